Context: an optimization exercise on an open-source flow, tuned for small area. The choices shown serve that exercise and are no tape-out recipe. Where RTL was checked, it was by simulation tests only, not by an equivalence proof against the original. Runs are listed by start time; runs that overlapped did not see each other's results, and the first one shown may already differ from the original design. Not every run is shown, and edits may drop behaviour that the tests do not exercise. The RTL of runs 6 and 9 to 11 was laid out without a check of its function.

==> design/flow/design.v <==
module pfe (
    input  wire        clk,
    input  wire        rst,
    input  wire        cmd_valid,
    output wire        cmd_ready,
    input  wire [63:0] cmd,
    output reg         rsp_valid,
    output wire [63:0] rsp,
    output wire        mem_en,
    output wire        mem_we,
    output wire [11:0] mem_addr,
    output wire [7:0]  mem_wdata,
    input  wire [7:0]  mem_rdata
);
    localparam [3:0] OP_NOP = 4'h0, OP_SIZE = 4'h1, OP_START = 4'h2, OP_CONVERT = 4'h3,
                     OP_ENCODE = 4'h4, OP_ENDROW = 4'h5, OP_FINISH = 4'h6, OP_ABORT = 4'h7,
                     OP_RDREG = 4'h8, OP_RDBUF = 4'h9;
    localparam [1:0] ST_IDLE = 2'd0, ST_ACTIVE = 2'd1, ST_DONE = 2'd2, ST_ERROR = 2'd3;
    localparam [3:0] S_IDLE = 4'd0, S_MA = 4'd1, S_MB = 4'd2, S_CHK = 4'd3, S_MT = 4'd4,
                     S_DIV = 4'd5, S_ENC = 4'd6, S_RMW = 4'd7, S_RDB = 4'd8, S_RDW = 4'd9,
                     S_RC = 4'd10, S_RS = 4'd11, S_RL = 4'd12;
    localparam [2:0] RC_OK = 3'd0, RC_FAULT = 3'd7;
    reg [1:0]  FMT, TMODE;
    reg        INV, LE, DITHER;
    reg [15:0] WIDTH;
    reg [12:0] HEIGHT, FRAMES, TROWS, SIZE, CUR, ROW;
    reg [15:0] COL;
    reg [1:0]  STATE;
    reg [2:0]  ERRCLASS;
    reg [7:0]  ERRINFO;
    reg        WARN, ALPHASRC;
    reg        Z;           
    reg [3:0]  seq;
    reg        stm;         
    reg [5:0]  cnt;
    reg        d1, d2, cy;  
    reg [2:0]  code;
    reg [6:0]  tcfg;        
    reg [15:0] tW, tH, tF;  
    reg [49:0] P;
    wire idle = (seq == S_IDLE);
    assign cmd_ready = idle;
    wire fault_rsp = (code == RC_FAULT);
    assign rsp = {fault_rsp, (code != RC_OK) & ~fault_rsp,
                  fault_rsp ? {ERRCLASS, ERRINFO} : {8'd0, code},
                  1'b0, P};
    wire [3:0]  op      = cmd[63:60];
    wire [15:0] c_w     = cmd[47:32];
    wire [15:0] c_h     = cmd[31:16];
    wire [15:0] c_f     = cmd[15:0];
    reg illegal;
    always @(*) begin
        case (op)
            OP_NOP, OP_ENDROW, OP_FINISH: illegal = (cmd[59:0] != 60'd0);
            OP_SIZE:    illegal = (cmd[55:48] != 8'd0) || (cmd[57:56] == 2'd3);
            OP_START:   illegal = (cmd[52:48] != 5'd0) || (cmd[57:56] == 2'd3);
            OP_CONVERT: illegal = (cmd[59:1] != 59'd0);
            OP_ENCODE:  illegal = (cmd[59:32] != 28'd0);
            OP_ABORT, OP_RDREG: illegal = (cmd[59:8] != 52'd0);
            OP_RDBUF:   illegal = (cmd[59:50] != 10'd0);
            default:    illegal = 1'b1;
        endcase
    end
    wire c_zero = (c_w == 16'd0) || (c_h == 16'd0) || (c_f == 16'd0);
    reg [2:0] legal_err;
    always @(*) begin
        if (cmd[59:58] == 2'd0 && cmd[57:56] == 2'd2)                    legal_err = 3'd1;
        else if (cmd[55] && cmd[59:58] != 2'd0 && cmd[57:56] != 2'd2)    legal_err = 3'd2;
        else if (cmd[54] && cmd[59:58] != 2'd2)                          legal_err = 3'd3;
        else                                                             legal_err = 3'd0;
    end
    wire active  = (STATE == ST_ACTIVE);
    wire bin     = (FMT == 2'd0);
    wire [2:0] BIT = bin ? COL[2:0] : 3'd0;
    wire row_end = (ROW == TROWS);
    wire col_end = (COL == WIDTH);
    wire addr_ok = (cmd[49:13] == 37'd0) && (cmd[12:0] < SIZE);
    wire [1:0] layout = bin ? 2'd0 : (FMT == 2'd1) ? 2'd1 : 2'd2;
    reg [3:0] sel;
    always @(*) begin
        case (seq)
            S_IDLE:  sel = (op == OP_RDREG) ? cmd[3:0] : (op == OP_CONVERT) ? 4'd12 : 4'd9;
            S_RS:    sel = 4'd8;
            S_RL:    sel = 4'd13;
            default: sel = 4'd9;
        endcase
    end
    reg [15:0] rv;
    always @(*) begin
        case (sel)
            4'd0:  rv = {14'd0, STATE};
            4'd1:  rv = {5'd0, ERRCLASS, ERRINFO};
            4'd2:  rv = {14'd0, ALPHASRC, WARN};
            4'd3:  rv = {9'd0, DITHER, LE, INV, TMODE, FMT};
            4'd4:  rv = WIDTH;
            4'd5:  rv = {3'd0, HEIGHT};
            4'd6:  rv = {3'd0, FRAMES};
            4'd7:  rv = {3'd0, TROWS};
            4'd8:  rv = {3'd0, SIZE};
            4'd9:  rv = {3'd0, CUR};
            4'd10: rv = {13'd0, BIT};
            4'd11: rv = COL;
            4'd12: rv = {3'd0, ROW};
            default: rv = {14'd0, layout};
        endcase
        if (Z && sel[3:1] != 3'd0) rv = 16'd0;
    end
    wire [1:0] t_fmt = tcfg[6:5];
    wire [1:0] t_tm  = tcfg[4:3];
    wire k2 = (seq == S_MA) && ((t_fmt == 2'd2) || (t_fmt == 2'd3 && t_tm != 2'd2));
    wire k1 = (seq != S_MA) || t_fmt[1] == 1'b0 || (t_fmt == 2'd2 && t_tm == 2'd2)
                             || (t_fmt == 2'd3 && t_tm != 2'd2);
    wire k4 = (seq == S_MA) && (t_fmt == 2'd3 && t_tm == 2'd2);
    wire f_bit = ~cnt[4] & tF[cnt[3:0]];
    wire s1 = k1 & f_bit;
    wire s2 = k2 & d1;
    wire s4 = k4 & d2;
    wire x_str = s1 ^ s2 ^ s4 ^ cy;
    wire [15:0] rbw = (t_fmt == 2'd0) ? ({3'd0, tW[15:3]} + {15'd0, tW[2:0] != 3'd0}) : tW;
    wire in_ma  = (seq == S_MA) || (seq == S_MT);
    wire in_div = (seq == S_DIV);
    reg  [17:0] madd;
    always @(*) begin
        if (in_div)             madd = {5'h1F, ~HEIGHT};
        else if (seq == S_MB)   madd = P[0] ? {rbw, 2'b00} : 18'd0;
        else                    madd = x_str ? {2'b00, tH} : 18'd0;
    end
    wire [18:0] sum = {1'b0, P[49:32]} + {1'b0, madd} + {18'd0, in_div};
    wire size_big = (P[49:13] != 37'd0) || (P[12] && P[11:0] != 12'd0);
    wire [7:0] pr = tH[15:8], pg = tH[7:0], pb = tF[15:8], pa = tF[7:0];
    wire [7:0] a_out = INV ? ~pa : pa;
    wire       bb = tF[0] ^ INV;
    wire       ck = (TMODE == 2'd1);
    wire       am = (TMODE == 2'd2);
    reg [7:0] g_v;
    always @(*) begin
        g_v = pb;
        if (ck) begin
            if (g_v == 8'h01)  g_v = 8'h00;
            if (pa != 8'hFF)   g_v = 8'h01;
        end
        if (INV) g_v = ~g_v;
        if (am && pa != 8'hFF) g_v = pa;
    end
    reg [4:0] q_r, q_b;
    reg [5:0] q_g;
    always @(*) begin
        q_r = pr[7:3]; q_g = pg[7:2]; q_b = pb[7:3];
        if (ck) begin
            if (!pa[7]) begin
                q_r = 5'd0; q_g = 6'd1; q_b = 5'd0;
            end else if (q_r == 5'd0 && q_g == 6'd1 && q_b == 5'd0) begin
                q_g = 6'd0;
            end
        end
    end
    wire [15:0] v565 = {q_r, q_g, q_b};
    reg [7:0] r8, g8, b8;
    always @(*) begin
        r8 = pr; g8 = pg; b8 = pb;
        if (ck) begin
            if (!pa[7]) begin
                r8 = 8'd0; g8 = 8'd1; b8 = 8'd0;
            end else if (r8 == 8'd0 && g8 == 8'd1 && b8 == 8'd0) begin
                g8 = 8'd0;
            end
        end
    end
    wire [1:0] j = cnt[1:0];
    reg [7:0] wbyte;
    reg       wlast;
    always @(*) begin
        case (FMT)
            2'd1: begin wbyte = g_v; wlast = 1'b1; end
            2'd2: begin
                case (j)
                    2'd0:    wbyte = LE ? v565[7:0] : v565[15:8];
                    2'd1:    wbyte = LE ? v565[15:8] : v565[7:0];
                    default: wbyte = a_out;
                endcase
                wlast = (j == {am, ~am});
            end
            default: begin
                case (j)
                    2'd0:    wbyte = r8;
                    2'd1:    wbyte = g8;
                    2'd2:    wbyte = b8;
                    default: wbyte = a_out;
                endcase
                wlast = (j == {1'b1, am});
            end
        endcase
    end
    wire [7:0] mask = 8'h80 >> COL[2:0];
    wire in_enc = (seq == S_ENC);
    wire in_rmw = (seq == S_RMW);
    wire in_rdb = (seq == S_RDB);
    wire bin_rmw = bin && (COL[2:0] != 3'd0);    
    assign mem_en    = (in_enc && (!bin_rmw || bb)) || in_rmw || in_rdb;
    assign mem_we    = (in_enc && !bin_rmw) || in_rmw;
    assign mem_addr  = in_rdb ? tF[11:0] : CUR[11:0];
    assign mem_wdata = in_rmw ? (mem_rdata | mask) : bin ? {bb, 7'd0} : wbyte;
    task automatic refuse(input [2:0] reason);
        begin
            code      <= reason;
            rsp_valid <= 1'b1;
        end
    endtask
    task automatic fault(input [2:0] cls, input [7:0] info);
        begin
            STATE     <= ST_ERROR;
            ERRCLASS  <= cls;
            ERRINFO   <= info;
            code      <= RC_FAULT;
            rsp_valid <= 1'b1;
        end
    endtask
    always @(posedge clk) begin
        rsp_valid <= 1'b0;
        if (idle) begin
            cnt <= 6'd0;
            d1  <= 1'b0;
            d2  <= 1'b0;
            cy  <= 1'b0;
        end
        if (idle && cmd_valid) begin
            tcfg <= cmd[59:53];
            tW   <= c_w;
            tH   <= c_h;
            tF   <= c_f;
        end
        case (seq)
            S_IDLE: begin
                if (cmd_valid) begin
                    P    <= 50'd0;
                    code <= RC_OK;
                    if (illegal) begin
                        refuse(3'd1);
                    end else begin
                        case (op)
                            OP_NOP: rsp_valid <= 1'b1;
                            OP_SIZE: begin
                                if (c_zero) refuse(3'd5);
                                else begin
                                    stm <= 1'b0;
                                    seq <= S_MA;
                                end
                            end
                            OP_START: begin
                                if (active)                  refuse(3'd2);
                                else if (c_zero)             fault(3'd1, 8'd4);
                                else if (legal_err != 3'd0)  fault(3'd1, {5'd0, legal_err});
                                else begin
                                    stm <= 1'b1;
                                    seq <= S_MA;
                                end
                            end
                            OP_CONVERT: begin
                                if (!active) refuse(3'd2);
                                else if (COL != 16'd0 || row_end) fault(3'd4, 8'd5);
                                else begin
                                    P   <= {2'b00, rv, 32'd0};
                                    seq <= S_DIV;
                                end
                            end
                            OP_ENCODE: begin
                                if (!active)      refuse(3'd2);
                                else if (row_end) fault(3'd4, 8'd3);
                                else if (col_end) fault(3'd4, 8'd1);
                                else              seq <= S_ENC;
                            end
                            OP_ENDROW: begin
                                if (!active)       refuse(3'd2);
                                else if (!col_end) fault(3'd4, 8'd2);
                                else begin
                                    COL <= 16'd0;
                                    ROW <= ROW + 13'd1;
                                    if (bin && COL[2:0] != 3'd0) CUR <= CUR + 13'd1;
                                    seq <= S_RC;
                                end
                            end
                            OP_FINISH: begin
                                if (!active)                           refuse(3'd2);
                                else if (!row_end || COL != 16'd0)     fault(3'd4, 8'd4);
                                else if (CUR != SIZE)                  fault(3'd2, 8'd1);
                                else begin
                                    STATE     <= ST_DONE;
                                    P         <= {34'd0, rv};
                                    rsp_valid <= 1'b1;
                                end
                            end
                            OP_ABORT: begin
                                if (!active) refuse(3'd2);
                                else         fault(3'd3, cmd[7:0]);
                            end
                            OP_RDREG: begin
                                if (cmd[7:0] > 8'd13) refuse(3'd4);
                                else begin
                                    P         <= {34'd0, rv};
                                    rsp_valid <= 1'b1;
                                end
                            end
                            default: begin  
                                if (STATE != ST_DONE) refuse(3'd2);
                                else if (!addr_ok)    refuse(3'd3);
                                else                  seq <= S_RDB;
                            end
                        endcase
                    end
                end
            end
            S_MA, S_MT: begin
                P   <= {sum, P[31:1]};
                cnt <= cnt + 6'd1;
                d1  <= f_bit;
                d2  <= d1;
                cy  <= (s1 & s2) | (cy & (s1 | s2));
                if (cnt == 6'd31) begin
                    cnt <= 6'd0;
                    seq <= (seq == S_MA) ? S_MB : S_RS;
                end
            end
            S_MB: begin
                P   <= {sum, P[31:1]};
                cnt <= cnt + 6'd1;
                if (cnt == 6'd33) begin
                    if (stm) seq <= S_CHK;
                    else begin
                        rsp_valid <= 1'b1;
                        seq       <= S_IDLE;
                    end
                end
            end
            S_CHK: begin
                P   <= 50'd0;
                cnt <= 6'd0;
                d1  <= 1'b0;
                d2  <= 1'b0;
                cy  <= 1'b0;
                if (size_big) begin
                    fault(3'd2, 8'd2);
                    seq <= S_IDLE;
                end else begin
                    FMT <= t_fmt; TMODE <= t_tm; INV <= tcfg[2]; LE <= tcfg[1];
                    DITHER <= tcfg[0];
                    WIDTH <= tW; HEIGHT <= tH[12:0]; FRAMES <= tF[12:0];
                    SIZE <= P[12:0];
                    CUR <= 13'd0; COL <= 16'd0; ROW <= 13'd0;
                    WARN <= 1'b0; ALPHASRC <= 1'b0;
                    ERRCLASS <= 3'd0; ERRINFO <= 8'd0;
                    STATE <= ST_ACTIVE;
                    Z <= 1'b0;
                    seq <= S_MT;
                end
            end
            S_RS: begin
                TROWS     <= P[12:0];
                P         <= {34'd0, rv};
                rsp_valid <= 1'b1;
                seq       <= S_IDLE;
            end
            S_DIV: begin
                if (sum[18]) begin
                    P[49:32] <= sum[17:0];
                end else if (P[44:32] == 13'd0) begin
                    ALPHASRC <= tF[0] && FMT[1] == 1'b0;
                    if (FMT == 2'd1 && tF[0]) begin
                        WARN  <= 1'b1;
                        TMODE <= 2'd2;
                    end
                    seq <= S_RL;
                end else begin
                    P   <= 50'd0;
                    fault(3'd4, 8'd5);
                    seq <= S_IDLE;
                end
            end
            S_RL, S_RC: begin
                P         <= {34'd0, rv};
                rsp_valid <= 1'b1;
                seq       <= S_IDLE;
            end
            S_ENC: begin
                if (bin) begin
                    if (bin_rmw && bb) begin
                        seq <= S_RMW;
                    end else begin
                        COL <= COL + 16'd1;
                        if (COL[2:0] == 3'd7) CUR <= CUR + 13'd1;
                        seq <= S_RC;
                    end
                end else begin
                    CUR <= CUR + 13'd1;
                    cnt <= cnt + 6'd1;
                    if (wlast) begin
                        COL <= COL + 16'd1;
                        seq <= S_RC;
                    end
                end
            end
            S_RMW: begin
                COL <= COL + 16'd1;
                if (COL[2:0] == 3'd7) CUR <= CUR + 13'd1;
                seq <= S_RC;
            end
            S_RDB: seq <= S_RDW;
            S_RDW: begin
                P         <= {42'd0, mem_rdata};
                rsp_valid <= 1'b1;
                seq       <= S_IDLE;
            end
            default: seq <= S_IDLE;
        endcase
        if (rst) begin
            seq       <= S_IDLE;
            rsp_valid <= 1'b0;
            STATE     <= ST_IDLE;
            ERRCLASS  <= 3'd0;
            ERRINFO   <= 8'd0;
            Z         <= 1'b1;
        end
    end
endmodule
==> design/flow/run.sh <==
#!/bin/bash
# synth_recipe.tcl (not shown) runs the flow's synth.tcl, then flattens the netlist and writes it again
# the make line also repeats each setting of config.mk as NAME=value (left out here)
make -C /OpenROAD-flow-scripts/flow DESIGN_CONFIG=/design/flow/config.mk WORK_HOME=/design/flow/orfs CLKGATE_MAP_FILE= SYNTH_SCRIPT=/design/flow/synth_recipe.tcl finish
==> design/flow/config.mk <==
export PLATFORM = sky130hd
export DESIGN_NAME = pfe
export DESIGN_NICKNAME = pfe
export VERILOG_FILES = /design/flow/design.v
export SDC_FILE = /design/flow/constraint.sdc
export NUM_CORES = 4
export LEC_CHECK = 0
export CAP_MARGIN = 20
export CORE_MARGIN = 2
export CORE_UTILIZATION = 40
export SLEW_MARGIN = 20
==> design/flow/constraint.sdc <==
create_clock -name core_clock -period 17.0 [get_ports {clk}]
set_input_delay 3.4000 -clock core_clock [delete_from_list [all_inputs] [get_ports {clk}]]
set_output_delay 3.4000 -clock core_clock [all_outputs]
set_load 0.01 [all_outputs]
==> results of run 1 <==
## critical path: stages
cell and delay, ns:
clkdlybuf4s50_1 0.50, nor3b_1 0.08, a311oi_1 0.29, clkdlybuf4s50_1 0.58
## per-layer routing
layer,routed length [um],up-vias
met4,4338,0
met3,6078,178
met2,29240,861
met5,0,-
li1,-,6598
met1,27270,7304
## cell type report
class | instances | area (um2)
clock buffer | 43 | 862.1
fill | 3867 | 21040
multi-input combinational | 1259 | 8388
sequential | 256 | 7437
tap | 532 | 665.6
clock inverter | 13 | 175.2
timing repair buffer | 186 | 1807
inverter | 47 | 176.4
## state kept, by name, summed over array words and instances, names as in the netlist, 8 cells and up
register / flops
tW: 16
WIDTH: 16
CUR: 13
SIZE: 13
ROW: 13
COL: 16
tF: 16
TROWS: 13
P: 50
HEIGHT: 13
ERRINFO: 8
FRAMES: 13
tH: 16
## metrics by stage
| step | std cells | hold WS (ns) |
|---|---|---|
| 4_1_cts | 2336 | 0.4248 |
| 2_1_floorplan | 1653 | 0.4003 |
| 6_report | 2336 | 0.4259 |
| 3_3_place_gp | 2279 | 0.4055 |
| 3_5_place_dp | 2280 | 0.4110 |
| 5_1_grt | 2336 | 0.4324 |
## Yosys cell counts, types with 6 or more instances
cell and count:
a211o_1 9, a211oi_1 28, a21o_1 18, a21oi_1 92, a221oi_1 20, a222oi_1 21
a22o_1 16, a22oi_1 39, a31oi_1 11, and2_1 29, and3_1 32, and4_1 12
buf_1 6, buf_2 15, buf_4 6, clkbuf_1 61, dfxtp_1 25, edfxtp_1 231
ha_1 51, inv_1 46, mux2_2 17, mux2i_1 14, nand2_1 159, nand2b_1 30
nand3_1 50, nand4_1 23, nor2_1 122, nor2b_1 20, nor3_1 43, nor4_1 37
o211ai_1 9, o21a_1 10, o21ai_0 83, o221ai_1 11, o22ai_1 12, o31ai_1 13
or3_1 21, xnor2_1 43, xor2_1 67
## final timing paths
check | depth (start not counted) | startpoint | slack [ns] | end
max | 4 | mem_rdata[7] | 8.75 | mem_wdata[7]
min | 0 | tcfg[2] | 0.43 | INV
max reg2reg | 21 | cnt[0] | 9.74 | ERRCLASS[1]
min reg2reg | 0 | tcfg[2] | 0.43 | INV
## logic make-up after synthesis
logic type	count (synthesis)	synth area share (%)
compound gates	445	18.82
xor+xnor	110	5.892
buf+inv	138	3.581
flops	256	45.48
mux	39	2.923
fa+ha+maj	53	4.147
simple gates	611	19.13
other cells	1	0.02293
==> impl_metrics.py, run 1 <==
metrics = {
    "floorplanning": {
        "die-area_mm2": 0.04251,
        "fp.dieW_um": 206.2,
        "std_cell_rows": 74,
        "core_area_mm2": 0.04055,
        "start_util_pct": 40.32,
        "fp.dieH_um": 206.2,
        "io_pins": 163,
    },
    "timing": {
        "timing.final.crit_share_pct": 48.52,
        "final.min_clock_period_ns": 8.249,
        "maxSlewViolCount": 0,
        "layout_setup_ws_ns": 8.751,
        "rsz0062_at_grt": "no",
        "tns_ns": 0,
        "hold_viol": 0,
        "fmax_ghz": 0.1212,
        "worst_pin_slew_ns": 1.157,
        "fin_skew_ns": 0.01941,
        "slew_headroom_pct": 22.47,
        "setup-violations-final": 0,
    },
    "place": {
        "place_congestion": 0.9928,
        "hpwl_um": 52090,
        "post-place-ws_ns": 8.742,
        "io_buffer_count": 161,
        "placed_cell_area_mm2": 0.01846,
    },
    "critical_path": {
        "cp.required_ns": 13.60,
        "path_class": "input port to output port",
        "worstPathMaxFanout": 2,
        "cp-start-kind": "input port",
        "endpoint_kind": "output port",
        "crit_arrival_ns": 4.85,
    },
    "logic_synthesis": {
        "synth_edf_count": 231,
        "synth-seq-cells": 256,
        "netlist_top_cells_area": "edfxtp_1 42%, ha_1 3.9%, nand2_1 3.6%",
        "syn_avg_cell_area_um2": 9.892,
        "synth_area_mm2": 0.01635,
        "ys_warn_count": 1,
        "ys_types": 84,
        "synth_nets": 1781,
        "seq_area_frac_synth_pct": 45.48,
        "async_reset_ff_share_pct": 0,
        "yosys.area.top_type": "edfxtp_1",
        "yosysTopAreaCellShare_pct": 42.42,
        "synthCells": 1653,
        "synth-main-ff-cell": "edfxtp_1",
    },
    "detailed_routing": {
        "wl_per_cell_um": 28.65,
        "drt-initial-drc-count": 2001,
        "drc": 0,
        "routed_via_density": 6.396,
        "dr.pass1.iters": 7,
        "num_vias": 14940,
        "drt-total-wl_um": 66930,
        "postRouteAntennaNets": 0,
    },
    "global_route": {
        "grt-ovfl-total": 0,
        "grt_usage_pct": 31.14,
        "busiest_layer": "met2",
        "use_met3_pct": 4.525,
        "grt_pass1_wl_um": 95780,
        "grt_antenna_before_repair": 0,
        "grt_pass1_vias": 13970,
        "grt_max_degree": 45,
        "use_met2_pct": 47.16,
        "grtUsageMet1_pct": 42.62,
    },
    "cts": {
        "cts_hold_buf": 0,
        "cts_buffers": 30,
        "cts_root_buffer": "clkbuf_16",
        "htreeDepth": 1,
        "clkLatencyLatePin_ns": 0.58,
        "cts_resized": 0,
        "clock_path_buffers": 3,
        "post_cts_buffers": 0,
        "clk_pin_slew_ns": 0.06,
        "numClockSinks": 256,
        "tritoncts": "done",
    },
    "worst_hold_path": {
        "hold_path.class": "flip-flop to flip-flop",
    },
    "flow_run": {
        "cap_violations": 0,
    },
    "final_layout": {
        "syn_to_final_growth_pct": 19.32,
        "final_common_cell": "edfxtp_1",
        "diodes": 0,
        "finalInstanceArea_mm2": 0.01951,
        "final_cell_mix": "231 x edfxtp_1, 161 x clkdlybuf4s50_1, 159 x nand2_1",
        "fin_nets": 1908,
        "fin_util_pct": 48.11,
        "drive_above_1_share_pct": 7.040,
    },
    "status": {
        "status": "complete, no violations",
    },
}
Power of run 1 is not shown: the default activity estimate is doubtful for this run.
==> run 2, diff against run 1 <==
==> design/flow/design.v (replaced) <==
module pfe (
    input  wire        clk,
    input  wire        rst,
    input  wire        cmd_valid,
    output wire        cmd_ready,
    input  wire [63:0] cmd,
    output reg         rsp_valid,
    output wire [63:0] rsp,
    output wire        mem_en,
    output wire        mem_we,
    output wire [11:0] mem_addr,
    output wire [7:0]  mem_wdata,
    input  wire [7:0]  mem_rdata
);
    localparam [3:0] OP_NOP = 4'h0, OP_SIZE = 4'h1, OP_START = 4'h2, OP_CONVERT = 4'h3,
                     OP_ENCODE = 4'h4, OP_ENDROW = 4'h5, OP_FINISH = 4'h6, OP_ABORT = 4'h7,
                     OP_RDREG = 4'h8, OP_RDBUF = 4'h9;
    localparam [1:0] ST_IDLE = 2'd0, ST_ACTIVE = 2'd1, ST_DONE = 2'd2, ST_ERROR = 2'd3;
    localparam [3:0] S_IDLE = 4'd0, S_MA = 4'd1, S_MB = 4'd2, S_CM = 4'd3, S_MT = 4'd4,
                     S_TR = 4'd5, S_DV0 = 4'd6, S_DV = 4'd7, S_EN = 4'd8, S_EW = 4'd9,
                     S_ER = 4'd10, S_SR1 = 4'd11, S_SR2 = 4'd12, S_RB = 4'd13, S_RD = 4'd14;
    localparam [2:0] RC_OK = 3'd0, RC_FAULT = 3'd7;
    reg  [3:0] ph;
    wire p0  = (ph == 4'd0);
    wire p1  = (ph == 4'd1);
    wire p15 = (ph == 4'd15);
    reg [15:0] WIDTH, HEIGHT, FRAMES, TROWS, SIZE, CUR, COL, ROW;
    reg [15:0] tW, tH, tF;     
    reg [1:0]  FMT, TMODE;
    reg        INV, LE, DITHER;
    reg [1:0]  STATE;
    reg [2:0]  ERRCLASS;
    reg [7:0]  ERRINFO;
    reg        WARN, ALPHASRC;
    reg        Z;              
    reg [3:0]  seq;
    reg        stm;            
    reg [5:0]  cnt;
    reg        d1, d2, cy;     
    reg [2:0]  code;
    reg [3:0]  rsel;           
    reg [6:0]  tcfg;           
    reg [49:0] P;
    reg        fl;             
    reg        ca, cb;         
    reg        zs;
    reg        s_rt, s_cw, s_cs, s_cz;
    wire idle = (seq == S_IDLE);
    assign cmd_ready = idle & p15;
    wire acc = idle & p15 & cmd_valid;
    wire fault_rsp = (code == RC_FAULT);
    assign rsp = {fault_rsp, (code != RC_OK) & ~fault_rsp,
                  fault_rsp ? {ERRCLASS, ERRINFO} : {8'd0, code},
                  1'b0, P};
    wire e_rt = s_rt & (ROW[0] == TROWS[0]);
    wire e_cw = s_cw & (COL[0] == WIDTH[0]);
    wire e_cs = s_cs & (CUR[0] == SIZE[0]);
    wire e_cz = s_cz & ~COL[0];
    always @(posedge clk) begin
        ph   <= rst ? 4'd0 : ph + 4'd1;
        s_rt <= (p0 | s_rt) & (ROW[0] == TROWS[0]);
        s_cw <= (p0 | s_cw) & (COL[0] == WIDTH[0]);
        s_cs <= (p0 | s_cs) & (CUR[0] == SIZE[0]);
        s_cz <= (p0 | s_cz) & ~COL[0];
    end
    wire [3:0]  op      = cmd[63:60];
    wire [15:0] c_w     = cmd[47:32];
    wire [15:0] c_h     = cmd[31:16];
    wire [15:0] c_f     = cmd[15:0];
    reg illegal;
    always @(*) begin
        case (op)
            OP_NOP, OP_ENDROW, OP_FINISH: illegal = (cmd[59:0] != 60'd0);
            OP_SIZE:    illegal = (cmd[55:48] != 8'd0) || (cmd[57:56] == 2'd3);
            OP_START:   illegal = (cmd[52:48] != 5'd0) || (cmd[57:56] == 2'd3);
            OP_CONVERT: illegal = (cmd[59:1] != 59'd0);
            OP_ENCODE:  illegal = (cmd[59:32] != 28'd0);
            OP_ABORT, OP_RDREG: illegal = (cmd[59:8] != 52'd0);
            OP_RDBUF:   illegal = (cmd[59:50] != 10'd0);
            default:    illegal = 1'b1;
        endcase
    end
    wire c_zero = (c_w == 16'd0) || (c_h == 16'd0) || (c_f == 16'd0);
    reg [2:0] legal_err;
    always @(*) begin
        if (cmd[59:58] == 2'd0 && cmd[57:56] == 2'd2)                    legal_err = 3'd1;
        else if (cmd[55] && cmd[59:58] != 2'd0 && cmd[57:56] != 2'd2)    legal_err = 3'd2;
        else if (cmd[54] && cmd[59:58] != 2'd2)                          legal_err = 3'd3;
        else                                                             legal_err = 3'd0;
    end
    wire active = (STATE == ST_ACTIVE);
    wire bin    = (FMT == 2'd0);
    wire [1:0] layout = bin ? 2'd0 : (FMT == 2'd1) ? 2'd1 : 2'd2;
    wire [10:0] errw = {ERRCLASS, ERRINFO};
    wire [6:0]  cfgw = {DITHER, LE, INV, TMODE, FMT};
    reg sbit;
    always @(*) begin
        case (rsel)
            4'd0:  sbit = (ph[3:1] == 3'd0) & STATE[ph[0]];
            4'd1:  sbit = (ph < 4'd11) & errw[ph];
            4'd2:  sbit = (ph[3:1] == 3'd0) & (ph[0] ? ALPHASRC : WARN);
            4'd3:  sbit = (ph < 4'd7) & cfgw[ph[2:0]];
            4'd4:  sbit = WIDTH[0];
            4'd5:  sbit = HEIGHT[0];
            4'd6:  sbit = FRAMES[0];
            4'd7:  sbit = TROWS[0];
            4'd8:  sbit = SIZE[0];
            4'd9:  sbit = CUR[0];
            4'd10: sbit = bin & (ph < 4'd3) & COL[0];
            4'd11: sbit = COL[0];
            4'd12: sbit = ROW[0];
            default: sbit = (ph[3:1] == 3'd0) & layout[ph[0]];
        endcase
        if (Z && rsel[3:1] != 3'd0) sbit = 1'b0;
    end
    wire [1:0] t_fmt = tcfg[6:5];
    wire [1:0] t_tm  = tcfg[4:3];
    wire in_ma = (seq == S_MA);
    wire k1 = !in_ma || t_fmt[1] == 1'b0 || (t_fmt == 2'd2 && t_tm == 2'd2)
                     || (t_fmt == 2'd3 && t_tm != 2'd2);
    wire k2 = in_ma && ((t_fmt == 2'd2) || (t_fmt == 2'd3 && t_tm != 2'd2));
    wire k4 = in_ma && (t_fmt == 2'd3 && t_tm == 2'd2);
    wire f_bit = ~cnt[4] & tF[cnt[3:0]];
    wire s1 = k1 & f_bit;
    wire s2 = k2 & d1;
    wire s4 = k4 & d2;
    wire x_str = s1 ^ s2 ^ s4 ^ cy;
    wire [15:0] rbw = (t_fmt == 2'd0) ? ({3'd0, tW[15:3]} + {15'd0, tW[2:0] != 3'd0}) : tW;
    wire step_a = p0 && (in_ma || seq == S_MT);
    wire step_b = p0 && (seq == S_MB);
    wire in_sr1 = (seq == S_SR1);
    wire [17:0] madd = step_b ? (P[0] ? {rbw, 2'b00} : 18'd0)
                              : ((step_a & x_str) ? {2'b00, tH} : 18'd0);
    wire [18:0] sum = {1'b0, P[49:32]} + {1'b0, madd} + {18'd0, in_sr1 & sbit};
    wire shift = step_a || step_b || seq == S_CM || seq == S_TR || in_sr1 || seq == S_SR2;
    wire size_big = (P[49:13] != 37'd0) || (P[12] && P[11:0] != 12'd0);
    wire [7:0] pr = tH[15:8], pg = tH[7:0], pb = tF[15:8], pa = tF[7:0];
    wire [7:0] a_out = INV ? ~pa : pa;
    wire       bb = tF[0] ^ INV;
    wire       ck = (TMODE == 2'd1);
    wire       am = (TMODE == 2'd2);
    reg [7:0] g_v;
    always @(*) begin
        g_v = pb;
        if (ck) begin
            if (g_v == 8'h01)  g_v = 8'h00;
            if (pa != 8'hFF)   g_v = 8'h01;
        end
        if (INV) g_v = ~g_v;
        if (am && pa != 8'hFF) g_v = pa;
    end
    reg [4:0] q_r, q_b;
    reg [5:0] q_g;
    always @(*) begin
        q_r = pr[7:3]; q_g = pg[7:2]; q_b = pb[7:3];
        if (ck) begin
            if (!pa[7]) begin
                q_r = 5'd0; q_g = 6'd1; q_b = 5'd0;
            end else if (q_r == 5'd0 && q_g == 6'd1 && q_b == 5'd0) begin
                q_g = 6'd0;
            end
        end
    end
    wire [15:0] v565 = {q_r, q_g, q_b};
    reg [7:0] r8, g8, b8;
    always @(*) begin
        r8 = pr; g8 = pg; b8 = pb;
        if (ck) begin
            if (!pa[7]) begin
                r8 = 8'd0; g8 = 8'd1; b8 = 8'd0;
            end else if (r8 == 8'd0 && g8 == 8'd1 && b8 == 8'd0) begin
                g8 = 8'd0;
            end
        end
    end
    wire [1:0] j = cnt[1:0];
    reg [7:0] wbyte;
    reg       wlast;
    always @(*) begin
        case (FMT)
            2'd1: begin wbyte = g_v; wlast = 1'b1; end
            2'd2: begin
                case (j)
                    2'd0:    wbyte = LE ? v565[7:0] : v565[15:8];
                    2'd1:    wbyte = LE ? v565[15:8] : v565[7:0];
                    default: wbyte = a_out;
                endcase
                wlast = (j == {am, ~am});
            end
            default: begin
                case (j)
                    2'd0:    wbyte = r8;
                    2'd1:    wbyte = g8;
                    2'd2:    wbyte = b8;
                    default: wbyte = a_out;
                endcase
                wlast = (j == {1'b1, am});
            end
        endcase
    end
    wire in_en = (seq == S_EN);
    wire in_ew = (seq == S_EW);
    wire in_er = (seq == S_ER);
    wire in_rd = (seq == S_RD);
    wire in_cm = (seq == S_CM);
    wire bit0  = (COL[2:0] == 3'd0);           
    wire [7:0] mask = 8'h80 >> COL[2:0];       
    assign mem_en    = p0 && ((in_en && (!bin || bit0 || bb)) || in_ew || in_rd);
    assign mem_we    = p0 && ((in_en && (!bin || bit0)) || in_ew);
    assign mem_addr  = in_rd ? tF[11:0] : CUR[11:0];
    assign mem_wdata = in_ew ? (P[7:0] | mask) : bin ? {bb, 7'd0} : wbyte;
    wire rmw_now = bin && !bit0 && bb;         
    reg ca_init, cb_init;
    always @(*) begin
        ca_init = 1'b0;
        cb_init = 1'b0;
        if (in_en) begin
            if (bin) begin
                ca_init = !rmw_now && (COL[2:0] == 3'd7);
                cb_init = !rmw_now;
            end else begin
                ca_init = 1'b1;
                cb_init = wlast;
            end
        end else if (in_ew) begin
            ca_init = (COL[2:0] == 3'd7);
            cb_init = 1'b1;
        end else if (in_er) begin
            ca_init = bin && !bit0;
            cb_init = 1'b1;
        end
    end
    wire ca_in = p0 ? ca_init : ca;
    wire cb_in = p0 ? cb_init : cb;
    wire inc_pass = in_en || in_ew || in_er;
    wire bw_in = ~p0 & cb;
    wire dv_d  = tW[0] ^ HEIGHT[0] ^ bw_in;
    wire dv_bo = (~tW[0] & HEIGHT[0]) | (~(tW[0] ^ HEIGHT[0]) & bw_in);
    wire zs_in = p0 | zs;
    wire lt_in = ~p0 & ca;
    wire lt_o  = (~tF[0] & SIZE[0]) | (~(tF[0] ^ SIZE[0]) & lt_in);
    always @(posedge clk) begin
        WIDTH  <= {in_cm ? tW[0] : WIDTH[0],  WIDTH[15:1]};
        HEIGHT <= {in_cm ? tH[0] : HEIGHT[0], HEIGHT[15:1]};
        FRAMES <= {in_cm ? tF[0] : FRAMES[0], FRAMES[15:1]};
        SIZE   <= {in_cm ? P[0]  : SIZE[0],   SIZE[15:1]};
        TROWS  <= {(seq == S_TR) ? P[0] : TROWS[0], TROWS[15:1]};
        CUR    <= {~in_cm & (CUR[0] ^ (inc_pass & ca_in)), CUR[15:1]};
        COL    <= {~in_cm & ~in_er & (COL[0] ^ ((in_en | in_ew) & cb_in)), COL[15:1]};
        ROW    <= {~in_cm & (ROW[0] ^ (in_er & cb_in)), ROW[15:1]};
        if (acc) begin
            tW <= c_w;
            tH <= c_h;
            tF <= c_f;
        end else begin
            tW <= {(seq == S_DV0) ? ROW[0] : (seq == S_DV) ? dv_d : tW[0], tW[15:1]};
            tH <= {tH[0], tH[15:1]};
            tF <= {tF[0], tF[15:1]};
        end
    end
    task automatic refuse(input [2:0] reason);
        begin
            code      <= reason;
            rsp_valid <= 1'b1;
        end
    endtask
    task automatic fault(input [2:0] cls, input [7:0] info);
        begin
            STATE     <= ST_ERROR;
            ERRCLASS  <= cls;
            ERRINFO   <= info;
            code      <= RC_FAULT;
            rsp_valid <= 1'b1;
        end
    endtask
    task automatic respond_ok;
        begin
            code      <= RC_OK;
            rsp_valid <= 1'b1;
        end
    endtask
    always @(posedge clk) begin
        rsp_valid <= 1'b0;
        ca <= inc_pass ? (CUR[0] & ca_in) : lt_o;
        cb <= in_er ? (ROW[0] & cb_in) : (in_en | in_ew) ? (COL[0] & cb_in) : dv_bo;
        zs <= zs_in & ~tW[0];
        if (shift) P <= {sum, P[31:1]};
        if (step_a) begin
            d1  <= f_bit;
            d2  <= d1;
            cy  <= (s1 & s2) | (cy & (s1 | s2));
        end
        if (step_a || step_b) cnt <= cnt + 6'd1;
        case (seq)
            S_IDLE: begin
                cnt <= 6'd0;
                d1  <= 1'b0;
                d2  <= 1'b0;
                cy  <= 1'b0;
                if (acc) begin
                    tcfg <= cmd[59:53];
                    P    <= 50'd0;
                    code <= RC_OK;
                    rsel <= 4'd9;
                    if (illegal) begin
                        refuse(3'd1);
                    end else begin
                        case (op)
                            OP_NOP: respond_ok;
                            OP_SIZE: begin
                                if (c_zero) refuse(3'd5);
                                else begin
                                    stm <= 1'b0;
                                    seq <= S_MA;
                                end
                            end
                            OP_START: begin
                                if (active)                  refuse(3'd2);
                                else if (c_zero)             fault(3'd1, 8'd4);
                                else if (legal_err != 3'd0)  fault(3'd1, {5'd0, legal_err});
                                else begin
                                    stm <= 1'b1;
                                    seq <= S_MA;
                                end
                            end
                            OP_CONVERT: begin
                                if (!active)               refuse(3'd2);
                                else if (!e_cz || e_rt)    fault(3'd4, 8'd5);
                                else                       seq <= S_DV0;
                            end
                            OP_ENCODE: begin
                                if (!active)   refuse(3'd2);
                                else if (e_rt) fault(3'd4, 8'd3);
                                else if (e_cw) fault(3'd4, 8'd1);
                                else           seq <= S_EN;
                            end
                            OP_ENDROW: begin
                                if (!active)    refuse(3'd2);
                                else if (!e_cw) fault(3'd4, 8'd2);
                                else            seq <= S_ER;
                            end
                            OP_FINISH: begin
                                if (!active)                refuse(3'd2);
                                else if (!e_rt || !e_cz)    fault(3'd4, 8'd4);
                                else if (!e_cs)             fault(3'd2, 8'd1);
                                else begin
                                    STATE <= ST_DONE;
                                    seq   <= S_SR1;
                                end
                            end
                            OP_ABORT: begin
                                if (!active) refuse(3'd2);
                                else         fault(3'd3, cmd[7:0]);
                            end
                            OP_RDREG: begin
                                if (cmd[7:0] > 8'd13) refuse(3'd4);
                                else begin
                                    rsel <= cmd[3:0];
                                    seq  <= S_SR1;
                                end
                            end
                            default: begin  
                                if (STATE != ST_DONE)         refuse(3'd2);
                                else if (cmd[49:16] != 34'd0) refuse(3'd3);
                                else                          seq <= S_RB;
                            end
                        endcase
                    end
                end
            end
            S_MA, S_MT: begin
                if (p15 && cnt == 6'd32) begin
                    cnt <= 6'd0;
                    seq <= (seq == S_MA) ? S_MB : S_TR;
                end
            end
            S_MB: begin
                if (p15 && cnt == 6'd34) begin
                    if (!stm) begin
                        respond_ok;
                        seq <= S_IDLE;
                    end else if (size_big) begin
                        P   <= 50'd0;
                        fault(3'd2, 8'd2);
                        seq <= S_IDLE;
                    end else begin
                        seq <= S_CM;
                    end
                end
            end
            S_CM: begin
                if (p15) begin
                    FMT <= t_fmt; TMODE <= t_tm; INV <= tcfg[2]; LE <= tcfg[1];
                    DITHER <= tcfg[0];
                    WARN <= 1'b0; ALPHASRC <= 1'b0;
                    ERRCLASS <= 3'd0; ERRINFO <= 8'd0;
                    STATE <= ST_ACTIVE;
                    Z   <= 1'b0;
                    P   <= 50'd0;
                    cnt <= 6'd0;
                    d1  <= 1'b0;
                    d2  <= 1'b0;
                    cy  <= 1'b0;
                    seq <= S_MT;
                end
            end
            S_TR: begin
                if (p15) begin
                    P    <= 50'd0;
                    rsel <= 4'd8;
                    seq  <= S_SR1;
                end
            end
            S_DV0: if (p15) seq <= S_DV;
            S_DV: begin
                if (p15 && dv_bo) begin
                    if (zs_in & ~tW[0]) begin
                        ALPHASRC <= tF[1] && FMT[1] == 1'b0;
                        if (FMT == 2'd1 && tF[1]) begin
                            WARN  <= 1'b1;
                            TMODE <= 2'd2;
                        end
                        rsel <= 4'd13;
                        seq  <= S_SR1;
                    end else begin
                        fault(3'd4, 8'd5);
                        seq <= S_IDLE;
                    end
                end
            end
            S_EN: begin
                if (p0) fl <= rmw_now;
                if (p1 && fl) P[7:0] <= mem_rdata;
                if (p15) begin
                    if (bin) seq <= fl ? S_EW : S_SR1;
                    else if (wlast) seq <= S_SR1;
                    else cnt <= cnt + 6'd1;
                end
            end
            S_EW, S_ER: if (p15) seq <= S_SR1;
            S_SR1: if (p15) seq <= S_SR2;
            S_SR2: begin
                if (p15) begin
                    respond_ok;
                    seq <= S_IDLE;
                end
            end
            S_RB: begin
                if (p15) begin
                    if (lt_o) seq <= S_RD;
                    else begin
                        refuse(3'd3);
                        seq <= S_IDLE;
                    end
                end
            end
            S_RD: begin
                if (p1) begin
                    P[7:0] <= mem_rdata;
                    respond_ok;
                    seq <= S_IDLE;
                end
            end
            default: seq <= S_IDLE;
        endcase
        if (rst) begin
            seq       <= S_IDLE;
            rsp_valid <= 1'b0;
            STATE     <= ST_IDLE;
            ERRCLASS  <= 3'd0;
            ERRINFO   <= 8'd0;
            Z         <= 1'b1;
        end
    end
endmodule
--- a/design/flow/config.mk
+++ b/design/flow/config.mk
@@ -7,5 +7,5 @@
 export LEC_CHECK = 0
 export CAP_MARGIN = 20
 export CORE_MARGIN = 2
-export CORE_UTILIZATION = 40
+export CORE_UTILIZATION = 70
 export SLEW_MARGIN = 20
==> impl_metrics.py, run 2 <==
metrics = {
    "final_layout": {
        "largest_reg_flops": 50,
        "final_common_cell": "nand2_1",
        "fill_cells": 1006,
        "final_cell_mix": "348 x nand2_1, 265 x dfxtp_1, 161 x clkdlybuf4s50_1",
        "syn_to_final_growth_pct": 19.24,
        "drive_above_1_share_pct": 6.302,
        "fin_nets": 1884,
        "top_register": "P",
    },
    "logic_synthesis": {
        "synth_edf_count": 25,
        "synthCells": 1666,
        "ys_warn_count": 1,
        "yosysMostFrequentCell": "nand2_1",
        "yosys.area.top_type": "dfxtp_1",
        "ys_types": 84,
        "synth_area_mm2": 0.01402,
        "synth-main-ff-cell": "dfxtp_1",
        "async_reset_ff_share_pct": 0,
        "synth_nets": 1778,
        "syn_avg_cell_area_um2": 8.417,
        "seq_area_frac_synth_pct": 43.19,
        "netlist_top_cells_area": "dfxtp_1 38%, nand2_1 9.3%, edfxtp_1 5.4%",
        "ys_top_cells_by_count": "348 x nand2_1, 265 x dfxtp_1, 122 x a21oi_1",
        "yosysTopAreaCellShare_pct": 37.83,
        "synth-seq-cells": 290,
    },
    "detailed_routing": {
        "drc": 0,
        "drt-initial-drc-count": 2752,
        "num_vias": 14640,
        "routed_via_density": 7.108,
        "drt-total-wl_um": 50950,
        "postRouteAntennaNets": 0,
        "wl_per_cell_um": 24.73,
        "dr.pass1.iters": 10,
    },
    "status": {
        "status": "complete, no violations",
    },
    "cts": {
        "clkLatencyLatePin_ns": 0.57,
        "cts_buffers": 28,
        "cts_hold_buf": 0,
        "post_cts_buffers": 0,
        "tritoncts": "done",
        "clock_path_buffers": 3,
        "numClockSinks": 290,
        "cts_root_buffer": "clkbuf_16",
        "cts_resized": 0,
        "clk_pin_slew_ns": 0.07,
        "htreeDepth": 1,
    },
    "floorplanning": {
        "fp.dieW_um": 145.5,
        "std_cell_rows": 51,
        "start_util_pct": 71.58,
        "io_pins": 163,
        "die-area_mm2": 0.02118,
        "fp.dieH_um": 145.5,
        "core_area_mm2": 0.01959,
    },
    "global_route": {
        "grt-ovfl-total": 0,
        "grt_usage_pct": 46.50,
        "grt_antenna_before_repair": 1,
        "grt_pass1_vias": 14070,
        "grt_max_degree": 50,
        "grt_pass1_wl_um": 78310,
    },
    "critical_path": {
        "path_class": "flip-flop to output port",
        "cp_cell_sequence": "nor2b_1 -> nand2b_1 -> nand2_1 -> nor2_1 -> a221oi_1 -> a2111oi_0 -> a211oi_1 -> a21oi_1 -> clkdlybuf4s50_1",
        "slowest_stage": "a2111oi_0",
        "cp.required_ns": 13.60,
        "crit_arrival_ns": 4.03,
        "cp_num_buf_inv": 1,
        "max_stage_delay_ns": 0.89,
        "endpoint_kind": "output port",
        "cp-start-kind": "flip-flop",
        "worstPathMaxFanout": 11,
        "crit_family": "compound AO/OA/AOI/OAI gates",
    },
    "flow_run": {
        "cap_violations": 0,
    },
    "place": {
        "io_buffer_count": 161,
        "hpwl_um": 32840,
        "place_congestion": 1.038,
        "post-place-ws_ns": 9.576,
    },
    "timing": {
        "layout_setup_ws_ns": 9.568,
        "rsz0062_at_grt": "no",
        "hold_viol": 0,
        "final.min_clock_period_ns": 7.432,
        "hold_ws_ns": 0.3126,
        "timing.final.crit_share_pct": 43.72,
        "fmax_ghz": 0.1346,
        "worst_pin_slew_ns": 1.152,
        "maxSlewViolCount": 0,
        "slew_headroom_pct": 22.47,
        "setup-violations-final": 0,
        "fin_skew_ns": 0.02835,
        "tns_ns": 0,
    },
    "worst_hold_path": {
        "hold_path.class": "flip-flop to flip-flop",
    },
}
run 2: changes by cell type after synthesis, sizes merged, moves of 31 or more:
cell    change
a21oi      +31
dfxtp     +240
edfxtp    -206
nand2     +189
xor2       -45
run 2: worst paths after layout:
kind	start	end	slack, ns	cells after the start
setup / recovery	TMODE[0]	mem_wdata[7]	9.57	9
hold / removal	HEIGHT[1]	HEIGHT[0]	0.31	0
setup reg to reg	seq[0]	P[43]	10.89	20
hold reg to reg	HEIGHT[1]	HEIGHT[0]	0.31	0
run 2: through the flow:
step | util [%] | instance area, um2 | cells
final | 85.35 | 16720 | 2060
after global placement | 80.24 | 15720 | 2007
after CTS | 85.26 | 16700 | 2058
after detailed placement | 80.24 | 15720 | 2007
after global routing | 85.32 | 16710 | 2058
after floorplan | - | 14020 | 1666
run 2: area by class of cell:
class	instances	area, um2	share of cell area (%)
flip-flops and latches	290	6056	36.22
clock buffers	36	823.3	4.924
well taps	265	331.6	1.983
diodes	2	5.005	0.02993
multi-input cells	1239	7477	44.72
repair buffers	177	1732	10.36
clock inverters	15	160.2	0.9579
inverters	36	135.1	0.8082
run 2: logic make-up (layout without fill, tap and decap cells):
logic type      count (synthesis)  in the layout  synth area share [%]
compound gates                429            429                 20.39
xor+xnor                       50             50                 3.123
fa+ha+maj                      37             37                 3.462
buf+inv                       137            264                 3.801
flops                         290            290                 43.19
mux                            35             35                 3.301
other cells                     1              3               0.02674
simple gates                  687            687                 22.71
run 2: routing by layer:
metal	global-route usage [%]	vias up	wire [um]
met2	71.59	1399	21990
li1	-	6178	-
met1	57.14	6647	17500
met5	0	-	0
met4	29.75	0	4359
met3	13.98	419	7100
run 2: worst reg2reg max path, delay by kind of cell, from the launching register on:
kind / cells / cell delay (ns)
and+or+nand+nor: 8 / 2.18
xor gates and xnor gates: 2 / 0.38
AOI/OAI and AO/OA: 6 / 1.58
DFF: 1 / 0.32
adders and majority gates: 2 / 0.70
buffers and inverters: 2 / 0.86
Power of run 2 is not shown: the default activity estimate is doubtful for this run.
==> run 3, diff against run 2 <==
--- a/design/flow/config.mk
+++ b/design/flow/config.mk
@@ -7,5 +7,5 @@
 export LEC_CHECK = 0
 export CAP_MARGIN = 20
 export CORE_MARGIN = 2
-export CORE_UTILIZATION = 70
+export CORE_UTILIZATION = 85
 export SLEW_MARGIN = 20
==> impl_metrics.py, run 3 <==
metrics = {
    "status": {
        "status": "did not finish",
        "failed_stage": "global placement (3_3_place_gp)",
        "firstError": "[ERROR GPL-0301] Utilization 107.751 % exceeds 100%.",
    },
    "logic_synthesis": {
        "synth_area_mm2": 0.01402,
        "yosysTopAreaCellShare_pct": 37.83,
        "yosys.area.top_type": "dfxtp_1",
        "synth-main-ff-cell": "dfxtp_1",
        "synth_edf_count": 25,
        "synth-seq-cells": 290,
        "yosysMostFrequentCell": "nand2_1",
        "ys_top_cells_by_count": "348 x nand2_1, 265 x dfxtp_1, 122 x a21oi_1",
        "syn_avg_cell_area_um2": 8.417,
        "ys_warn_count": 1,
        "ys_types": 84,
        "netlist_top_cells_area": "dfxtp_1 38%, nand2_1 9.3%, edfxtp_1 5.4%",
        "synthCells": 1666,
        "seq_area_frac_synth_pct": 43.19,
        "async_reset_ff_share_pct": 0,
        "synth_nets": 1778,
    },
    "floorplanning": {
        "fp.dieW_um": 132.4,
        "start_util_pct": 87.64,
        "io_pins": 163,
        "std_cell_rows": 46,
        "fp.dieH_um": 132.4,
    },
    "place": {
        "io_buffer_count": 161,
    },
}
==> run 3: cell families after synthesis <==
logic type	Yosys count	share of synthesized area, %
XOR/XNOR	50	3.123
buffers and inverters	137	3.801
AND/OR/NAND/NOR	687	22.71
multiplexers	35	3.301
other	1	0.02674
flip-flops	290	43.19
AO/OA/AOI/OAI	429	20.39
adder cells (fa/ha/maj)	37	3.462
==> run 4, diff against run 3 <==
--- a/design/flow/config.mk
+++ b/design/flow/config.mk
@@ -6,6 +6,8 @@
 export NUM_CORES = 4
 export LEC_CHECK = 0
 export CAP_MARGIN = 20
+export CELL_PAD_IN_SITES_DETAIL_PLACEMENT = 0
+export CELL_PAD_IN_SITES_GLOBAL_PLACEMENT = 0
 export CORE_MARGIN = 2
 export CORE_UTILIZATION = 85
 export SLEW_MARGIN = 20
==> impl_metrics.py, run 4 <==
metrics = {
    "logic_synthesis": {
        "synth-main-ff-cell": "dfxtp_1",
        "async_reset_ff_share_pct": 0,
        "synth_edf_count": 25,
        "synthCells": 1666,
        "yosysMostFrequentCell": "nand2_1",
        "seq_area_frac_synth_pct": 43.19,
        "synth-seq-cells": 290,
        "ys_warn_count": 1,
        "synth_area_mm2": 0.01402,
        "ys_types": 84,
        "yosys.area.top_type": "dfxtp_1",
        "synth_nets": 1778,
        "syn_avg_cell_area_um2": 8.417,
        "yosysTopAreaCellShare_pct": 37.83,
        "ys_top_cells_by_count": "348 x nand2_1, 265 x dfxtp_1, 122 x a21oi_1",
        "netlist_top_cells_area": "dfxtp_1 38%, nand2_1 9.3%, edfxtp_1 5.4%",
    },
    "floorplanning": {
        "fp.dieW_um": 132.4,
        "std_cell_rows": 46,
        "start_util_pct": 87.64,
        "fp.dieH_um": 132.4,
        "io_pins": 163,
    },
    "status": {
        "status": "did not finish",
        "failed_stage": "global placement (3_3_place_gp)",
        "firstError": "[ERROR GPL-0301] Utilization 107.751 % exceeds 100%.",
    },
    "place": {
        "io_buffer_count": 161,
    },
}
==> run 4: cell counts after synthesis <==
No cell type changed its count.
==> run 4: cell families after synthesis <==
family / Yosys count / synth area share, %
AOI/OAI and AO/OA: 429 / 20.39
xor gates and xnor gates: 50 / 3.123
adders and majority gates: 37 / 3.462
buffers and inverters: 137 / 3.801
DFF: 290 / 43.19
muxes: 35 / 3.301
other: 1 / 0.02674
and+or+nand+nor: 687 / 22.71
==> run 5, diff against run 4 <==
==> design/flow/flow/run.sh (new file) <==
#!/bin/bash
# Layout flow: the standard ORFS flow, with the port buffers made of the
# smallest buffer cell. Each make run's full output goes to its own log here.
set -euo pipefail
export BUFFER_PORTS_ARGS="-buffer_cell sky130_fd_sc_hd__buf_1"
bash standard.sh synth > log_synth.txt 2>&1
bash standard.sh finish > log_finish.txt 2>&1
==> design/flow/standard.sh (new file) <==
#!/bin/bash
# synth_recipe.tcl (not shown) runs the flow's synth.tcl, then flattens the netlist and writes it again
# the make line also repeats each setting of config.mk as NAME=value (left out here)
make -C /OpenROAD-flow-scripts/flow DESIGN_CONFIG=/design/flow/config.mk WORK_HOME=/design/flow/orfs CLKGATE_MAP_FILE= SYNTH_SCRIPT=/design/flow/synth_recipe.tcl "${@:-finish}"
==> design/flow/config.mk (replaced) <==
export PLATFORM = sky130hd
export DESIGN_NAME = pfe
export DESIGN_NICKNAME = pfe
export VERILOG_FILES = /design/flow/design.v
export SDC_FILE = /design/flow/constraint.sdc
export NUM_CORES = 4
export LEC_CHECK = 0
export CAP_MARGIN = 20
export CORE_MARGIN = 2
export CORE_UTILIZATION = 70
export SLEW_MARGIN = 20
removed: design/flow/run.sh
==> impl_metrics.py, run 5 <==
metrics = {
    "logic_synthesis": {
        "seq_area_frac_synth_pct": 43.19,
        "synth_nets": 1778,
        "synthCells": 1666,
        "ys_warn_count": 1,
        "yosys.area.top_type": "dfxtp_1",
        "netlist_top_cells_area": "dfxtp_1 38%, nand2_1 9.3%, edfxtp_1 5.4%",
        "async_reset_ff_share_pct": 0,
        "synth_edf_count": 25,
        "synth-seq-cells": 290,
        "yosysTopAreaCellShare_pct": 37.83,
        "ys_top_cells_by_count": "348 x nand2_1, 265 x dfxtp_1, 122 x a21oi_1",
        "ys_types": 84,
        "synth-main-ff-cell": "dfxtp_1",
        "yosysMostFrequentCell": "nand2_1",
        "syn_avg_cell_area_um2": 8.417,
        "synth_area_mm2": 0.01402,
    },
    "critical_path": {
        "endpoint_kind": "output port",
        "cp-start-kind": "flip-flop",
        "path_class": "flip-flop to output port",
        "cp.required_ns": 13.60,
        "worstPathMaxFanout": 15,
        "timing.critical_path.mode_cell": "a21oi_1",
        "crit_arrival_ns": 3.42,
        "slowest_stage": "dfxtp_1",
        "cp_cell_sequence": "inv_1 -> ha_1 -> or2_2 -> o21ai_0 -> nand2_1 -> o221ai_1 -> a21oi_1 -> or3b_2 -> a21oi_1 -> buf_1",
        "max_stage_delay_ns": 0.61,
        "rr_worst_depth": 20,
    },
    "final_layout": {
        "final_common_cell": "nand2_1",
        "syn_to_final_growth_pct": 11.75,
        "finalInstanceArea_mm2": 0.01567,
        "largest_reg_flops": 50,
        "fill_cells": 1267,
        "top_register": "P",
        "diodes": 0,
        "drive_above_1_share_pct": 6.400,
        "final_cell_mix": "348 x nand2_1, 265 x dfxtp_1, 161 x buf_1",
        "fin_nets": 1887,
    },
    "status": {
        "status": "complete, no violations",
    },
    "global_route": {
        "grt-ovfl-total": 0,
        "grt_pass1_vias": 12820,
        "grt_max_degree": 50,
        "grt_antenna_before_repair": 0,
        "grt_usage_pct": 40.32,
        "grt_pass1_wl_um": 68920,
    },
    "place": {
        "hpwl_um": 31130,
        "place_congestion": 1.014,
        "io_buffer_count": 161,
        "placed_cell_area_mm2": 0.01474,
    },
    "floorplanning": {
        "fp.dieH_um": 145.5,
        "io_pins": 163,
        "die-area_mm2": 0.02118,
        "std_cell_rows": 51,
        "start_util_pct": 71.58,
        "fp.dieW_um": 145.5,
        "core_area_mm2": 0.01959,
    },
    "timing": {
        "worst_pin_slew_ns": 1.266,
        "maxSlewViolCount": 0,
        "timing.final.crit_share_pct": 40.13,
        "rsz0062_at_grt": "no",
        "slew_headroom_pct": 14.80,
        "tns_ns": 0,
        "hold_viol": 0,
        "setup-violations-final": 0,
        "final.min_clock_period_ns": 6.822,
        "fmax_ghz": 0.1466,
        "fin_skew_ns": 0.03587,
    },
    "detailed_routing": {
        "num_vias": 13870,
        "drt-initial-drc-count": 1904,
        "drt-total-wl_um": 44620,
        "wl_per_cell_um": 21.64,
        "postRouteAntennaNets": 0,
        "routed_via_density": 6.727,
        "dr.pass1.iters": 8,
        "drc": 0,
    },
    "cts": {
        "clkLatencyLatePin_ns": 0.57,
        "numClockSinks": 290,
        "htreeDepth": 1,
        "cts_root_buffer": "clkbuf_16",
        "post_cts_buffers": 0,
        "cts_resized": 0,
        "tritoncts": "done",
        "clock_path_buffers": 3,
        "cts_buffers": 28,
        "clk_pin_slew_ns": 0.07,
        "cts_hold_buf": 0,
    },
    "flow_run": {
        "cap_violations": 0,
    },
    "worst_hold_path": {
        "hold_path.class": "flip-flop to flip-flop",
        "hold_path_depth": 0,
    },
}
-- run 5: cell counts after synthesis --
Identical to the previous run, type by type.
-- run 5: path summary, 6_finish.rpt --
check	from	slack [ns]	end
max	cnt[0]	10.18	mem_wdata[7]
min	TROWS[3]	0.30	TROWS[2]
max reg2reg	seq[0]	11.13	P[43]
min reg2reg	TROWS[3]	0.30	TROWS[2]
-- run 5: layout make-up --
cell class              count  area, um2  area share [%]
clock inverters            17      153.9          0.9821
inverters                  36      135.1          0.8623
flip-flops and latches    290       6056           38.65
clock buffers              35      757.0           4.831
well taps                 265      331.6           2.116
multi-input cells        1239       7490           47.80
repair buffers            180      747.0           4.767
-- run 5: routing by layer --
| layer | part of all wire [%] | vias to the layer above | GRT usage, % |
|---|---|---|---|
| met5 | 0 | - | 0 |
| met4 | 5.4 | 0 | 19.22 |
| met3 | 12 | 211 | 9.781 |
| met2 | 44 | 1040 | 61.47 |
| met1 | 38 | 6418 | 54.30 |
| li1 | - | 6203 | - |
-- run 5: worst max-delay path: cells and delay by family (launching register included) --
family / cells / cell delay, ns
buffers and inverters: 2 / 0.30
and+or+nand+nor: 3 / 0.95
DFF: 1 / 0.61
adders and majority gates: 1 / 0.43
AOI/OAI and AO/OA: 4 / 0.54
-- run 5: logic make-up after synthesis --
family / synth area share [%]
compound gates: 20.39
xor+xnor: 3.123
fa+ha+maj: 3.462
buf+inv: 3.801
flops: 43.19
mux: 3.301
other cells: 0.02674
simple gates: 22.71
-- run 5: through the flow --
| stage | utilization (%) | hold WS, ns | setup slack, ns | std cells |
|---|---|---|---|---|
| 3_5_place_dp | 75.24 | 0.3121 | 9.892 | 2010 |
| 3_3_place_gp | 75.21 | 0.3114 | 10.08 | 2010 |
| 6_report | 79.99 | 0.3010 | 10.18 | 2062 |
| 2_1_floorplan | - | 0.3096 | 11.00 | 1666 |
| 4_1_cts | 79.89 | 0.3095 | 10.24 | 2062 |
| 5_1_grt | 79.99 | 0.3073 | 9.962 | 2062 |
Power of run 5 is not shown: the default activity estimate is doubtful for this run.
==> run 6, diff against run 5 <==
--- a/design/flow/design.v
+++ b/design/flow/design.v
@@ -18,7 +18,8 @@
     localparam [1:0] ST_IDLE = 2'd0, ST_ACTIVE = 2'd1, ST_DONE = 2'd2, ST_ERROR = 2'd3;
     localparam [3:0] S_IDLE = 4'd0, S_MA = 4'd1, S_MB = 4'd2, S_CM = 4'd3, S_MT = 4'd4,
                      S_TR = 4'd5, S_DV0 = 4'd6, S_DV = 4'd7, S_EN = 4'd8, S_EW = 4'd9,
-                     S_ER = 4'd10, S_SR1 = 4'd11, S_SR2 = 4'd12, S_RB = 4'd13, S_RD = 4'd14;
+                     S_ER = 4'd10, S_SR1 = 4'd11, S_SR2 = 4'd12, S_RB = 4'd13, S_RD = 4'd14,
+                     S_EF = 4'd15;
     localparam [2:0] RC_OK = 3'd0, RC_FAULT = 3'd7;
     reg  [3:0] ph;
     wire p0  = (ph == 4'd0);
@@ -42,6 +43,7 @@
     reg [6:0]  tcfg;           
     reg [49:0] P;
     reg        fl;             
+    reg        fa, fb;         
     reg        ca, cb;         
     reg        zs;
     reg        s_rt, s_cw, s_cs, s_cz;
@@ -132,73 +134,50 @@
     wire [17:0] madd = step_b ? (P[0] ? {rbw, 2'b00} : 18'd0)
                               : ((step_a & x_str) ? {2'b00, tH} : 18'd0);
     wire [18:0] sum = {1'b0, P[49:32]} + {1'b0, madd} + {18'd0, in_sr1 & sbit};
-    wire shift = step_a || step_b || seq == S_CM || seq == S_TR || in_sr1 || seq == S_SR2;
+    wire shift = step_a || step_b || seq == S_CM || seq == S_TR || in_sr1 || seq == S_SR2
+                 || ((seq == S_EF || (seq == S_EN && FMT != 2'd0)) && ph[3]);
     wire size_big = (P[49:13] != 37'd0) || (P[12] && P[11:0] != 12'd0);
-    wire [7:0] pr = tH[15:8], pg = tH[7:0], pb = tF[15:8], pa = tF[7:0];
-    wire [7:0] a_out = INV ? ~pa : pa;
     wire       bb = tF[0] ^ INV;
     wire       ck = (TMODE == 2'd1);
     wire       am = (TMODE == 2'd2);
-    reg [7:0] g_v;
-    always @(*) begin
-        g_v = pb;
-        if (ck) begin
-            if (g_v == 8'h01)  g_v = 8'h00;
-            if (pa != 8'hFF)   g_v = 8'h01;
-        end
-        if (INV) g_v = ~g_v;
-        if (am && pa != 8'hFF) g_v = pa;
-    end
-    reg [4:0] q_r, q_b;
-    reg [5:0] q_g;
-    always @(*) begin
-        q_r = pr[7:3]; q_g = pg[7:2]; q_b = pb[7:3];
-        if (ck) begin
-            if (!pa[7]) begin
-                q_r = 5'd0; q_g = 6'd1; q_b = 5'd0;
-            end else if (q_r == 5'd0 && q_g == 6'd1 && q_b == 5'd0) begin
-                q_g = 6'd0;
-            end
-        end
-    end
-    wire [15:0] v565 = {q_r, q_g, q_b};
-    reg [7:0] r8, g8, b8;
-    always @(*) begin
-        r8 = pr; g8 = pg; b8 = pb;
-        if (ck) begin
-            if (!pa[7]) begin
-                r8 = 8'd0; g8 = 8'd1; b8 = 8'd0;
-            end else if (r8 == 8'd0 && g8 == 8'd1 && b8 == 8'd0) begin
-                g8 = 8'd0;
-            end
-        end
-    end
+    wire       gray = (FMT == 2'd1);
+    wire fa_n = gray ? (tF[7:0] != 8'hFF) : (ck & ~tF[7]);
+    wire fb_n = gray ? (tF[15:8] == 8'h01)
+              : ck & ((FMT == 2'd2) ? (tH[15:11] == 5'd0 && tH[7:2] == 6'd1 && tF[15:11] == 5'd0)
+                                    : (tH == 16'h0001 && tF[15:8] == 8'd0));
+    wire [2:0] k = ph[2:0];
     wire [1:0] j = cnt[1:0];
-    reg [7:0] wbyte;
-    reg       wlast;
+    wire hi565 = ~fa & ((k < 3'd3) ? tH[13] : tH[0]);
+    wire lo565 = fa ? (k == 3'd5) : (k < 3'd5) ? tF[3] : (~fb & tH[5]);
+    wire a_bit = tF[8] ^ INV;
+    reg  fbit;
     always @(*) begin
         case (FMT)
-            2'd1: begin wbyte = g_v; wlast = 1'b1; end
+            2'd1: begin
+                if (am && fa) fbit = tF[8];
+                else fbit = INV ^ (ck ? (fa ? (k == 3'd0) : (~fb & tF[0])) : tF[0]);
+            end
             2'd2: begin
                 case (j)
-                    2'd0:    wbyte = LE ? v565[7:0] : v565[15:8];
-                    2'd1:    wbyte = LE ? v565[15:8] : v565[7:0];
-                    default: wbyte = a_out;
+                    2'd0:    fbit = LE ? lo565 : hi565;
+                    2'd1:    fbit = LE ? hi565 : lo565;
+                    default: fbit = a_bit;
                 endcase
-                wlast = (j == {am, ~am});
             end
             default: begin
                 case (j)
-                    2'd0:    wbyte = r8;
-                    2'd1:    wbyte = g8;
-                    2'd2:    wbyte = b8;
-                    default: wbyte = a_out;
+                    2'd0:    fbit = ~fa & tH[0];
+                    2'd1:    fbit = fa ? (k == 3'd0) : (~fb & tH[8]);
+                    2'd2:    fbit = ~fa & tF[0];
+                    default: fbit = a_bit;
                 endcase
-                wlast = (j == {1'b1, am});
             end
         endcase
     end
+    wire [2:0] nbytes = gray ? 3'd1 : 3'd2 + {2'd0, FMT[0]} + {2'd0, am};
     wire in_en = (seq == S_EN);
+    wire in_ef = (seq == S_EF);
+    wire fmt_sh = (in_ef || (in_en && !bin)) && ph[3];
     wire in_ew = (seq == S_EW);
     wire in_er = (seq == S_ER);
     wire in_rd = (seq == S_RD);
@@ -208,7 +187,7 @@
     assign mem_en    = p0 && ((in_en && (!bin || bit0 || bb)) || in_ew || in_rd);
     assign mem_we    = p0 && ((in_en && (!bin || bit0)) || in_ew);
     assign mem_addr  = in_rd ? tF[11:0] : CUR[11:0];
-    assign mem_wdata = in_ew ? (P[7:0] | mask) : bin ? {bb, 7'd0} : wbyte;
+    assign mem_wdata = in_ew ? (P[7:0] | mask) : bin ? {bb, 7'd0} : P[7:0];
     wire rmw_now = bin && !bit0 && bb;         
     reg ca_init, cb_init;
     always @(*) begin
@@ -220,7 +199,7 @@
                 cb_init = !rmw_now;
             end else begin
                 ca_init = 1'b1;
-                cb_init = wlast;
+                cb_init = (cnt[2:0] + 3'd1 == nbytes);
             end
         end else if (in_ew) begin
             ca_init = (COL[2:0] == 3'd7);
@@ -285,6 +264,7 @@
         cb <= in_er ? (ROW[0] & cb_in) : (in_en | in_ew) ? (COL[0] & cb_in) : dv_bo;
         zs <= zs_in & ~tW[0];
         if (shift) P <= {sum, P[31:1]};
+        if (fmt_sh) P[7] <= fbit;
         if (step_a) begin
             d1  <= f_bit;
             d2  <= d1;
@@ -332,7 +312,7 @@
                                 if (!active)   refuse(3'd2);
                                 else if (e_rt) fault(3'd4, 8'd3);
                                 else if (e_cw) fault(3'd4, 8'd1);
-                                else           seq <= S_EN;
+                                else           seq <= bin ? S_EN : S_EF;
                             end
                             OP_ENDROW: begin
                                 if (!active)    refuse(3'd2);
@@ -428,13 +408,20 @@
                     end
                 end
             end
+            S_EF: begin
+                if (p0) begin
+                    fa <= fa_n;
+                    fb <= fb_n;
+                end
+                if (p15) seq <= S_EN;
+            end
             S_EN: begin
                 if (p0) fl <= rmw_now;
                 if (p1 && fl) P[7:0] <= mem_rdata;
+                if (p1 && !bin) cnt <= cnt + 6'd1;
                 if (p15) begin
                     if (bin) seq <= fl ? S_EW : S_SR1;
-                    else if (wlast) seq <= S_SR1;
-                    else cnt <= cnt + 6'd1;
+                    else if (cnt[2:0] == nbytes) seq <= S_SR1;
                 end
             end
             S_EW, S_ER: if (p15) seq <= S_SR1;
--- a/design/flow/config.mk
+++ b/design/flow/config.mk
@@ -8,4 +8,5 @@
 export CAP_MARGIN = 20
 export CORE_MARGIN = 2
 export CORE_UTILIZATION = 70
+export CTS_BUF_LIST = sky130_fd_sc_hd__clkbuf_4
 export SLEW_MARGIN = 20
==> impl_metrics.py, run 6 <==
metrics = {
    "status": {
        "status": "complete, no violations",
    },
    "timing": {
        "rsz0062_at_grt": "no",
        "final.min_clock_period_ns": 6.885,
        "hold_viol": 0,
        "tns_ns": 0,
        "slew_headroom_pct": 21.46,
        "worst_pin_slew_ns": 1.169,
        "fin_skew_ns": 0.06224,
        "maxSlewViolCount": 0,
        "timing.final.crit_share_pct": 40.50,
        "fmax_ghz": 0.1453,
        "setup-violations-final": 0,
    },
    "detailed_routing": {
        "wl_per_cell_um": 20.40,
        "drt-initial-drc-count": 1760,
        "num_vias": 13510,
        "drt-total-wl_um": 42850,
        "routed_via_density": 6.428,
        "drc": 0,
        "dr.pass1.iters": 9,
        "postRouteAntennaNets": 0,
    },
    "logic_synthesis": {
        "yosys.area.top_type": "dfxtp_1",
        "ys_warn_count": 1,
        "synth_nets": 1740,
        "synth-main-ff-cell": "dfxtp_1",
        "ys_types": 88,
        "ys_top_cells_by_count": "363 x nand2_1, 265 x dfxtp_1, 104 x a21oi_1",
        "syn_avg_cell_area_um2": 8.459,
        "async_reset_ff_share_pct": 0,
        "synth_area_mm2": 0.01377,
        "seq_area_frac_synth_pct": 44.41,
        "yosysMostFrequentCell": "nand2_1",
        "netlist_top_cells_area": "dfxtp_1 39%, nand2_1 9.9%, edfxtp_1 5.9%",
        "synthCells": 1628,
        "synth_edf_count": 27,
        "synth-seq-cells": 292,
        "yosysTopAreaCellShare_pct": 38.52,
    },
    "flow_run": {
        "cap_violations": 0,
    },
    "place": {
        "place_congestion": 0.9881,
        "hpwl_um": 30450,
        "io_buffer_count": 161,
    },
    "cts": {
        "cts_buffers": 72,
        "cts_resized": 0,
        "tritoncts": "done",
        "clk_pin_slew_ns": 0.07,
        "htreeDepth": 3,
        "clkLatencyLatePin_ns": 0.73,
        "post_cts_buffers": 0,
        "cts_hold_buf": 0,
        "numClockSinks": 292,
        "clock_path_buffers": 3,
        "cts_root_buffer": "clkbuf_4",
    },
    "final_layout": {
        "fin_nets": 1898,
        "syn_to_final_growth_pct": 11.76,
        "final_cell_mix": "363 x nand2_1, 265 x dfxtp_1, 161 x buf_1",
        "final_common_cell": "nand2_1",
        "drive_above_1_share_pct": 9.155,
        "top_register": "P",
        "largest_reg_flops": 50,
    },
    "critical_path": {
        "path_class": "flip-flop to output port",
        "endpoint_kind": "output port",
        "crit_arrival_ns": 3.48,
        "worstPathMaxFanout": 26,
        "cp.required_ns": 13.60,
        "cp-start-kind": "flip-flop",
    },
    "global_route": {
        "grt_pass1_wl_um": 65030,
        "grt-ovfl-total": 0,
        "grt_usage_pct": 40.70,
        "grt_pass1_vias": 12480,
        "grt_max_degree": 56,
        "grt_antenna_before_repair": 2,
    },
    "floorplanning": {
        "std_cell_rows": 51,
        "fp.dieW_um": 144.3,
        "core_area_mm2": 0.01940,
        "fp.dieH_um": 144.3,
        "die-area_mm2": 0.02081,
        "start_util_pct": 70.99,
        "io_pins": 163,
    },
    "worst_hold_path": {
        "hold_path.class": "flip-flop to flip-flop",
    },
}
[run 6: metrics by stage]
stage / instances / util, % / hold WS [ns] / worst slack [ns] / instance area [um2]
floorplan: 1628 / - / 0.3096 / 11.51 / 13770
global placement: 1977 / 74.54 / 0.3100 / 10.74 / 14460
detailed placement: 1977 / 74.54 / 0.3121 / 10.64 / 14460
CTS: 2100 / 79.32 / 0.2814 / 10.28 / 15390
global route: 2101 / 79.34 / 0.2933 / 10.02 / 15390
finish: 2101 / 79.34 / 0.2849 / 10.12 / 15390
[run 6: cell families after synthesis]
| kind of cell | count (synthesis) | synth area share, % |
|---|---|---|
| flops | 292 | 44.41 |
| fa+ha+maj | 37 | 3.525 |
| simple gates | 726 | 24.84 |
| other cells | 1 | 0.02723 |
| compound gates | 365 | 17.36 |
| buf+inv | 133 | 3.752 |
| xor+xnor | 29 | 1.844 |
| mux | 45 | 4.243 |
[run 6: worst paths after layout]
| path | from | endpoint | slack (ns) | depth (start not counted) |
|---|---|---|---|---|
| worst max-delay path | seq[3] | mem_en | 10.12 | 6 |
| worst min-delay path | CUR[13] | CUR[12] | 0.28 | 0 |
| worst max register to register | cnt[0] | P[47] | 11.20 | 19 |
| worst min register to register | CUR[13] | CUR[12] | 0.28 | 0 |
[run 6: area by class of cell]
cell class | instances | area (um2)
antenna | 1 | 2.502
fill | 1279 | 4008
multi-input combinational | 1203 | 7151
timing repair buffer | 174 | 701.9
clock inverter | 17 | 131.4
tap | 265 | 331.6
sequential | 292 | 6116
clock buffer | 106 | 795.8
inverter | 43 | 161.4
[run 6: critical path, stage by stage (launching register included)]
cell and delay, ns:
dfxtp_1 0.98, nor2b_1 0.75, nand2_1 0.20, and2_1 0.28, a21oi_1 0.22, o21bai_1 0.16
buf_1 0.17
[run 6: routing by layer]
metal,wire length (um),up-vias,GRT usage [%],part of all wire [%]
met5,17,-,0,0.040
met4,2639,2,25.04,6.2
met3,4786,192,8.609,11
met2,19830,954,67.02,46
met1,15580,6208,49.00,36
li1,-,6150,-,-
Power of run 6 is not shown: the default activity estimate is doubtful for this run.
==> run 7, diff against run 6 <==
==> design/flow/design.v (replaced) <==
module pfe (
    input  wire        clk,
    input  wire        rst,
    input  wire        cmd_valid,
    output wire        cmd_ready,
    input  wire [63:0] cmd,
    output wire        rsp_valid,
    output wire [63:0] rsp,
    output wire        mem_en,
    output wire        mem_we,
    output wire [11:0] mem_addr,
    output wire [7:0]  mem_wdata,
    input  wire [7:0]  mem_rdata
);
    localparam [3:0] OP_NOP = 4'h0, OP_SIZE = 4'h1, OP_START = 4'h2, OP_CONVERT = 4'h3,
                     OP_ENCODE = 4'h4, OP_ENDROW = 4'h5, OP_FINISH = 4'h6, OP_ABORT = 4'h7,
                     OP_RDREG = 4'h8, OP_RDBUF = 4'h9;
    localparam [1:0] ST_IDLE = 2'd0, ST_ACTIVE = 2'd1, ST_DONE = 2'd2, ST_ERROR = 2'd3;
    localparam [4:0] S_IDLE = 5'd0,
                     S_LD   = 5'd1,    
                     S_MA   = 5'd2,    
                     S_MB   = 5'd3,    
                     S_CM   = 5'd4,    
                     S_LT   = 5'd5,    
                     S_MT   = 5'd6,    
                     S_TR   = 5'd7,    
                     S_DV0  = 5'd8,    
                     S_DV   = 5'd9,    
                     S_WT   = 5'd10,   
                     S_EF   = 5'd11,   
                     S_EN   = 5'd12,   
                     S_EB   = 5'd13,   
                     S_EW   = 5'd14,   
                     S_ER   = 5'd15,   
                     S_SR   = 5'd16,   
                     S_RD   = 5'd17;   
    localparam [2:0] RC_OK = 3'd0, RC_FAULT = 3'd7;
    reg  [5:0] sp;
    wire [3:0] ph  = sp[3:0];
    wire p0  = (ph == 4'd0);
    wire p15 = (ph == 4'd15);
    wire f0  = (sp == 6'd0);
    wire f63 = (sp == 6'd63);
    wire w0  = (sp[5:4] == 2'd0);
    reg [15:0] WIDTH, HEIGHT, FRAMES, TROWS, SIZE, CUR, COL, ROW;
    reg [15:0] tW, tH, tF;
    reg [63:0] P;
    reg [1:0]  FMT, TMODE;
    reg        INV, LE, DITHER;
    reg [1:0]  STATE;
    reg [2:0]  ERRCLASS;
    reg [7:0]  ERRINFO;
    reg        WARN, ALPHASRC;
    reg        Z;              
    reg [4:0]  seq;
    reg        stm;            
    reg [5:0]  cnt;
    reg        d1, d2, cy;     
    reg        mx, mc, cw;     
    reg        big, blo;       
    reg [2:0]  code;
    reg [3:0]  rsel;           
    reg [6:0]  tcfg;           
    reg        fl;             
    reg        fa, fb;         
    reg        ca, cb;         
    reg        zs;
    reg        s_rt, s_cw, s_cs, s_cz;
    wire idle = (seq == S_IDLE);
    wire resp = f63 && (seq == S_SR || seq == S_RD || seq == S_TR
                        || (seq == S_MB && cnt == 6'd33 && !stm));
    assign rsp_valid = resp;
    assign cmd_ready = f63 & (idle | resp);
    wire acc = cmd_ready & cmd_valid;
    wire fault_rsp = (code == RC_FAULT);
    assign rsp = {fault_rsp, (code != RC_OK) & ~fault_rsp,
                  fault_rsp ? {ERRCLASS, ERRINFO} : {8'd0, code},
                  1'b0, P[50:1]};
    wire e_rt = s_rt & (ROW[0] == TROWS[0]);
    wire e_cw = s_cw & (COL[0] == WIDTH[0]);
    wire e_cs = s_cs & (CUR[0] == SIZE[0]);
    wire e_cz = s_cz & ~COL[0];
    always @(posedge clk) begin
        sp   <= rst ? 6'd0 : sp + 6'd1;
        s_rt <= (p0 | s_rt) & (ROW[0] == TROWS[0]);
        s_cw <= (p0 | s_cw) & (COL[0] == WIDTH[0]);
        s_cs <= (p0 | s_cs) & (CUR[0] == SIZE[0]);
        s_cz <= (p0 | s_cz) & ~COL[0];
    end
    wire [3:0]  op      = cmd[63:60];
    wire [15:0] c_w     = cmd[47:32];
    wire [15:0] c_h     = cmd[31:16];
    wire [15:0] c_f     = cmd[15:0];
    reg illegal;
    always @(*) begin
        case (op)
            OP_NOP, OP_ENDROW, OP_FINISH: illegal = (cmd[59:0] != 60'd0);
            OP_SIZE:    illegal = (cmd[55:48] != 8'd0) || (cmd[57:56] == 2'd3);
            OP_START:   illegal = (cmd[52:48] != 5'd0) || (cmd[57:56] == 2'd3);
            OP_CONVERT: illegal = (cmd[59:1] != 59'd0);
            OP_ENCODE:  illegal = (cmd[59:32] != 28'd0);
            OP_ABORT, OP_RDREG: illegal = (cmd[59:8] != 52'd0);
            OP_RDBUF:   illegal = (cmd[59:50] != 10'd0);
            default:    illegal = 1'b1;
        endcase
    end
    wire c_zero = (c_w == 16'd0) || (c_h == 16'd0) || (c_f == 16'd0);
    reg [2:0] legal_err;
    always @(*) begin
        if (cmd[59:58] == 2'd0 && cmd[57:56] == 2'd2)                    legal_err = 3'd1;
        else if (cmd[55] && cmd[59:58] != 2'd0 && cmd[57:56] != 2'd2)    legal_err = 3'd2;
        else if (cmd[54] && cmd[59:58] != 2'd2)                          legal_err = 3'd3;
        else                                                             legal_err = 3'd0;
    end
    wire active = (STATE == ST_ACTIVE);
    wire bin    = (FMT == 2'd0);
    wire gray   = (FMT == 2'd1);
    wire [1:0] layout = bin ? 2'd0 : gray ? 2'd1 : 2'd2;
    wire [10:0] errw = {ERRCLASS, ERRINFO};
    wire [6:0]  cfgw = {DITHER, LE, INV, TMODE, FMT};
    reg sbit;
    always @(*) begin
        case (rsel)
            4'd0:  sbit = (ph[3:1] == 3'd0) & STATE[ph[0]];
            4'd1:  sbit = (ph < 4'd11) & errw[ph];
            4'd2:  sbit = (ph[3:1] == 3'd0) & (ph[0] ? ALPHASRC : WARN);
            4'd3:  sbit = (ph < 4'd7) & cfgw[ph[2:0]];
            4'd4:  sbit = WIDTH[0];
            4'd5:  sbit = HEIGHT[0];
            4'd6:  sbit = FRAMES[0];
            4'd7:  sbit = TROWS[0];
            4'd8:  sbit = SIZE[0];
            4'd9:  sbit = CUR[0];
            4'd10: sbit = bin & (ph < 4'd3) & COL[0];
            4'd11: sbit = COL[0];
            4'd12: sbit = ROW[0];
            4'd13: sbit = (ph[3:1] == 3'd0) & layout[ph[0]];
            default: sbit = 1'b0;
        endcase
        if (Z && rsel[3:1] != 3'd0) sbit = 1'b0;
        if (!w0) sbit = 1'b0;
    end
    wire [1:0] t_fmt = tcfg[6:5];
    wire [1:0] t_tm  = tcfg[4:3];
    wire in_ld = (seq == S_LD);
    wire k1 = !in_ld || t_fmt[1] == 1'b0 || (t_fmt == 2'd2 && t_tm == 2'd2)
                     || (t_fmt == 2'd3 && t_tm != 2'd2);
    wire k2 = in_ld && ((t_fmt == 2'd2) || (t_fmt == 2'd3 && t_tm != 2'd2));
    wire k4 = in_ld && (t_fmt == 2'd3 && t_tm == 2'd2);
    wire f_bit = w0 & tF[0];
    wire s1 = k1 & f_bit;
    wire s2 = k2 & d1;
    wire s4 = k4 & d2;
    wire x_str = s1 ^ s2 ^ s4 ^ cy;
    wire in_ma = (seq == S_MA) || (seq == S_MT);
    wire in_mb = (seq == S_MB);
    wire ma_bit = (sp >= 6'd17) && (sp <= 6'd32) && tH[15];
    wire wb3    = (sp <= 6'd45) & tW[2];                   
    wire mb_bit = (t_fmt == 2'd0) ? ((sp >= 6'd33) && (sp <= 6'd46) && (wb3 ^ cw))
                                  : ((sp >= 6'd33) && (sp <= 6'd48) && tW[15]);
    wire m_bit  = mx & (in_ma ? ma_bit : mb_bit);
    wire p_nx   = ~f63 & P[1];                             
    wire m_sum  = p_nx ^ m_bit ^ (~f0 & mc);
    wire m_cy   = (p_nx & m_bit) | ((p_nx ^ m_bit) & ~f0 & mc);
    wire       bb = tF[0] ^ INV;
    wire       ck = (TMODE == 2'd1);
    wire       am = (TMODE == 2'd2);
    wire fa_n = gray ? (tF[7:0] != 8'hFF) : (ck & ~tF[7]);
    wire fb_n = gray ? (tF[15:8] == 8'h01)
              : ck & ((FMT == 2'd2) ? (tH[15:11] == 5'd0 && tH[7:2] == 6'd1 && tF[15:11] == 5'd0)
                                    : (tH == 16'h0001 && tF[15:8] == 8'd0));
    wire [2:0] k = ph[2:0];
    wire [1:0] j = sp[5:4];
    wire fa_e = (seq == S_EF && f0) ? fa_n : fa;
    wire fb_e = (seq == S_EF && f0) ? fb_n : fb;
    wire hi565 = ~fa_e & ((k < 3'd3) ? tH[5] : tH[8]);
    wire lo565 = fa_e ? (k == 3'd5) : (k < 3'd5) ? tF[11] : (~fb_e & tH[13]);
    wire a_bit = tF[0] ^ INV;
    reg  fbit;
    always @(*) begin
        case (FMT)
            2'd1: begin
                if (am && fa_e) fbit = tF[0];
                else fbit = INV ^ (ck ? (fa_e ? (k == 3'd0) : (~fb_e & tF[8])) : tF[8]);
            end
            2'd2: begin
                case (j)
                    2'd0:    fbit = LE ? lo565 : hi565;
                    2'd1:    fbit = LE ? hi565 : lo565;
                    default: fbit = a_bit;
                endcase
            end
            default: begin
                case (j)
                    2'd0:    fbit = ~fa_e & tH[8];
                    2'd1:    fbit = fa_e ? (k == 3'd0) : (~fb_e & tH[0]);
                    2'd2:    fbit = ~fa_e & tF[8];
                    default: fbit = a_bit;
                endcase
            end
        endcase
    end
    wire [2:0] nbytes = gray ? 3'd1 : 3'd2 + {2'd0, FMT[0]} + {2'd0, am};
    wire in_en = (seq == S_EN);
    wire in_ef = (seq == S_EF);
    wire in_eb = (seq == S_EB);
    wire in_ew = (seq == S_EW);
    wire in_er = (seq == S_ER);
    wire in_rd = (seq == S_RD);
    wire in_cm = (seq == S_CM);
    wire bit0  = (COL[2:0] == 3'd0);           
    wire [7:0] mask = 8'h80 >> COL[2:0];       
    wire rmw_now = !bit0 && bb;                
    wire wr_en = in_en && p0 && ({1'b0, j} < nbytes);
    assign mem_en    = wr_en || (in_rd && sp == 6'd16) || (f0 && (in_ew || (in_eb && (bit0 || bb))));
    assign mem_we    = wr_en || (f0 && (in_ew || (in_eb && bit0)));
    assign mem_addr  = in_rd ? tF[11:0] : CUR[11:0];
    assign mem_wdata = in_ew ? (P[7:0] | mask) : in_eb ? {bb, 7'd0} : P[7:0];
    wire ld_rd = (sp == 6'd1) && in_eb && fl;
    wire ld_rb = (sp == 6'd17) && in_rd && fl;
    reg ca_init, cb_init;
    always @(*) begin
        ca_init = 1'b0;
        cb_init = 1'b0;
        if (in_en) begin
            ca_init = ({1'b0, j} < nbytes);
            cb_init = w0;
        end else if (in_eb) begin
            ca_init = !rmw_now && (COL[2:0] == 3'd7);
            cb_init = !rmw_now;
        end else if (in_ew) begin
            ca_init = (COL[2:0] == 3'd7);
            cb_init = 1'b1;
        end else if (in_er) begin
            ca_init = bin && !bit0;
            cb_init = 1'b1;
        end
    end
    wire inc_pass = in_en || (w0 && (in_eb || in_ew || in_er));
    wire ca_in = p0 ? ca_init : ca;
    wire cb_in = p0 ? cb_init : cb;
    wire bw_in = ~p0 & cb;
    wire dv_d  = tW[0] ^ HEIGHT[0] ^ bw_in;
    wire dv_bo = (~tW[0] & HEIGHT[0]) | (~(tW[0] ^ HEIGHT[0]) & bw_in);
    wire zs_in = p0 | zs;
    wire lt_in = ~p0 & ca;
    wire lt_o  = (~tF[0] & SIZE[0]) | (~(tF[0] ^ SIZE[0]) & lt_in);
    wire cmw = in_cm & w0;
    reg  p_in;
    always @(*) begin
        case (seq)
            S_SR:                 p_in = sbit;
            S_RD:                 p_in = 1'b0;
            S_LD, S_LT:           p_in = x_str;
            S_MA, S_MB, S_MT:     p_in = m_sum;
            S_TR:                 p_in = w0 & SIZE[0];
            S_EF:                 p_in = ph[3] ? P[0] : fbit;
            default:              p_in = ld_rd ? mem_rdata[1] : P[0];
        endcase
    end
    always @(posedge clk) begin
        WIDTH  <= {cmw ? tW[0] : WIDTH[0],  WIDTH[15:1]};
        HEIGHT <= {cmw ? tH[0] : HEIGHT[0], HEIGHT[15:1]};
        FRAMES <= {cmw ? tF[0] : FRAMES[0], FRAMES[15:1]};
        SIZE   <= {cmw ? P[0]  : SIZE[0],   SIZE[15:1]};
        TROWS  <= {((seq == S_TR) && w0) ? P[0] : TROWS[0], TROWS[15:1]};
        CUR    <= {~cmw & (CUR[0] ^ (inc_pass & ca_in)), CUR[15:1]};
        COL    <= {~cmw & ~(in_er & w0) & (COL[0] ^ (inc_pass & ~in_er & cb_in)), COL[15:1]};
        ROW    <= {~cmw & (ROW[0] ^ (inc_pass & in_er & cb_in)), ROW[15:1]};
        if (acc) begin
            tW <= c_w;
            tH <= c_h;
            tF <= c_f;
        end else begin
            tW <= {(seq == S_DV0) ? ROW[0] : (seq == S_DV) ? dv_d : tW[0], tW[15:1]};
            tH <= {tH[0], tH[15:1]};
            tF <= {tF[0], tF[15:1]};
        end
        P <= {p_in, P[63:1]};
        if (ld_rd) begin
            P[62]  <= mem_rdata[0];
            P[5:0] <= mem_rdata[7:2];
        end
        if (ld_rb) P[53:46] <= mem_rdata;
    end
    task automatic answer(input [2:0] rc);
        begin
            code <= rc;
            rsel <= 4'd15;
            seq  <= S_SR;
        end
    endtask
    task automatic fault(input [2:0] cls, input [7:0] info);
        begin
            STATE    <= ST_ERROR;
            ERRCLASS <= cls;
            ERRINFO  <= info;
            answer(RC_FAULT);
        end
    endtask
    always @(posedge clk) begin
        ca <= inc_pass ? (CUR[0] & ca_in) : lt_o;
        cb <= in_er ? (ROW[0] & cb_in) : inc_pass ? (COL[0] & cb_in) : dv_bo;
        zs <= zs_in & ~tW[0];
        d1 <= f_bit;
        d2 <= d1;
        cy <= ~f63 & ((s1 & s2) | (cy & (s1 | s2)));
        mc <= m_cy;
        if (f0) mx <= P[0];
        cw <= (sp == 6'd32) ? (tW[2:0] != 3'd0) : (cw & wb3);
        if (sp < 6'd12) blo <= (~f0 & blo) | m_sum;
        big <= (sp < 6'd12) ? 1'b0 : (sp == 6'd12) ? (m_sum & blo) : (big | m_sum);
        case (seq)
            S_LD: if (f63) seq <= S_MA;
            S_LT: if (f63) seq <= S_MT;
            S_MA, S_MT: begin
                if (f63) begin
                    cnt <= cnt + 6'd1;
                    if (cnt == 6'd17) begin
                        cnt <= 6'd0;
                        if (seq == S_MA) seq <= S_MB;
                        else begin
                            rsel <= 4'd8;
                            seq  <= S_TR;
                        end
                    end
                end
            end
            S_MB: begin
                if (f63) begin
                    cnt <= cnt + 6'd1;
                    if (cnt == 6'd33) begin
                        cnt <= 6'd0;
                        if (!stm) begin
                            seq <= S_IDLE;
                        end else if (big) begin
                            fault(3'd2, 8'd2);
                        end else begin
                            seq <= S_CM;
                        end
                    end
                end
            end
            S_CM: begin
                if (f63) begin
                    FMT <= t_fmt; TMODE <= t_tm; INV <= tcfg[2]; LE <= tcfg[1];
                    DITHER <= tcfg[0];
                    WARN <= 1'b0; ALPHASRC <= 1'b0;
                    ERRCLASS <= 3'd0; ERRINFO <= 8'd0;
                    STATE <= ST_ACTIVE;
                    Z   <= 1'b0;
                    seq <= S_LT;
                end
            end
            S_TR: if (f63) seq <= S_IDLE;
            S_DV0: if (p15) seq <= S_DV;
            S_DV: begin
                if (p15 && dv_bo) begin
                    if (zs_in & ~tW[0]) begin
                        ALPHASRC <= tF[1] && FMT[1] == 1'b0;
                        if (gray && tF[1]) begin
                            WARN  <= 1'b1;
                            TMODE <= 2'd2;
                        end
                        rsel <= 4'd13;
                        seq  <= S_WT;
                    end else begin
                        STATE    <= ST_ERROR;
                        ERRCLASS <= 3'd4;
                        ERRINFO  <= 8'd5;
                        code     <= RC_FAULT;
                        rsel     <= 4'd15;
                        seq      <= S_WT;
                    end
                end
            end
            S_WT: if (f63) seq <= S_SR;
            S_EF: begin
                if (f0) begin
                    fa <= fa_n;
                    fb <= fb_n;
                end
                if (f63) seq <= S_EN;
            end
            S_EN: if (f63) seq <= S_SR;
            S_EB: begin
                if (f0) fl <= rmw_now;
                if (f63) seq <= fl ? S_EW : S_SR;
            end
            S_EW, S_ER: if (f63) seq <= S_SR;
            S_SR: if (f63) seq <= S_IDLE;
            S_RD: begin
                if (sp == 6'd15) begin
                    fl <= lt_o;
                    if (!lt_o) code <= 3'd3;
                end
                if (f63) seq <= S_IDLE;
            end
            default: ;
        endcase
        begin
            begin
                if (acc) begin
                    cnt  <= 6'd0;
                    tcfg <= cmd[59:53];
                    code <= RC_OK;
                    rsel <= 4'd9;
                    if (illegal) begin
                        answer(3'd1);
                    end else begin
                        case (op)
                            OP_NOP: answer(RC_OK);
                            OP_SIZE: begin
                                if (c_zero) answer(3'd5);
                                else begin
                                    stm <= 1'b0;
                                    seq <= S_LD;
                                end
                            end
                            OP_START: begin
                                if (active)                  answer(3'd2);
                                else if (c_zero)             fault(3'd1, 8'd4);
                                else if (legal_err != 3'd0)  fault(3'd1, {5'd0, legal_err});
                                else begin
                                    stm <= 1'b1;
                                    seq <= S_LD;
                                end
                            end
                            OP_CONVERT: begin
                                if (!active)               answer(3'd2);
                                else if (!e_cz || e_rt)    fault(3'd4, 8'd5);
                                else                       seq <= S_DV0;
                            end
                            OP_ENCODE: begin
                                if (!active)   answer(3'd2);
                                else if (e_rt) fault(3'd4, 8'd3);
                                else if (e_cw) fault(3'd4, 8'd1);
                                else           seq <= bin ? S_EB : S_EF;
                            end
                            OP_ENDROW: begin
                                if (!active)    answer(3'd2);
                                else if (!e_cw) fault(3'd4, 8'd2);
                                else            seq <= S_ER;
                            end
                            OP_FINISH: begin
                                if (!active)                answer(3'd2);
                                else if (!e_rt || !e_cz)    fault(3'd4, 8'd4);
                                else if (!e_cs)             fault(3'd2, 8'd1);
                                else begin
                                    STATE <= ST_DONE;
                                    seq   <= S_SR;
                                end
                            end
                            OP_ABORT: begin
                                if (!active) answer(3'd2);
                                else         fault(3'd3, cmd[7:0]);
                            end
                            OP_RDREG: begin
                                if (cmd[7:0] > 8'd13) answer(3'd4);
                                else begin
                                    rsel <= cmd[3:0];
                                    seq  <= S_SR;
                                end
                            end
                            default: begin  
                                if (STATE != ST_DONE)         answer(3'd2);
                                else if (cmd[49:16] != 34'd0) answer(3'd3);
                                else                          seq <= S_RD;
                            end
                        endcase
                    end
                end
            end
        end
        if (rst) begin
            seq       <= S_IDLE;
            STATE     <= ST_IDLE;
            ERRCLASS  <= 3'd0;
            ERRINFO   <= 8'd0;
            Z         <= 1'b1;
        end
    end
endmodule
--- a/design/flow/config.mk
+++ b/design/flow/config.mk
@@ -8,5 +8,6 @@
 export CAP_MARGIN = 20
 export CORE_MARGIN = 2
 export CORE_UTILIZATION = 70
-export CTS_BUF_LIST = sky130_fd_sc_hd__clkbuf_4
+export CTS_CLUSTER_DIAMETER = 100
+export CTS_CLUSTER_SIZE = 30
 export SLEW_MARGIN = 20
==> impl_metrics.py, run 7 <==
metrics = {
    "detailed_routing": {
        "dr.pass1.iters": 6,
        "drt-total-wl_um": 32310,
        "drc": 0,
        "routed_via_density": 6.246,
        "wl_per_cell_um": 20.08,
        "drt-initial-drc-count": 1368,
        "num_vias": 10050,
        "postRouteAntennaNets": 0,
    },
    "critical_path": {
        "slowest_stage": "dfxtp_1",
        "cp_cell_sequence": "nor3b_1 -> nand2_1 -> o21ai_0 -> a31o_2 -> buf_1",
        "regToRegSetupSlack_ns": 12.49,
        "worstPathMaxFanout": 18,
        "cp-start-kind": "flip-flop",
        "cp.required_ns": 13.60,
        "endpoint_kind": "output port",
        "path_class": "flip-flop to output port",
        "max_stage_delay_ns": 0.70,
        "crit_arrival_ns": 3.05,
    },
    "final_layout": {
        "fill_cells": 1189,
        "largest_reg_flops": 64,
        "final_common_cell": "dfxtp_1",
        "multi_input_area_mm2": 0.005105,
        "final_cell_mix": "284 x dfxtp_1, 204 x nand2_1, 161 x buf_1",
        "final-seq-area_mm2": 0.006556,
        "top_register": "P",
        "fin_nets": 1473,
        "syn_to_final_growth_pct": 5.595,
        "diodes": 0,
        "drive_above_1_share_pct": 6.069,
    },
    "cts": {
        "clock_path_buffers": 3,
        "cts_resized": 0,
        "numClockSinks": 313,
        "clkLatencyLatePin_ns": 0.51,
        "htreeDepth": 1,
        "cts_root_buffer": "clkbuf_16",
        "cts_hold_buf": 0,
        "tritoncts": "done",
        "cts_buffers": 14,
        "post_cts_buffers": 0,
        "clk_pin_slew_ns": 0.11,
    },
    "timing": {
        "fmax_ghz": 0.1550,
        "final.min_clock_period_ns": 6.453,
        "rsz0062_at_grt": "no",
        "fin_skew_ns": 0.03412,
        "maxSlewViolCount": 0,
        "worst_pin_slew_ns": 0.9517,
        "hold_viol": 0,
        "tns_ns": 0,
        "setup-violations-final": 0,
        "slew_headroom_pct": 35.97,
        "timing.final.crit_share_pct": 37.96,
    },
    "logic_synthesis": {
        "synthCells": 1304,
        "yosysMostFrequentCell": "dfxtp_1",
        "yosys.area.top_type": "dfxtp_1",
        "synth_edf_count": 29,
        "synth-main-ff-cell": "dfxtp_1",
        "ys_types": 92,
        "ys_top_cells_by_count": "284 x dfxtp_1, 204 x nand2_1, 85 x nor2_1",
        "synth_area_mm2": 0.01248,
        "async_reset_ff_share_pct": 0,
        "yosysTopAreaCellShare_pct": 45.57,
        "synth_nets": 1396,
        "synth-seq-cells": 313,
        "ys_warn_count": 1,
        "syn_avg_cell_area_um2": 9.568,
        "netlist_top_cells_area": "dfxtp_1 46%, edfxtp_1 7.0%, nand2_1 6.1%",
        "seq_area_frac_synth_pct": 52.55,
    },
    "floorplanning": {
        "fp.dieH_um": 137.5,
        "io_pins": 163,
        "core_area_mm2": 0.01736,
        "std_cell_rows": 48,
        "start_util_pct": 71.89,
        "die-area_mm2": 0.01891,
        "fp.dieW_um": 137.5,
    },
    "global_route": {
        "grt_pass1_wl_um": 49560,
        "grt_antenna_before_repair": 0,
        "grt-ovfl-total": 0,
        "grt_usage_pct": 34.12,
        "grt_max_degree": 68,
        "grt_pass1_vias": 9191,
    },
    "place": {
        "io_buffer_count": 161,
        "hpwl_um": 23540,
        "place_congestion": 0.9587,
    },
    "worst_hold_path": {
        "hold_path.class": "flip-flop to flip-flop",
    },
    "flow_run": {
        "cap_violations": 0,
    },
    "status": {
        "status": "complete, no violations",
    },
}
-- run 7: area by class of cell --
type                    instances  share of cell area [%]
well taps                     225                   2.137
clock buffers                  18                   2.934
inverters                      43                   1.225
repair buffers                169                   5.043
clock inverters                 1                  0.1519
flip-flops and latches        313                   49.76
multi-input cells             840                   38.75
-- run 7: layer usage --
metal  global-route usage [%]  part of all wire [%]  up-vias
li1                         -                     -     4687
met1                    47.19                    41     4651
met2                    54.15                    46      620
met3                    6.291                    10       92
met4                    11.63                   3.2        0
met5                        0                     0        -
-- run 7: through the flow --
stage          cells  utilization, %  hold slack, ns  cell area (um2)  worst slack [ns]
6_report        1609           75.91          0.3348            13180             10.55
5_1_grt         1609           75.91          0.3384            13180             10.38
4_1_cts         1609           75.91          0.3362            13180             10.70
3_5_place_dp    1590           73.57          0.3121            12770             10.42
3_3_place_gp    1590           73.57          0.3103            12770             10.53
2_1_floorplan   1304               -          0.3096            12480             11.20
-- run 7: cell families after synthesis --
| kind of cell | synth area share, % |
|---|---|
| AND/OR/NAND/NOR | 19.32 |
| other | 0.03006 |
| flip-flops | 52.55 |
| adder cells (fa/ha/maj) | 1.765 |
| AO/OA/AOI/OAI | 14.65 |
| XOR/XNOR | 1.264 |
| multiplexers | 3.881 |
| buffers and inverters | 6.538 |
-- run 7: critical path: cells and delay by family (launching register included) --
family / cells / cell delay [ns]
AO/OA/AOI/OAI: 2 / 0.55
buffers and inverters: 1 / 0.16
flip-flops: 1 / 0.70
AND/OR/NAND/NOR: 2 / 1.15
-- run 7: worst paths after layout --
check              endpoint  startpoint  cells after the start
setup / recovery     mem_en      seq[0]                      5
hold / removal    FRAMES[4]   FRAMES[5]                      0
setup reg to reg     seq[2]       sp[0]                     11
hold reg to reg   FRAMES[4]   FRAMES[5]                      0
Power of run 7 is not shown: the default activity estimate is doubtful for this run.
==> run 8, diff against run 7 <==
--- a/design/flow/config.mk
+++ b/design/flow/config.mk
@@ -8,6 +8,4 @@
 export CAP_MARGIN = 20
 export CORE_MARGIN = 2
 export CORE_UTILIZATION = 70
-export CTS_CLUSTER_DIAMETER = 100
-export CTS_CLUSTER_SIZE = 30
 export SLEW_MARGIN = 20
==> impl_metrics.py, run 8 <==
metrics = {
    "timing": {
        "layout_setup_ws_ns": 10.22,
        "worst_pin_slew_ns": 0.9808,
        "slew_headroom_pct": 34.01,
        "fmax_ghz": 0.1474,
        "hold_viol": 0,
        "tns_ns": 0,
        "final.min_clock_period_ns": 6.782,
        "timing.final.crit_share_pct": 39.90,
        "setup-violations-final": 0,
        "fin_skew_ns": 0.02913,
        "rsz0062_at_grt": "no",
        "maxSlewViolCount": 0,
        "hold_ws_ns": 0.2968,
    },
    "cts": {
        "numClockSinks": 313,
        "clock_path_buffers": 3,
        "cts_hold_buf": 0,
        "clk_pin_slew_ns": 0.07,
        "cts_root_buffer": "clkbuf_16",
        "cts_buffers": 29,
        "tritoncts": "done",
        "htreeDepth": 1,
        "post_cts_buffers": 0,
        "clkLatencyLatePin_ns": 0.57,
        "cts_resized": 0,
    },
    "floorplanning": {
        "fp.dieW_um": 137.5,
        "core_area_mm2": 0.01736,
        "io_pins": 163,
        "die-area_mm2": 0.01891,
        "std_cell_rows": 48,
        "start_util_pct": 71.89,
        "fp.dieH_um": 137.5,
    },
    "detailed_routing": {
        "routed_via_density": 6.320,
        "drt-total-wl_um": 34560,
        "dr.pass1.iters": 19,
        "num_vias": 10400,
        "postRouteAntennaNets": 0,
        "wl_per_cell_um": 20.99,
        "drt-initial-drc-count": 1561,
        "drc": 0,
    },
    "logic_synthesis": {
        "ys_types": 92,
        "synth-seq-cells": 313,
        "synth_nets": 1396,
        "yosysTopAreaCellShare_pct": 45.57,
        "async_reset_ff_share_pct": 0,
        "ys_warn_count": 1,
        "yosysMostFrequentCell": "dfxtp_1",
        "seq_area_frac_synth_pct": 52.55,
        "synth_edf_count": 29,
        "yosys.area.top_type": "dfxtp_1",
        "syn_avg_cell_area_um2": 9.568,
        "synth_area_mm2": 0.01248,
        "netlist_top_cells_area": "dfxtp_1 46%, edfxtp_1 7.0%, nand2_1 6.1%",
        "ys_top_cells_by_count": "284 x dfxtp_1, 204 x nand2_1, 85 x nor2_1",
        "synthCells": 1304,
        "synth-main-ff-cell": "dfxtp_1",
    },
    "critical_path": {
        "slowest_stage": "dfxtp_1",
        "max_stage_delay_ns": 0.79,
        "worstPathMaxFanout": 20,
        "cp.required_ns": 13.60,
        "endpoint_kind": "output port",
        "cp_cell_sequence": "nand3b_1 -> nor2_1 -> o21ai_0 -> a21oi_1 -> a31o_2 -> buf_1",
        "crit_arrival_ns": 3.38,
        "path_class": "flip-flop to output port",
        "cp-start-kind": "flip-flop",
    },
    "final_layout": {
        "final_cell_mix": "284 x dfxtp_1, 204 x nand2_1, 161 x buf_1",
        "top_register": "P",
        "final_common_cell": "dfxtp_1",
        "fin_util_pct": 79.25,
        "fill_cells": 1098,
        "largest_reg_flops": 64,
        "drive_above_1_share_pct": 8.110,
        "fin_nets": 1488,
        "syn_to_final_growth_pct": 10.24,
    },
    "place": {
        "place_congestion": 0.9587,
        "post-place-ws_ns": 10.42,
        "io_buffer_count": 161,
        "hpwl_um": 23540,
    },
    "global_route": {
        "grt_pass1_vias": 9681,
        "grt-ovfl-total": 0,
        "grt_usage_pct": 37.17,
        "grt_antenna_before_repair": 2,
        "grt_max_degree": 68,
        "grt_pass1_wl_um": 53380,
    },
    "worst_hold_path": {
        "hold_path.class": "flip-flop to flip-flop",
    },
    "flow_run": {
        "cap_violations": 0,
    },
    "status": {
        "status": "complete, no violations",
    },
}
run 8: critical path, delay by kind of cell, from the launching register on:
| kind | cells | cell delay (ns) |
|---|---|---|
| flops | 1 | 0.79 |
| simple gates | 2 | 0.86 |
| buf+inv | 1 | 0.16 |
| compound gates | 3 | 1.00 |
run 8: cells by family after synthesis:
logic type	share of synthesized area, %
AO/OA/AOI/OAI	14.65
XOR/XNOR	1.264
adder cells (fa/ha/maj)	1.765
buffers and inverters	6.538
flip-flops	52.55
multiplexers	3.881
other	0.03006
AND/OR/NAND/NOR	19.32
run 8: cell type report:
type / instances / area [um2] / area share [%]
Timing Repair Buffer: 169 / 664.4 / 4.830
Clock inverter: 15 / 177.7 / 1.292
Antenna cell: 3 / 7.507 / 0.05458
Inverter: 43 / 161.4 / 1.173
Clock buffer: 38 / 800.8 / 5.822
Tap cell: 225 / 281.5 / 2.047
Multi-Input combinational cell: 840 / 5105 / 37.11
Sequential cell: 313 / 6556 / 47.67
run 8: worst paths after layout:
check            start   endpoint  slack [ns]  cells past startpoint
max             seq[2]     mem_en       10.22                      6
min          WIDTH[15]  WIDTH[14]        0.30                      0
min reg2reg  WIDTH[15]  WIDTH[14]        0.30                      0
max reg2reg      sp[0]     seq[2]       12.43                     11
run 8: layer usage:
metal | share of wire (%) | routed length (um) | GRT usage [%] | up-vias
li1 | - | - | - | 4742
met5 | 0 | 0 | 0 | -
met1 | 39 | 13390 | 48.99 | 4753
met3 | 12 | 4090 | 11.92 | 176
met4 | 5.3 | 1835 | 17.64 | 0
met2 | 44 | 15240 | 55.58 | 731
run 8: metrics by stage:
step	cells	area, um2
after floorplan	1304	12480
after global placement	1590	12770
after detailed placement	1590	12770
after CTS	1643	13750
after global routing	1643	13750
final	1646	13750
Power of run 8 is not shown: the default activity estimate is doubtful for this run.
==> run 9, diff against run 8 <==
--- a/design/flow/design.v
+++ b/design/flow/design.v
@@ -33,7 +33,9 @@
                      S_EW   = 5'd14,   
                      S_ER   = 5'd15,   
                      S_SR   = 5'd16,   
-                     S_RD   = 5'd17;   
+                     S_RD   = 5'd17,   
+                     S_FD0  = 5'd18,   
+                     S_FD   = 5'd19;   
     localparam [2:0] RC_OK = 3'd0, RC_FAULT = 3'd7;
     reg  [5:0] sp;
     wire [3:0] ph  = sp[3:0];
@@ -42,7 +44,7 @@
     wire f0  = (sp == 6'd0);
     wire f63 = (sp == 6'd63);
     wire w0  = (sp[5:4] == 2'd0);
-    reg [15:0] WIDTH, HEIGHT, FRAMES, TROWS, SIZE, CUR, COL, ROW;
+    reg [15:0] WIDTH, HEIGHT, TROWS, SIZE, CUR, COL, ROW;    
     reg [15:0] tW, tH, tF;
     reg [63:0] P;
     reg [1:0]  FMT, TMODE;
@@ -127,7 +129,7 @@
             4'd3:  sbit = (ph < 4'd7) & cfgw[ph[2:0]];
             4'd4:  sbit = WIDTH[0];
             4'd5:  sbit = HEIGHT[0];
-            4'd6:  sbit = FRAMES[0];
+            4'd6:  sbit = tH[0];                   
             4'd7:  sbit = TROWS[0];
             4'd8:  sbit = SIZE[0];
             4'd9:  sbit = CUR[0];
@@ -212,12 +214,11 @@
     wire [7:0] mask = 8'h80 >> COL[2:0];       
     wire rmw_now = !bit0 && bb;                
     wire wr_en = in_en && p0 && ({1'b0, j} < nbytes);
-    assign mem_en    = wr_en || (in_rd && sp == 6'd16) || (f0 && (in_ew || (in_eb && (bit0 || bb))));
+    assign mem_en    = wr_en || (sp == 6'd16 && (in_rd || (in_eb && fl))) || (f0 && (in_ew || (in_eb && bit0)));
     assign mem_we    = wr_en || (f0 && (in_ew || (in_eb && bit0)));
-    assign mem_addr  = in_rd ? tF[11:0] : CUR[11:0];
+    assign mem_addr  = in_rd ? tF[11:0] : CUR[11:0];    
     assign mem_wdata = in_ew ? (P[7:0] | mask) : in_eb ? {bb, 7'd0} : P[7:0];
-    wire ld_rd = (sp == 6'd1) && in_eb && fl;
-    wire ld_rb = (sp == 6'd17) && in_rd && fl;
+    wire ld_rb = (sp == 6'd17) && (in_rd || in_eb) && fl;
     reg ca_init, cb_init;
     always @(*) begin
         ca_init = 1'b0;
@@ -243,6 +244,8 @@
     wire dv_d  = tW[0] ^ HEIGHT[0] ^ bw_in;
     wire dv_bo = (~tW[0] & HEIGHT[0]) | (~(tW[0] ^ HEIGHT[0]) & bw_in);
     wire zs_in = p0 | zs;
+    wire in_fd = (seq == S_FD);
+    wire fd_inc = tH[0] ^ (p0 | ca);
     wire lt_in = ~p0 & ca;
     wire lt_o  = (~tF[0] & SIZE[0]) | (~(tF[0] ^ SIZE[0]) & lt_in);
     wire cmw = in_cm & w0;
@@ -255,13 +258,12 @@
             S_MA, S_MB, S_MT:     p_in = m_sum;
             S_TR:                 p_in = w0 & SIZE[0];
             S_EF:                 p_in = ph[3] ? P[0] : fbit;
-            default:              p_in = ld_rd ? mem_rdata[1] : P[0];
+            default:              p_in = P[0];
         endcase
     end
     always @(posedge clk) begin
         WIDTH  <= {cmw ? tW[0] : WIDTH[0],  WIDTH[15:1]};
         HEIGHT <= {cmw ? tH[0] : HEIGHT[0], HEIGHT[15:1]};
-        FRAMES <= {cmw ? tF[0] : FRAMES[0], FRAMES[15:1]};
         SIZE   <= {cmw ? P[0]  : SIZE[0],   SIZE[15:1]};
         TROWS  <= {((seq == S_TR) && w0) ? P[0] : TROWS[0], TROWS[15:1]};
         CUR    <= {~cmw & (CUR[0] ^ (inc_pass & ca_in)), CUR[15:1]};
@@ -272,15 +274,12 @@
             tH <= c_h;
             tF <= c_f;
         end else begin
-            tW <= {(seq == S_DV0) ? ROW[0] : (seq == S_DV) ? dv_d : tW[0], tW[15:1]};
-            tH <= {tH[0], tH[15:1]};
+            tW <= {(seq == S_DV0) ? ROW[0] : (seq == S_FD0) ? TROWS[0]
+                   : (seq == S_DV || in_fd) ? dv_d : tW[0], tW[15:1]};
+            tH <= {in_fd ? fd_inc : tH[0], tH[15:1]};
             tF <= {tF[0], tF[15:1]};
         end
         P <= {p_in, P[63:1]};
-        if (ld_rd) begin
-            P[62]  <= mem_rdata[0];
-            P[5:0] <= mem_rdata[7:2];
-        end
         if (ld_rb) P[53:46] <= mem_rdata;
     end
     task automatic answer(input [2:0] rc);
@@ -299,9 +298,9 @@
         end
     endtask
     always @(posedge clk) begin
-        ca <= inc_pass ? (CUR[0] & ca_in) : lt_o;
+        ca <= inc_pass ? (CUR[0] & ca_in) : in_fd ? (tH[0] & (p0 | ca)) : lt_o;
         cb <= in_er ? (ROW[0] & cb_in) : inc_pass ? (COL[0] & cb_in) : dv_bo;
-        zs <= zs_in & ~tW[0];
+        zs <= zs_in & ~(in_fd ? dv_d : tW[0]);
         d1 <= f_bit;
         d2 <= d1;
         cy <= ~f63 & ((s1 & s2) | (cy & (s1 | s2)));
@@ -375,6 +374,8 @@
                 end
             end
             S_WT: if (f63) seq <= S_SR;
+            S_FD0: if (p15) seq <= S_FD;
+            S_FD: if (p15 && zs_in && !dv_d) seq <= S_WT;
             S_EF: begin
                 if (f0) begin
                     fa <= fa_n;
@@ -459,7 +460,7 @@
                                 if (cmd[7:0] > 8'd13) answer(3'd4);
                                 else begin
                                     rsel <= cmd[3:0];
-                                    seq  <= S_SR;
+                                    seq  <= (cmd[3:0] == 4'd6 && !Z) ? S_FD0 : S_SR;
                                 end
                             end
                             default: begin  
==> design/flow/flow/run.sh (replaced) <==
#!/bin/bash
# Layout flow: the standard ORFS flow, with the port buffers made of the
# smallest buffer cell and power recovery (downsizing on paths with slack)
# after global routing. Each make run's full output goes to its own log here.
set -euo pipefail
export BUFFER_PORTS_ARGS="-buffer_cell sky130_fd_sc_hd__buf_1"
export RECOVER_POWER=100
bash standard.sh synth > log_synth.txt 2>&1
bash standard.sh finish > log_finish.txt 2>&1
--- a/design/flow/config.mk
+++ b/design/flow/config.mk
@@ -8,4 +8,6 @@
 export CAP_MARGIN = 20
 export CORE_MARGIN = 2
 export CORE_UTILIZATION = 70
+export CTS_CLUSTER_DIAMETER = 80
+export CTS_CLUSTER_SIZE = 24
 export SLEW_MARGIN = 20
==> impl_metrics.py, run 9 <==
metrics = {
    "detailed_routing": {
        "drc": 0,
        "num_vias": 10820,
        "dr.pass1.iters": 8,
        "drt-total-wl_um": 35650,
        "postRouteAntennaNets": 0,
        "routed_via_density": 6.539,
        "wl_per_cell_um": 21.54,
        "drt-initial-drc-count": 1220,
    },
    "logic_synthesis": {
        "synth_area_mm2": 0.01242,
        "syn_avg_cell_area_um2": 9.198,
        "netlist_top_cells_area": "dfxtp_1 43%, edfxtp_1 7.0%, nand2_1 6.4%",
        "yosys.area.top_type": "dfxtp_1",
        "ys_types": 82,
        "synth-compound-area-share_pct": 14.73,
        "seq_area_frac_synth_pct": 50.22,
        "synth_comb_area_leader": "simple AND/OR/NAND/NOR gates",
        "yosysTopAreaCellShare_pct": 43.21,
        "synth_edf_count": 29,
        "synth-simple-area-share_pct": 22.04,
        "synth_xor_area_share_pct": 1.270,
        "synth-seq-cells": 297,
        "synth_nets": 1443,
        "synth-main-ff-cell": "dfxtp_1",
        "yosysMostFrequentCell": "dfxtp_1",
        "synth_mux_area_share_pct": 3.668,
        "ys_warn_count": 1,
        "ys_top_cells_by_count": "268 x dfxtp_1, 213 x nand2_1, 89 x nor2_1",
        "synthCells": 1350,
        "async_reset_ff_share_pct": 0,
        "synth_fa_ha_area_share_pct": 1.874,
    },
    "place": {
        "hpwl_um": 24920,
        "place_congestion": 0.9509,
        "io_buffer_count": 161,
        "placed_cell_area_mm2": 0.01276,
    },
    "floorplanning": {
        "std_cell_rows": 48,
        "io_pins": 163,
        "fp.dieH_um": 137.2,
        "fp.dieW_um": 137.2,
        "start_util_pct": 71.79,
        "die-area_mm2": 0.01882,
        "core_area_mm2": 0.01730,
    },
    "timing": {
        "tns_ns": 0,
        "hold_viol": 0,
        "maxSlewViolCount": 127,
        "fin_skew_ns": 0.02181,
        "timing.final.crit_share_pct": 40.25,
        "final.min_clock_period_ns": 6.843,
        "setup-violations-final": 0,
        "slew_headroom_pct": -51.72,
        "fmax_ghz": 0.1461,
        "worst_pin_slew_ns": 2.276,
        "rsz0062_at_grt": "no",
    },
    "final_layout": {
        "largest_reg_flops": 64,
        "final_common_cell": "dfxtp_1",
        "syn_to_final_growth_pct": 5.925,
        "fill_cells": 1239,
        "fin_util_pct": 76.04,
        "drive_above_1_share_pct": 4.685,
        "final_cell_mix": "268 x dfxtp_1, 214 x nand2_1, 156 x buf_1",
        "finalInstanceArea_mm2": 0.01315,
        "diodes": 0,
        "top_register": "P",
        "fin_nets": 1517,
    },
    "cts": {
        "clk_pin_slew_ns": 0.09,
        "tritoncts": "done",
        "clock_path_buffers": 3,
        "cts_root_buffer": "clkbuf_16",
        "numClockSinks": 297,
        "cts_hold_buf": 0,
        "cts_resized": 0,
        "clkLatencyLatePin_ns": 0.51,
        "cts_buffers": 16,
        "htreeDepth": 1,
        "post_cts_buffers": 0,
    },
    "critical_path": {
        "regToRegSetupSlack_ns": 11.20,
        "r2r_end": "ERRINFO[4]",
        "r2r_start": "seq[1]",
        "endpoint_kind": "flip-flop",
        "worstPathMaxFanout": 9,
        "path_class": "input port to flip-flop",
        "crit_arrival_ns": 7.25,
        "cp.required_ns": 17.40,
        "cp-start-kind": "input port",
        "crit_start": "cmd[7]",
        "rr_worst_depth": 8,
    },
    "global_route": {
        "grt_pass1_vias": 9957,
        "grt_antenna_before_repair": 2,
        "grt_max_degree": 56,
        "grt_pass1_wl_um": 53900,
        "grt_usage_pct": 37.16,
        "grt-ovfl-total": 0,
    },
    "worst_hold_path": {
        "hold_path_depth": 0,
        "hold_start": "HEIGHT[8]",
        "hold_path.class": "flip-flop to flip-flop",
        "min_to": "HEIGHT[7]",
    },
    "flow_run": {
        "cap_violations": 4,
    },
    "status": {
        "status": "complete, but fails checks",
        "so.violations": "capacitance limit, slew limit",
    },
}
-- run 9: cell types whose count changed in the layout (fill, tap and decap cells not counted), moves of 6 or more --
cell / previous run / this run
a31oi_1: 13 / 25
clkinv_2: 7 / 1
and2_1: 14 / 8
inv_1: 41 / 35
a21oi_1: 57 / 71
clkbuf_16: 30 / 17
mux2_2: 29 / 20
and2_0: 1 / 11
nand2_1: 204 / 214
clkbuf_1: 6 / 13
o21ai_0: 64 / 56
and3_1: 10 / 16
nor3_1: 22 / 35
dfxtp_1: 284 / 268
-- run 9: critical path, cell delays in order --
cell      delay [ns]
buf_1           0.09
or4_1           0.68
or2_2           0.35
o311ai_0        1.46
o21ai_0         0.26
a21oi_1         0.37
a31oi_1         0.26
a22o_1          0.36
-- run 9: cells by family after synthesis --
| kind of cell | after synthesis |
|---|---|
| AND/OR/NAND/NOR | 550 |
| flip-flops | 297 |
| other | 1 |
| buffers and inverters | 152 |
| adder cells (fa/ha/maj) | 18 |
| multiplexers | 39 |
| AO/OA/AOI/OAI | 275 |
| XOR/XNOR | 18 |
-- run 9: per-stage QoR --
stage / hold slack, ns / worst slack, ns / cells
final: 0.3254 / 10.16 / 1655
after global routing: 0.3401 / 10.09 / 1655
after CTS: 0.3327 / 10.34 / 1655
after detailed placement: 0.3121 / 10.63 / 1631
after global placement: 0.3097 / 10.67 / 1631
after floorplan: 0.3096 / 11.25 / 1350
-- run 9: layout make-up --
class | count | area [um2] | share of cell area [%]
clock buffer | 22 | 454.2 | 3.453
clock inverter | 2 | 16.27 | 0.1237
inverter | 36 | 135.1 | 1.027
multi-input combinational | 901 | 5358 | 40.73
sequential | 297 | 6236 | 47.41
tap | 225 | 281.5 | 2.140
timing repair buffer | 172 | 671.9 | 5.108
-- run 9: how the worst max path moves through the flow --
stage             endpoint  cells after the start  slack (ns)
5_1_grt        mem_addr[1]                      4       10.09
2_1_floorplan   ERRINFO[7]                      8       11.25
3_5_place_dp   ERRCLASS[1]                      8       10.63
4_1_cts        mem_addr[1]                      4       10.34
3_3_place_gp   ERRCLASS[1]                      8       10.67
6_report        ERRINFO[4]                      8       10.16
-- run 9: layer usage --
metal | global-route usage (%) | wire, um | share of wire, % | vias up
met4 | 18.50 | 1800 | 5.0 | 0
met2 | 58.24 | 16130 | 45 | 820
met5 | 0 | 0 | 0 | -
met1 | 49.27 | 13580 | 38 | 4977
met3 | 7.285 | 4134 | 12 | 160
li1 | - | - | - | 4865
Power of run 9 is not shown: the default activity estimate is doubtful for this run.
==> run 10, diff against run 9 <==
--- a/design/flow/config.mk
+++ b/design/flow/config.mk
@@ -8,6 +8,7 @@
 export CAP_MARGIN = 20
 export CORE_MARGIN = 2
 export CORE_UTILIZATION = 70
-export CTS_CLUSTER_DIAMETER = 80
-export CTS_CLUSTER_SIZE = 24
+export CTS_BUF_LIST = sky130_fd_sc_hd__clkbuf_8
+export CTS_CLUSTER_DIAMETER = 60
+export CTS_CLUSTER_SIZE = 16
 export SLEW_MARGIN = 20
==> impl_metrics.py, run 10 <==
metrics = {
    "status": {
        "status": "complete, but fails checks",
        "so.violations": "capacitance limit, slew limit",
    },
    "logic_synthesis": {
        "yosysTopAreaCellShare_pct": 43.21,
        "synth_nets": 1443,
        "yosysMostFrequentCell": "dfxtp_1",
        "synthCells": 1350,
        "ys_types": 82,
        "synth_area_mm2": 0.01242,
        "synth-seq-cells": 297,
        "ys_top_cells_by_count": "268 x dfxtp_1, 213 x nand2_1, 89 x nor2_1",
        "syn_avg_cell_area_um2": 9.198,
        "netlist_top_cells_area": "dfxtp_1 43%, edfxtp_1 7.0%, nand2_1 6.4%",
        "ys_warn_count": 1,
        "async_reset_ff_share_pct": 0,
        "yosys.area.top_type": "dfxtp_1",
        "seq_area_frac_synth_pct": 50.22,
        "synth_edf_count": 29,
        "synth-main-ff-cell": "dfxtp_1",
    },
    "cts": {
        "htreeDepth": 1,
        "numClockSinks": 297,
        "post_cts_buffers": 0,
        "tritoncts": "done",
        "cts_buffers": 24,
        "clock_path_buffers": 3,
        "clkLatencyLatePin_ns": 0.57,
        "cts_root_buffer": "clkbuf_8",
        "cts_hold_buf": 0,
        "cts_resized": 0,
        "clk_pin_slew_ns": 0.10,
    },
    "detailed_routing": {
        "dr.pass1.iters": 9,
        "routed_via_density": 6.437,
        "postRouteAntennaNets": 0,
        "drt-total-wl_um": 34330,
        "drt-initial-drc-count": 1493,
        "num_vias": 10730,
        "wl_per_cell_um": 20.59,
        "drc": 0,
    },
    "critical_path": {
        "cp.required_ns": 13.60,
        "path_class": "flip-flop to output port",
        "crit_arrival_ns": 3.46,
        "regToRegSetupSlack_ns": 11.20,
        "r2r_start": "seq[1]",
        "worstPathMaxFanout": 23,
        "endpoint_kind": "output port",
        "rr_worst_depth": 8,
        "cp-start-kind": "flip-flop",
        "r2r_end": "ERRINFO[4]",
    },
    "floorplanning": {
        "fp.dieH_um": 137.2,
        "std_cell_rows": 48,
        "io_pins": 163,
        "fp.dieW_um": 137.2,
        "die-area_mm2": 0.01882,
        "core_area_mm2": 0.01730,
        "start_util_pct": 71.79,
    },
    "final_layout": {
        "final-seq-area_mm2": 0.006236,
        "fin_nets": 1525,
        "fin_util_pct": 75.74,
        "top_register": "P",
        "diodes": 0,
        "final_common_cell": "dfxtp_1",
        "syn_to_final_growth_pct": 5.502,
        "multi_input_area_mm2": 0.005358,
        "fill_cells": 1260,
        "largest_reg_flops": 64,
        "stdcell_count": 1667,
        "finalInstanceArea_mm2": 0.01310,
        "final_cell_mix": "268 x dfxtp_1, 214 x nand2_1, 156 x buf_1",
        "drive_above_1_share_pct": 5.340,
    },
    "global_route": {
        "grt_pass1_vias": 9648,
        "grt_antenna_before_repair": 1,
        "grt_pass1_wl_um": 51870,
        "grt_max_degree": 56,
        "grt-ovfl-total": 0,
        "grt_usage_pct": 35.66,
    },
    "timing": {
        "slew_headroom_pct": -54.10,
        "worst_pin_slew_ns": 2.312,
        "rsz0062_at_grt": "no",
        "setup-violations-final": 0,
        "timing.final.crit_share_pct": 40.33,
        "maxSlewViolCount": 127,
        "fmax_ghz": 0.1459,
        "tns_ns": 0,
        "final.min_clock_period_ns": 6.855,
        "hold_viol": 0,
        "fin_skew_ns": 0.02615,
    },
    "worst_hold_path": {
        "hold_path_depth": 0,
        "min_to": "ROW[0]",
        "hold_path.class": "flip-flop to flip-flop",
        "hold_start": "ROW[1]",
    },
    "place": {
        "io_buffer_count": 161,
        "placed_cell_area_mm2": 0.01276,
        "place_congestion": 0.9509,
        "hpwl_um": 24920,
        "dpl.cell_count": 1631,
    },
    "flow_run": {
        "cap_violations": 4,
    },
}
## run 10: cell counts after synthesis
No cell type changed its count.
## run 10: worst max-delay path by stage
stage	from	endpoint	slack (ns)	depth (start not counted)
floorplan	cmd[7]	ERRINFO[7]	11.25	8
global placement	cmd[43]	ERRCLASS[1]	10.67	8
detailed placement	cmd[22]	ERRCLASS[1]	10.63	8
CTS	seq[2]	mem_addr[1]	10.26	4
global route	seq[2]	mem_addr[1]	10.05	4
finish	seq[2]	mem_addr[1]	10.14	4
## run 10: layout make-up
cell class	instances	share of cell area, %
sequential	297	47.60
tap	225	2.149
inverter	36	1.032
clock inverter	11	0.5635
timing repair buffer	172	5.129
multi-input combinational	901	40.90
clock buffer	25	2.627
## run 10: per-stage QoR
step | hold WS (ns) | setup slack [ns]
floorplan | 0.3096 | 11.25
global placement | 0.3097 | 10.67
detailed placement | 0.3121 | 10.63
CTS | 0.3322 | 10.26
global route | 0.3294 | 10.05
finish | 0.3303 | 10.14
## run 10: metal layers
layer  global-route usage, %  wire (um)  vias up
li1                        -          -     4882
met1                   49.87      13400     4948
met2                   55.22      15520      759
met3                   5.482       3840      142
met4                   15.29       1575        0
met5                       0          0        -
## run 10: critical path, stage by stage (launching register included)
cell	delay, ns
dfxtp_1	0.60
nor3_1	0.67
and3_1	1.01
mux2_2	0.44
buf_1	0.16
## run 10: cells by family after synthesis
logic type               count (synthesis)  synth area share, %
AO/OA/AOI/OAI                          275                14.73
XOR/XNOR                                18                1.270
adder cells (fa/ha/maj)                 18                1.874
buffers and inverters                  152                6.167
flip-flops                             297                50.22
multiplexers                            39                3.668
other                                    1              0.03020
AND/OR/NAND/NOR                        550                22.04
Power of run 10 is not shown: the default activity estimate is doubtful for this run.
==> run 11, diff against run 10 <==
==> design/flow/flow/run.sh (replaced) <==
#!/bin/bash
# Layout flow: the standard ORFS flow, with the port buffers made of the
# smallest buffer cell. Each make run's full output goes to its own log here.
set -euo pipefail
export BUFFER_PORTS_ARGS="-buffer_cell sky130_fd_sc_hd__buf_1"
bash standard.sh synth > log_synth.txt 2>&1
bash standard.sh finish > log_finish.txt 2>&1
==> impl_metrics.py, run 11 <==
metrics = {
    "floorplanning": {
        "core_area_mm2": 0.01730,
        "std_cell_rows": 48,
        "start_util_pct": 71.79,
        "fp.dieH_um": 137.2,
        "die-area_mm2": 0.01882,
        "fp.dieW_um": 137.2,
        "io_pins": 163,
    },
    "final_layout": {
        "multi_input_area_mm2": 0.005416,
        "fill_cells": 1251,
        "top_register": "P",
        "diodes": 0,
        "drive_above_1_share_pct": 6.311,
        "final_common_cell": "dfxtp_1",
        "final_cell_mix": "268 x dfxtp_1, 213 x nand2_1, 161 x buf_1",
        "largest_reg_flops": 64,
        "fin_nets": 1525,
        "final-seq-area_mm2": 0.006236,
        "syn_to_final_growth_pct": 6.096,
    },
    "logic_synthesis": {
        "ys_types": 82,
        "synth_nets": 1443,
        "synth_edf_count": 29,
        "netlist_top_cells_area": "dfxtp_1 43%, edfxtp_1 7.0%, nand2_1 6.4%",
        "yosys.area.top_type": "dfxtp_1",
        "syn_avg_cell_area_um2": 9.198,
        "ys_top_cells_by_count": "268 x dfxtp_1, 213 x nand2_1, 89 x nor2_1",
        "ys_warn_count": 1,
        "synth-main-ff-cell": "dfxtp_1",
        "async_reset_ff_share_pct": 0,
        "synth_area_mm2": 0.01242,
        "yosysTopAreaCellShare_pct": 43.21,
        "synthCells": 1350,
        "yosysMostFrequentCell": "dfxtp_1",
        "synth-seq-cells": 297,
        "seq_area_frac_synth_pct": 50.22,
    },
    "timing": {
        "slew_headroom_pct": 25.91,
        "timing.final.crit_share_pct": 40.38,
        "hold_viol": 0,
        "fmax_ghz": 0.1457,
        "maxSlewViolCount": 0,
        "hold_ws_ns": 0.3316,
        "final.min_clock_period_ns": 6.865,
        "tns_ns": 0,
        "setup-violations-final": 0,
        "worst_pin_slew_ns": 1.111,
        "rsz0062_at_grt": "no",
        "fin_skew_ns": 0.03148,
    },
    "detailed_routing": {
        "wl_per_cell_um": 20.56,
        "routed_via_density": 6.427,
        "num_vias": 10710,
        "drt-initial-drc-count": 1296,
        "drt-total-wl_um": 34280,
        "postRouteAntennaNets": 0,
        "drc": 0,
        "dr.pass1.iters": 7,
    },
    "critical_path": {
        "cp_cell_sequence": "nor3_1 -> and3_1 -> mux2_2 -> buf_1",
        "crit_arrival_ns": 3.46,
        "worstPathMaxFanout": 23,
        "cp.required_ns": 13.60,
        "slowest_stage": "and3_1",
        "endpoint_kind": "output port",
        "path_class": "flip-flop to output port",
        "cp-start-kind": "flip-flop",
        "max_stage_delay_ns": 1.00,
    },
    "flow_run": {
        "cap_violations": 0,
    },
    "cts": {
        "numClockSinks": 297,
        "cts_hold_buf": 0,
        "cts_root_buffer": "clkbuf_8",
        "tritoncts": "done",
        "clk_pin_slew_ns": 0.10,
        "post_cts_buffers": 0,
        "htreeDepth": 1,
        "cts_buffers": 24,
        "clkLatencyLatePin_ns": 0.58,
        "cts_resized": 0,
        "clock_path_buffers": 3,
    },
    "global_route": {
        "grt_max_degree": 56,
        "grt_usage_pct": 35.66,
        "grt-ovfl-total": 0,
        "grt_pass1_vias": 9648,
        "grt_pass1_wl_um": 51870,
        "grt_antenna_before_repair": 1,
    },
    "place": {
        "io_buffer_count": 161,
        "hpwl_um": 24920,
        "place_congestion": 0.9509,
    },
    "status": {
        "status": "complete, no violations",
    },
    "worst_hold_path": {
        "hold_path.class": "flip-flop to flip-flop",
    },
}
==> run 11: cell counts after synthesis <==
No cell type changed its count.
==> run 11: worst paths after layout <==
check / start / endpoint / slack (ns) / cells after the start
worst max-delay path: seq[2] / mem_addr[1] / 10.14 / 4
worst min-delay path: P[55] / P[54] / 0.33 / 0
worst max register to register: sp[1] / P[63] / 12.39 / 17
worst min register to register: P[55] / P[54] / 0.33 / 0
==> run 11: critical path: cells and delay by family, from the launching register on <==
family / cells / cell delay, ns
DFF: 1 / 0.61
and+or+nand+nor: 2 / 1.68
buffers and inverters: 1 / 0.16
muxes: 1 / 0.43
==> run 11: cell families (layout without fill, tap and decap cells) <==
logic type / after synthesis / in the layout / share of synthesized area (%)
and+or+nand+nor: 550 / 550 / 22.04
AOI/OAI and AO/OA: 275 / 275 / 14.73
xor gates and xnor gates: 18 / 18 / 1.270
buffers and inverters: 152 / 244 / 6.167
DFF: 297 / 297 / 50.22
muxes: 39 / 39 / 3.668
adders and majority gates: 18 / 18 / 1.874
other: 1 / 1 / 0.03020
==> run 11: layout make-up <==
class | count | area share (%)
Timing Repair Buffer | 172 | 5.214
Sequential cell | 297 | 47.34
Multi-Input combinational cell | 901 | 41.11
Inverter | 36 | 1.026
Tap cell | 225 | 2.137
Clock buffer | 25 | 2.612
Clock inverter | 11 | 0.5604
==> run 11: metrics by stage <==
stage	std cells	worst slack, ns	cell area, um2	utilization [%]
global route	1667	10.05	13170	76.16
finish	1667	10.14	13170	76.16
global placement	1631	10.67	12760	73.75
CTS	1667	10.26	13170	76.16
floorplan	1350	11.25	12420	-
detailed placement	1631	10.63	12760	73.75
==> run 11: per-layer routing <==
layer / vias up / track usage [%] / wire (um)
met5: - / 0 / 0
met4: 0 / 15.29 / 1648
met3: 153 / 5.482 / 3709
met2: 730 / 55.22 / 15430
met1: 4945 / 49.87 / 13490
li1: 4886 / - / -
Power of run 11 is not shown: the default activity estimate is doubtful for this run.

[afterwards: timing with drivers on the ports]
The flow's constraints put no driver on any port. The routed layouts listed below were extracted and timed again, unchanged, in two steps.
Step 1 assumes that a clkbuf_16 drives the clock port and a buf_2 every other input.
Step 2, shift: input delay + t, output delay - t, t = (earliest + latest rising clock arrival at the registers) / 2. This alone moves slack from input paths to output paths.
Slacks: ideal / step 1 / step 2; pairs: ideal / step 1.
| run | t (ns) | setup slack, ns | slew at the worst register clock pin (ns) |
|---|---|---|---|
| run 1 | 0.625 | 8.751 / 8.723 / 8.723 | 0.07 / 0.07 |
| run 2 | 0.603 | 9.568 / 9.520 / 9.421 | 0.08 / 0.08 |
| run 5 | 0.601 | 10.178 / 10.131 / 9.742 | 0.08 / 0.08 |
| run 6 | 0.732 | 10.115 / 10.077 / 10.489 | 0.09 / 0.09 |
| run 7 | 0.539 | 10.547 / 10.503 / 10.331 | 0.12 / 0.12 |
| run 8 | 0.603 | 10.218 / 10.170 / 10.341 | 0.07 / 0.07 |
| run 9 | 0.542 | 10.157 / 10.111 / 9.642 | 0.10 / 0.10 |
| run 10 | 0.602 | 10.145 / 10.104 / 9.653 | 0.11 / 0.11 |
| run 11 | 0.602 | 10.136 / 10.095 / 10.523 | 0.11 / 0.11 |
The setup slack of run 9, which loses most, moves by -0.046 ns with the drivers and by -0.515 ns with both steps.
